What follows belongs to an exercise in optimizing a design on an open flow for a short achievable clock period and few clock cycles per item; a production flow would make more cautious choices. In this exercise RTL edits were held to simulation tests only and were not proved equivalent to the original. The runs stand in the order in which they began. Some may have run side by side, so a run need not build on the results above it, and the first need not be the original design. The series may have gaps, and a smaller design here may also do less where the tests do not look. Power figures rest on the tool's default switching activity, not on a simulated workload.

## design.v

```verilog
module irrx (
    input  wire        clk,
    input  wire        rst,
    input  wire        cmd_valid,
    output wire        cmd_ready,
    input  wire [31:0] cmd_data,
    output reg         rsp_valid,
    output reg  [31:0] rsp_data,
    output reg         mem_en,
    output reg         mem_we,
    output reg  [15:0] mem_addr,
    output reg  [7:0]  mem_wdata,
    input  wire [7:0]  mem_rdata
);
    localparam [1:0] S_UNINIT = 2'd0, S_AWAIT = 2'd1, S_ASSEMBLE = 2'd2, S_ERROR = 2'd3;
    localparam [3:0] O_CONT = 4'd0, O_BOUND = 4'd1, O_SESS = 4'd2, O_CMD = 4'd3;
    localparam [3:0] E_TOVF = 4'd1, E_UNREC = 4'd2, E_FMT = 4'd3, E_SHORT = 4'd4,
                     E_UNEXP = 4'd5, E_BOVF = 4'd6, E_SMALL = 4'd7, E_NOINIT = 4'd8,
                     E_ILL = 4'd9, E_OOR = 4'd10;
    localparam [1:0] K_DATA = 2'd0, K_SAME = 2'd1, K_REP = 2'd2;
    localparam [15:0] HDR_SIZE = 16'd22;
    reg [1:0]  st;
    reg [15:0] cap;
    reg [3:0]  err_kind;
    reg [14:0] lm;
    reg [14:0] ls;
    reg        lmv;
    reg [19:0] eacc;
    localparam [5:0]
        F_IDLE   = 6'd0,
        F_DEC    = 6'd1,
        F_RESP   = 6'd2,
        F_ZERO   = 6'd3,
        F_STAT1  = 6'd4,
        F_STAT2  = 6'd5,
        F_RDONE  = 6'd6,    
        F_RF1    = 6'd7,
        F_RF2    = 6'd8,
        F_RF3    = 6'd9,
        F_RF4    = 6'd10,
        F_RF5    = 6'd11,
        F_RF6    = 6'd12,
        F_RF7    = 6'd13,
        F_RF8    = 6'd14,
        F_L1     = 6'd15,
        F_L2     = 6'd16,
        F_L3     = 6'd17,
        F_L4     = 6'd18,
        F_L5     = 6'd19,
        F_L6     = 6'd20,
        F_L7     = 6'd21,
        F_LW     = 6'd22,
        F_A1     = 6'd23,
        F_A2     = 6'd24,
        F_A3     = 6'd25,
        F_A4     = 6'd26,
        F_A5     = 6'd27,
        F_A6     = 6'd28,
        F_A7     = 6'd29,
        F_B1     = 6'd30,
        F_BW     = 6'd31,
        F_SW     = 6'd32,
        F_Q1     = 6'd33,
        F_Q2     = 6'd34,
        F_Q3     = 6'd35,
        F_Q4     = 6'd36,
        F_C0     = 6'd38,
        F_C1     = 6'd39,
        F_C2     = 6'd40,
        F_SEAL   = 6'd41,
        F_LOFF   = 6'd42;
    reg [5:0]  fs;
    reg [31:0] cmd;
    reg [7:0]  fmt;       
    reg [7:0]  nfr;       
    reg [15:0] p;         
    reg [15:0] q;         
    reg [15:0] kb;        
    reg [13:0] qbc;       
    reg [7:0]  tmp;       
    reg [15:0] cnt;       
    reg [16:0] off;       
    reg [2:0]  widx;      
    reg [1:0]  lkind;     
    reg [1:0]  lfmt;      
    reg [19:0] enew;      
    reg        bit_v;     
    assign cmd_ready = (fs == F_IDLE);
    wire is_init   = (cmd & 32'hFFFF0000) == 32'h10000000;
    wire is_mark   = (cmd & 32'hFF000000) == 32'h21000000;
    wire is_space  = (cmd & 32'hFF000000) == 32'h20000000;
    wire is_sample = is_mark | is_space;
    wire is_rdcnt  = cmd == 32'h30000000;
    wire is_rdfrm  = (cmd & 32'hFFFFFC00) == 32'h40000000;
    wire is_rdbyte = (cmd & 32'hFFFF0000) == 32'h50000000;
    wire is_rdstat = (cmd & 32'hFFFFFFFC) == 32'h60000000;
    wire [23:0] dur   = cmd[23:0];
    wire [14:0] d     = cmd[14:0];
    wire [15:0] c16   = cmd[15:0];
    wire [7:0]  index = cmd[7:0];
    wire [1:0]  rfsel = cmd[9:8];
    wire [1:0]  rssel = cmd[1:0];
    function in_rng;
        input [14:0] v;
        input [14:0] lo;
        input [14:0] hi;
        begin
            in_rng = (v >= lo) && (v <= hi);
        end
    endfunction
    wire nec_m  = in_rng(lm, 15'd7194, 15'd10790);
    wire nec_s  = in_rng(d,  15'd3597, 15'd5395);
    wire nec_r  = in_rng(d,  15'd1799, 15'd2697);
    wire kad_m  = in_rng(lm, 15'd2720, 15'd4080);
    wire kad_s  = in_rng(d,  15'd1360, 15'd2040);
    wire kad_r  = in_rng(d,  15'd2720, 15'd4080);
    wire sony_m = in_rng(lm, 15'd1920, 15'd2880);
    reg       lead_ok;
    reg [1:0] lead_fmt;
    reg [1:0] lead_kind;
    always @(*) begin
        lead_ok   = 1'b1;
        lead_fmt  = 2'd0;
        lead_kind = K_DATA;
        if (nec_m && (nec_s || nec_r)) begin
            lead_fmt  = 2'd1;
            lead_kind = nec_s ? K_DATA : K_REP;
        end else if (kad_m && (kad_s || kad_r)) begin
            lead_fmt  = 2'd2;
            lead_kind = kad_s ? K_DATA : K_REP;
        end else if (sony_m) begin
            lead_fmt  = 2'd3;
            lead_kind = K_DATA;
        end else begin
            lead_ok   = 1'b0;
        end
    end
    reg [14:0] s0lo, s0hi, s1lo, s1hi, lmlo, lmhi;
    reg        info_mark;
    always @(*) begin
        case (fmt[1:0])
            2'd1: begin
                s0lo = 15'd450;  s0hi = 15'd674;  s1lo = 15'd1349; s1hi = 15'd2023;
                lmlo = 15'd7194; lmhi = 15'd10790; info_mark = 1'b0;
            end
            2'd2: begin
                s0lo = 15'd340;  s0hi = 15'd510;  s1lo = 15'd1020; s1hi = 15'd1530;
                lmlo = 15'd2720; lmhi = 15'd4080; info_mark = 1'b0;
            end
            default: begin
                s0lo = 15'd480;  s0hi = 15'd720;  s1lo = 15'd960;  s1hi = 15'd1440;
                lmlo = 15'd1920; lmhi = 15'd2880; info_mark = 1'b1;
            end
        endcase
    end
    wire in_s0  = in_rng(d, s0lo, s0hi);
    wire in_s1  = in_rng(d, s1lo, s1hi);
    wire in_lm  = in_rng(d, lmlo, lmhi);
    wire is_info = (cmd[24] == info_mark);
    wire [1:0]  kind     = kb[15:14];
    wire [13:0] bc       = kb[13:0];
    wire [13:0] bc_bytes = {3'd0, bc[13:3]} + {13'd0, (bc[2:0] != 3'd0)};
    wire        boundary = (d > s0hi) && (d > s1hi) && (bc[2:0] == 3'd0) && in_lm;
    wire [16:0] pay_addr = {1'b0, p} + 17'd4 + {6'd0, bc[13:3]};
    wire [13:0] bc_inc   = bc + 14'd1;
    wire [20:0] eacc_sum = {1'b0, eacc} + {6'd0, d};
    wire [19:0] eacc_sat = eacc_sum[20] ? 20'hFFFFF : eacc_sum[19:0];
    wire [20:0] lead_sum = {6'd0, lm} + {6'd0, d};
    wire [19:0] lead_e   = lead_sum[20] ? 20'hFFFFF : lead_sum[19:0];
    wire [16:0] prev_end = {1'b0, p} + 17'd4 +
                           ((kind == K_DATA) ? {3'd0, bc_bytes} : 17'd0);
    wire [16:0] next_off = prev_end + {16'd0, prev_end[0]};
    task respond;
        input [3:0]  o;
        input [3:0]  k;
        input [15:0] dat;
        begin
            rsp_data <= {o, k, 8'h00, dat};
            fs       <= F_RESP;
        end
    endtask
    task sess_err;
        input [3:0] k;
        begin
            st       <= S_ERROR;
            err_kind <= k;
            respond(O_SESS, k, 16'h0000);
        end
    endtask
    task mem_rd;
        input [15:0] a;
        begin
            mem_en   <= 1'b1;
            mem_we   <= 1'b0;
            mem_addr <= a;
        end
    endtask
    task mem_wr;
        input [15:0] a;
        input [7:0]  v;
        begin
            mem_en    <= 1'b1;
            mem_we    <= 1'b1;
            mem_addr  <= a;
            mem_wdata <= v;
        end
    endtask
    reg rd_wait;
    always @(posedge clk) begin
        if (rst) begin
            st        <= S_UNINIT;
            cap       <= 16'd0;
            err_kind  <= 4'd0;
            lm        <= 15'd0;
            ls        <= 15'd0;
            lmv       <= 1'b0;
            eacc      <= 20'd0;
            fs        <= F_IDLE;
            rsp_valid <= 1'b0;
            mem_en    <= 1'b0;
            mem_we    <= 1'b0;
            rd_wait   <= 1'b0;
        end else begin
            rsp_valid <= 1'b0;
            mem_en    <= 1'b0;
            mem_we    <= 1'b0;
            rd_wait   <= 1'b0;
            if (rd_wait) begin
            end else begin
            case (fs)
            F_IDLE: begin
                if (cmd_valid) begin
                    cmd <= cmd_data;
                    fs  <= F_DEC;
                end
            end
            F_RESP: begin
                rsp_valid <= 1'b1;
                fs        <= F_IDLE;
            end
            F_DEC: begin
                if (is_rdstat) begin
                    case (rssel)
                        2'd0: begin
                            if (st == S_UNINIT)
                                respond(O_CONT, 4'd0, {4'd0, err_kind, 3'd0, lmv, 2'd0, st});
                            else begin
                                mem_rd(16'd0); rd_wait <= 1'b1;
                                fs <= F_STAT1;
                            end
                        end
                        2'd1: respond(O_CONT, 4'd0, {1'b0, lm});
                        2'd2: respond(O_CONT, 4'd0, {1'b0, ls});
                        default: respond(O_CONT, 4'd0, cap);
                    endcase
                end else if (is_init) begin
                    if (c16 < HDR_SIZE) begin
                        st       <= S_UNINIT;
                        cap      <= 16'd0;
                        err_kind <= E_SMALL;
                        lmv      <= 1'b0;
                        respond(O_SESS, E_SMALL, 16'h0000);
                    end else begin
                        cnt <= 16'd0;
                        fs  <= F_ZERO;
                    end
                end else if (!(is_sample || is_rdcnt || is_rdfrm || is_rdbyte)) begin
                    respond(O_CMD, E_ILL, 16'h0000);
                end else if (st == S_UNINIT) begin
                    respond(O_CMD, E_NOINIT, 16'h0000);
                end else if (is_rdcnt) begin
                    mem_rd(16'd1); rd_wait <= 1'b1;
                    fs <= F_RDONE;
                end else if (is_rdbyte) begin
                    if (c16 >= cap)
                        respond(O_CMD, E_OOR, 16'h0000);
                    else begin
                        mem_rd(c16); rd_wait <= 1'b1;
                        fs <= F_RDONE;
                    end
                end else if (is_rdfrm) begin
                    mem_rd(16'd1); rd_wait <= 1'b1;
                    fs <= F_RF1;
                end else begin
                    if (st == S_ERROR) begin
                        respond(O_SESS, err_kind, 16'h0000);
                    end else if (dur > 24'h007FFF) begin
                        sess_err(E_TOVF);
                    end else if (st == S_AWAIT) begin
                        if (is_mark) begin
                            lm  <= d;
                            lmv <= 1'b1;
                            respond(O_CONT, 4'd0, 16'h0000);
                        end else if (!lmv) begin
                            respond(O_CONT, 4'd0, 16'h0000);
                        end else begin
                            ls  <= d;
                            lmv <= 1'b0;
                            if (!lead_ok) begin
                                sess_err(E_UNREC);
                            end else begin
                                lfmt  <= lead_fmt;
                                lkind <= lead_kind;
                                enew  <= lead_e;
                                mem_rd(16'd0); rd_wait <= 1'b1;
                                fs <= F_L1;
                            end
                        end
                    end else begin
                        mem_rd(16'd0); rd_wait <= 1'b1;
                        fs <= F_A1;
                    end
                end
            end
            F_ZERO: begin
                mem_wr(cnt, 8'h00);
                cnt <= cnt + 16'd1;
                if (cnt == c16 - 16'd1) begin
                    cap      <= c16;
                    st       <= S_AWAIT;
                    err_kind <= 4'd0;
                    lm       <= 15'd0;
                    ls       <= 15'd0;
                    lmv      <= 1'b0;
                    eacc     <= 20'd0;
                    respond(O_CONT, 4'd0, 16'h0000);
                end
            end
            F_STAT1: begin
                fmt <= mem_rdata;
                mem_rd(16'd1); rd_wait <= 1'b1;
                fs <= F_STAT2;
            end
            F_STAT2: begin
                respond(O_CONT, 4'd0, {mem_rdata[3:0], err_kind, 3'd0, lmv, fmt[1:0], st});
            end
            F_RDONE: begin
                respond(O_CONT, 4'd0, {8'd0, mem_rdata});
            end
            F_RF1: begin
                if (index >= mem_rdata)
                    respond(O_CMD, E_OOR, 16'h0000);
                else begin
                    mem_rd(16'd2 + {7'd0, index, 1'b0}); rd_wait <= 1'b1;
                    fs <= F_RF2;
                end
            end
            F_RF2: begin
                p[7:0] <= mem_rdata;
                mem_rd(16'd3 + {7'd0, index, 1'b0}); rd_wait <= 1'b1;
                fs <= F_RF3;
            end
            F_RF3: begin
                p[15:8] <= mem_rdata;
                case (rfsel)
                    2'd0: begin
                        mem_rd({mem_rdata, p[7:0]}); rd_wait <= 1'b1;
                        fs <= F_RF4;
                    end
                    2'd1: begin
                        mem_rd({mem_rdata, p[7:0]} + 16'd2); rd_wait <= 1'b1;
                        fs <= F_RF4;
                    end
                    2'd2: begin
                        mem_rd({mem_rdata, p[7:0]} + 16'd1); rd_wait <= 1'b1;
                        fs <= F_RF6;
                    end
                    default: respond(O_CONT, 4'd0, {mem_rdata, p[7:0]});
                endcase
            end
            F_RF4: begin
                tmp <= mem_rdata;
                mem_rd(p + ((rfsel == 2'd1) ? 16'd3 : 16'd1)); rd_wait <= 1'b1;
                fs <= F_RF5;
            end
            F_RF5: begin
                respond(O_CONT, 4'd0, {mem_rdata, tmp});
            end
            F_RF6: begin
                if (mem_rdata[7:6] == K_SAME) begin
                    mem_rd(16'd2); rd_wait <= 1'b1;
                    fs <= F_RF7;
                end else
                    respond(O_CONT, 4'd0, p + 16'd4);
            end
            F_RF7: begin
                tmp <= mem_rdata;
                mem_rd(16'd3); rd_wait <= 1'b1;
                fs <= F_RF8;
            end
            F_RF8: begin
                respond(O_CONT, 4'd0, {mem_rdata, tmp} + 16'd4);
            end
            F_L1: begin
                fmt <= mem_rdata;
                if (mem_rdata != 8'd0 && mem_rdata != {6'd0, lfmt})
                    sess_err(E_FMT);
                else begin
                    mem_rd(16'd1); rd_wait <= 1'b1;
                    fs <= F_L2;
                end
            end
            F_L2: begin
                nfr <= mem_rdata;
                if (mem_rdata == 8'd10)
                    sess_err(E_BOVF);
                else if (mem_rdata == 8'd0) begin
                    off <= {1'b0, HDR_SIZE};
                    fs  <= F_L7;
                end else begin
                    mem_rd(16'd2 + {7'd0, mem_rdata - 8'd1, 1'b0}); rd_wait <= 1'b1;
                    fs <= F_L3;
                end
            end
            F_L3: begin
                p[7:0] <= mem_rdata;
                mem_rd(16'd3 + {7'd0, nfr - 8'd1, 1'b0}); rd_wait <= 1'b1;
                fs <= F_L4;
            end
            F_L4: begin
                p[15:8] <= mem_rdata;
                mem_rd({mem_rdata, p[7:0]}); rd_wait <= 1'b1;
                fs <= F_L5;
            end
            F_L5: begin
                kb[7:0] <= mem_rdata;
                mem_rd(p + 16'd1); rd_wait <= 1'b1;
                fs <= F_L6;
            end
            F_L6: begin
                kb[15:8] <= mem_rdata;
                fs <= F_LOFF;
            end
            F_LOFF: begin
                off <= next_off;
                fs  <= F_L7;
            end
            F_L7: begin
                if (off + 17'd4 > {1'b0, cap})
                    sess_err(E_BOVF);
                else begin
                    widx <= 3'd0;
                    fs   <= F_LW;
                end
            end
            F_LW: begin
                widx <= widx + 3'd1;
                case (widx)
                    3'd0: mem_wr(16'd2 + {7'd0, nfr, 1'b0}, off[7:0]);
                    3'd1: mem_wr(16'd3 + {7'd0, nfr, 1'b0}, off[15:8]);
                    3'd2: mem_wr(off[15:0], 8'h00);
                    3'd3: mem_wr(off[15:0] + 16'd1, {lkind, 6'd0});
                    3'd4: mem_wr(off[15:0] + 16'd2, enew[11:4]);
                    3'd5: mem_wr(off[15:0] + 16'd3, enew[19:12]);
                    3'd6: mem_wr(16'd1, nfr + 8'd1);
                    default: begin
                        if (fmt == 8'd0)
                            mem_wr(16'd0, {6'd0, lfmt});
                        eacc <= enew;
                        st   <= S_ASSEMBLE;
                        respond(O_CONT, 4'd0, 16'h0000);
                    end
                endcase
            end
            F_A1: begin
                fmt <= mem_rdata;
                mem_rd(16'd1); rd_wait <= 1'b1;
                fs <= F_A2;
            end
            F_A2: begin
                nfr <= mem_rdata;
                mem_rd(16'd2 + {7'd0, mem_rdata - 8'd1, 1'b0}); rd_wait <= 1'b1;
                fs <= F_A3;
            end
            F_A3: begin
                p[7:0] <= mem_rdata;
                mem_rd(16'd3 + {7'd0, nfr - 8'd1, 1'b0}); rd_wait <= 1'b1;
                fs <= F_A4;
            end
            F_A4: begin
                p[15:8] <= mem_rdata;
                mem_rd({mem_rdata, p[7:0]}); rd_wait <= 1'b1;
                fs <= F_A5;
            end
            F_A5: begin
                kb[7:0] <= mem_rdata;
                mem_rd(p + 16'd1); rd_wait <= 1'b1;
                fs <= F_A6;
            end
            F_A6: begin
                kb[15:8] <= mem_rdata;
                fs <= F_A7;
            end
            F_A7: begin
                enew <= eacc_sat;
                if (!is_info) begin
                    if (d < s0lo)
                        sess_err(E_SHORT);
                    else begin
                        widx <= 3'd2;
                        fs   <= F_BW;
                    end
                end else if (in_s0 || in_s1) begin
                    bit_v <= !in_s0;
                    if (kind == K_REP)
                        sess_err(E_UNEXP);
                    else if (bc == 14'h3FFF)
                        sess_err(E_BOVF);
                    else if (bc[2:0] == 3'd0) begin
                        if (pay_addr >= {1'b0, cap})
                            sess_err(E_BOVF);
                        else begin
                            mem_wr(pay_addr[15:0], {!in_s0, 7'd0});
                            widx <= 3'd0;
                            fs   <= F_BW;
                        end
                    end else begin
                        mem_rd(pay_addr[15:0]); rd_wait <= 1'b1;
                        fs <= F_B1;
                    end
                end else if (boundary) begin
                    fs <= F_SEAL;
                end else begin
                    sess_err(E_UNEXP);
                end
            end
            F_B1: begin
                mem_wr(pay_addr[15:0], mem_rdata | ({bit_v, 7'd0} >> bc[2:0]));
                widx <= 3'd0;
                fs   <= F_BW;
            end
            F_BW: begin
                widx <= widx + 3'd1;
                case (widx)
                    3'd0: mem_wr(p, bc_inc[7:0]);
                    3'd1: mem_wr(p + 16'd1, {kind, bc_inc[13:8]});
                    3'd2: mem_wr(p + 16'd2, enew[11:4]);
                    default: begin
                        mem_wr(p + 16'd3, enew[19:12]);
                        eacc <= enew;
                        respond(O_CONT, 4'd0, 16'h0000);
                    end
                endcase
            end
            F_SEAL: begin
                if (nfr == 8'd1 || kind != K_DATA)
                    fs <= F_SW;
                else begin
                    mem_rd(16'd2); rd_wait <= 1'b1;
                    fs <= F_Q1;
                end
            end
            F_Q1: begin
                q[7:0] <= mem_rdata;
                mem_rd(16'd3); rd_wait <= 1'b1;
                fs <= F_Q2;
            end
            F_Q2: begin
                q[15:8] <= mem_rdata;
                mem_rd({mem_rdata, q[7:0]}); rd_wait <= 1'b1;
                fs <= F_Q3;
            end
            F_Q3: begin
                qbc[7:0] <= mem_rdata;
                mem_rd(q + 16'd1); rd_wait <= 1'b1;
                fs <= F_Q4;
            end
            F_Q4: begin
                qbc[13:8] <= mem_rdata[5:0];
                if ({mem_rdata[5:0], qbc[7:0]} != bc)
                    fs <= F_SW;
                else begin
                    cnt <= 16'd0;
                    fs  <= F_C0;
                end
            end
            F_C0: begin
                if (cnt[13:0] == bc_bytes) begin
                    mem_wr(p + 16'd1, {K_SAME, bc[13:8]});
                    fs <= F_SW;
                end else begin
                    mem_rd(p + 16'd4 + cnt); rd_wait <= 1'b1;
                    fs <= F_C1;
                end
            end
            F_C1: begin
                tmp <= mem_rdata;
                mem_rd(q + 16'd4 + cnt); rd_wait <= 1'b1;
                fs <= F_C2;
            end
            F_C2: begin
                if (mem_rdata != tmp)
                    fs <= F_SW;
                else begin
                    cnt <= cnt + 16'd1;
                    fs  <= F_C0;
                end
            end
            F_SW: begin
                st  <= S_AWAIT;
                lm  <= d;
                lmv <= 1'b1;
                respond(O_BOUND, 4'd0, 16'h0000);
            end
            default: fs <= F_IDLE;
            endcase
            end
        end
    end
endmodule
```

## run.sh

```bash
#!/bin/bash
# synth_recipe.tcl (not shown) runs the flow's synth.tcl, then flattens the netlist and writes it again
# the make line also repeats each setting of config.mk as NAME=value (left out here)
make -C /OpenROAD-flow-scripts/flow DESIGN_CONFIG=/design/flow/config.mk WORK_HOME=/design/flow/orfs CLKGATE_MAP_FILE= SYNTH_SCRIPT=/design/flow/synth_recipe.tcl finish
```

## config.mk

```make
export PLATFORM = sky130hd
export DESIGN_NAME = irrx
export DESIGN_NICKNAME = irrx
export VERILOG_FILES = /design/flow/design.v
export SDC_FILE = /design/flow/constraint.sdc
export NUM_CORES = 4
export LEC_CHECK = 0
export CAP_MARGIN = 20
export CORE_MARGIN = 2
export CORE_UTILIZATION = 40
export SLEW_MARGIN = 20
```

## constraint.sdc

```tcl
create_clock -name core_clock -period 10.0 [get_ports {clk}]
set_input_delay 2.0000 -clock core_clock [delete_from_list [all_inputs] [get_ports {clk}]]
set_output_delay 2.0000 -clock core_clock [all_outputs]
set_load 0.01 [all_outputs]
```

==> reports/metrics.csv, run 1 <==
stage,metric,value,unit
run_status,status,"complete, no violations",
logic_synthesis,synth_area,28700,um2
floorplan,core.rowCount,98,
drt,met1_length,59700,um
finish,area_delta_synth_final,11.7,%
drt,routed-wl-met2,61500,um
place,dpl_cell_area,30800,um2
power_and_ir_drop,p_clk_share,34.6,%
logic_synthesis,synth_edf_count,217,
clock_network,root_buffer,clkbuf_16,
critical_path,crit_chain,ha_1 > nand3_4 > nor2_1 > buf_4 > xnor2_1 > buf_4 > ha_1 > and3_1 > a311o_1 > a21o_1 > a21oi_1 > xnor2_1 > ha_1 > nand4_1 > nor3_1 > o311ai_0 > o211ai_1 > a32oi_1 > a31oi_1 > nand2_1 > a311oi_4 > buf_6,
drt,top_layer_used,met5,
drt,dr_wl_met3,20400,um
clock_network,clock_sinks,299,
clock_network,path_clk_slew,0.06,ns
critical_path,critPathMaxFanout,18,
critical_path,cpMostUsedCell,ha_1,
power_and_ir_drop,p_seq_share,37.8,%
clock_network,ctsHoldBuffers,0,
sta,fin_crit,7.47,ns
power_and_ir_drop,swShare,36.9,%
clock_network,clock_path_buffers,3,
drt,dr.pass1.iters,9,
logic_synthesis,synth_comb_area_leader,compound AO/OA/AOI/OAI gates,
floorplan,start_util,40.3,%
sta,finalSetupViolations,0,
logic_synthesis,postSynthAreaPerCell,8.14,um2
logic_synthesis,synth_common_cells,"340 x nor2_1, 289 x nand2_1, 271 x a21oi_1, 232 x ha_1, 217 x edfxtp_1",
clock_network,post-cts-setup-buffers,0,
sta,rsz0062_at_grt,no,
global_route,grt_start_max_net_pins,58,
worst_hold_path,hold_class,reg2reg,
clock_network,clk_latency,0.60,ns
clock_network,cts_tree,built,
sta,timing.final.crit_share,74.7,%
power_and_ir_drop,p_per_area,124,nW/um2
sta,finalClockSkew,0.0266,ns
finish,drive_above_1_share,7.46,%
logic_synthesis,synth_xor_xnor_area_share,8.53,%
finish,fin_area,32100,um2
global_route,antenna_found_initial,5,
sta,tightest_slew,1.26,ns
power_and_ir_drop,p_comb_share,27.5,%
sta,finalHoldViolCount,0,
global_route,grt_pass1_vias,27800,
critical_path,crit_slowest_cell,edfxtp_1,
floorplan,core_area,71200,um2
floorplan,die_w,272,um
drt,drt_iter0_drc,4937,
critical_path,worstPathArrival,7.76,ns
logic_synthesis,ys.flop_type,edfxtp_1,
drt,totalWireLength,151000,um
drt,final_antenna_net_count,0,
logic_synthesis,syn_inst,3524,
global_route,grt_usage,39.6,%
logic_synthesis,synth-compound-area-share,24.6,%
place,place_ws,2.87,ns
logic_synthesis,netlist.area_leader.share,22.7,%
logic_synthesis,yosys_register_bits,299,
critical_path,worstSetupStartpointType,flop,
sta,setup_ws,2.53,ns
clock_network,cts_buffers,36,
logic_synthesis,synthMuxAreaShare,0.907,%
drt,wire_per_inst,33.6,um
flow_run,max-cap-violations,0,
global_route,gr-total-overflow,0,
finish,fillers,7139,
logic_synthesis,synth.area.top_cells,"edfxtp_1 23%, ha_1 10%, dfxtp_1 5.7%",
floorplan,dieArea,73900,um2
clock_network,ctsResizeCount,0,
logic_synthesis,yosysWarnings,1,
sta,maxSlewViolCount,0,
floorplan,die_h,272,um
place,gp_congestion,1.10,
floorplan,io_pins,103,
place,hpwl,114000,um
critical_path,end_kind,flop,
drt,drc,0,
power_and_ir_drop,ir_drop,0.125,mV
power_and_ir_drop,leakage,11.3,nW
global_route,grt_pass1_wl,211000,um
drt,vias_per_cell,6.80,
logic_synthesis,ys_types,103,
critical_path,required,10.29,ns
logic_synthesis,synth_seq_area_share,28.4,%
logic_synthesis,synth-simple-area-share,21.8,%
logic_synthesis,synthAdderAreaFrac,10.6,%
logic_synthesis,ys_async_sr_fraction,0,%
critical_path,worstSetupPathType,reg2reg,
logic_synthesis,yosys.area.top_type,edfxtp_1,
sta,tns,0,ns
place,portBuffers,92,
power_and_ir_drop,intPower,2.51,mW
critical_path,crit_path_max_incr_delay,0.78,ns
finish,final_nets,3809,
drt,via_count,30600,
power_and_ir_drop,power_switching,1.47,mW
sta,fmax,134,MHz
logic_synthesis,synth.most_common_cell,nor2_1,
sta,maxSlewHeadroom,15.7,%
clock_network,htreeDepth,2,
==> stage by stage <==
step	util (%)	cells	hold slack [ns]	power, mW
6_report	45.0	4507	0.454	3.98
5_1_grt	45.0	4504	0.476	4.09
4_1_cts	44.9	4503	0.451	3.94
3_5_place_dp	43.3	4438	0.442	2.57
3_3_place_gp	43.2	4437	0.439	2.57
2_1_floorplan	-	3533	0.431	2.13
==> cells in the final DEF, fill, tap and decap left out, drive strengths merged, types with 42 or more instances in the layout <==
| cell | synthesis | final |
|---|---|---|
| a21oi | 272 | 272 |
| ha | 232 | 232 |
| xor2 | 105 | 105 |
| nor4 | 42 | 42 |
| nor2 | 340 | 340 |
| o21ai | 212 | 212 |
| dfxtp | 82 | 82 |
| nor3 | 127 | 127 |
| xnor2 | 171 | 171 |
| nand2 | 289 | 289 |
| nand2b | 46 | 46 |
| and3 | 43 | 43 |
| buf | 56 | 121 |
| edfxtp | 217 | 217 |
| clkdlybuf4s50 | 0 | 90 |
| nand3 | 133 | 133 |
| a22oi | 71 | 71 |
| nand4 | 58 | 58 |
| inv | 109 | 115 |
| a31oi | 52 | 52 |
==> power by group through the flow <==
stage               Combinational (mW)  Sequential (mW)  Clock [mW]
floorplan                        0.630             1.49           0
global placement                  1.04             1.53           0
detailed placement                1.04             1.53           0
CTS                               1.05             1.50        1.39
global route                      1.15             1.51        1.44
finish                            1.10             1.51        1.38
==> registers in the layout, summed over array words and instances, names as in the netlist, 20 cells and up <==
signal,cells
rsp_data,22
eacc,20
enew,20
cmd,32
==> cell families after synthesis <==
group,after synthesis
other,1
muxes,25
xor gates and xnor gates,277
AOI/OAI and AO/OA,1052
DFF,299
buffers and inverters,367
and+or+nand+nor,1264
adders and majority gates,239
==> final timing paths <==
check	start	end	slack [ns]	cells past startpoint
setup reg to reg	p[3]	rsp_data[6]	2.53	22
setup / recovery	p[3]	rsp_data[6]	2.53	22
hold / removal	ls[8]	ls[8]	0.45	2
hold reg to reg	ls[8]	ls[8]	0.45	2
==> worst max-delay path: cells and delay by family, from the launching register on <==
family | cells | cell delay, ns
compound gates | 8 | 2.88
buf+inv | 3 | 0.70
fa+ha+maj | 3 | 1.25
simple gates | 6 | 1.28
flops | 1 | 0.78
xor+xnor | 2 | 0.28
==> layer usage <==
| layer | global-route usage [%] | vias up |
|---|---|---|
| met5 | 0 | - |
| met4 | 20.3 | 4 |
| met3 | 13.2 | 483 |
| met2 | 57.0 | 2174 |
| met1 | 52.7 | 14700 |
| li1 | - | 13300 |
==> area by class of cell <==
cell class / count / area, um2 / share of cell area (%)
antenna: 3 / 7.51 / 0.0234
clock buffer: 41 / 951 / 2.97
clock inverter: 24 / 243 / 0.757
inverter: 112 / 420 / 1.31
multi-input combinational: 2867 / 19300 / 60.1
sequential: 299 / 8160 / 25.4
tap: 950 / 1190 / 3.71
timing repair buffer: 211 / 1810 / 5.65
Testbench counts, summed over its fixed seeds: cycles 525,848, commands 28,374.
==> run 2: changes to the inputs <==
==> design.v (replaced) <==
module irrx (
    input  wire        clk,
    input  wire        rst,
    input  wire        cmd_valid,
    output wire        cmd_ready,
    input  wire [31:0] cmd_data,
    output reg         rsp_valid,
    output reg  [31:0] rsp_data,
    output reg         mem_en,
    output reg         mem_we,
    output reg  [15:0] mem_addr,
    output reg  [7:0]  mem_wdata,
    input  wire [7:0]  mem_rdata
);
    localparam [3:0] E_TOVF = 4'd1, E_UNREC = 4'd2, E_FMT = 4'd3, E_SHORT = 4'd4,
                     E_UNEXP = 4'd5, E_BOVF = 4'd6, E_SMALL = 4'd7, E_NOINIT = 4'd8,
                     E_ILL = 4'd9, E_OOR = 4'd10;
    localparam [15:0] HDR_SIZE = 16'd22;
    localparam [15:0] PAY0     = 16'd26;    
    reg  rdy;
    assign cmd_ready = rdy;
    wire take = cmd_valid & rdy;
    function in_rng;
        input [14:0] v;
        input [14:0] lo;
        input [14:0] hi;
        begin
            in_rng = (v >= lo) && (v <= hi);
        end
    endfunction
    reg        su, sa, sm, se;      
    reg [15:0] cap;
    reg [15:0] capm1, capm4, capm8;
    reg [3:0]  err_kind;
    reg [14:0] lm;
    reg [2:0]  lmf;                 
    reg [14:0] ls;
    reg        lmv;
    reg [19:0] eacc;
    reg        f1, f2, f3;          
    reg [3:0]  cnt;                 
    reg [9:0]  curhot;              
    reg [9:0]  nxhot;               
    reg [9:0]  vmask;               
    reg        crep, csame;         
    reg [13:0] cbc;
    reg        bcmax;               
    reg [15:0] pend;                
    reg [15:0] pa;                  
    reg [7:0]  pb;                  
    reg        match;               
    reg [7:0]  f0b;                 
    reg [15:0] f0addr;              
    reg        payovf;              
    reg        ovfA;                
    reg        ovfB;                
    reg        zgt;                 
    reg [15:0] hend;                
    reg [15:0] cand;                
    reg        cand_ovf;            
    reg [15:0] zmark;
    reg        fb_last;             
    reg [1:0]  lk;                  
    reg [13:0] lbc;                 
    reg [15:0] lel;
    reg        init_last;           
    reg        lead_last;           
    reg [15:0] aoff  [0:9];
    reg [1:0]  akind [0:9];
    reg [13:0] abc   [0:9];
    reg [15:0] ael   [0:9];
    reg        v0;
    reg [31:0] c0;
    always @(posedge clk) begin
        v0 <= take & ~rst;
        c0 <= cmd_data;
    end
    reg        v1;
    reg        q_stat, q_init, q_initbad, q_ill, q_rdcnt, q_rdbyte, q_rdfrm, q_samp;
    reg        q_mark;
    reg [15:0] a1;
    reg [14:0] d1;
    reg        tovf1;
    reg        init26;              
    reg [15:0] capm1_1, capm4_1, capm8_1;
    reg [3:1]  lo0_1, in0_1, in1_1, bnd_1;
    reg        nec_s1, nec_r1, kad_s1, kad_r1;
    reg        oor1;                
    reg        hdr1;                
    reg        ha0_1, ha1_1;        
    reg [9:0]  hhot1;               
    reg [7:0]  hoffb1;              
    reg [9:0]  hv1;                 
    reg [9:0]  he1;                 
    reg        hxk1, hnk1;          
    reg        hxe1, hne1;          
    reg        eqp1, eqpa1;         
    reg        bz1;                 
    reg [9:0]  rhot1;               
    reg [15:0] rfoff1;              
    reg [1:0]  rfk1;                
    reg [13:0] rfbc1;               
    reg [15:0] rfel1;
    reg        rfwas1;              
    wire [14:0] dc = c0[14:0];
    wire [15:0] ac = c0[15:0];
    wire c_init  = c0[31:16] == 16'h1000;
    wire c_samp  = c0[31:25] == 7'h10;
    wire c_rdcnt = c0 == 32'h30000000;
    wire c_rdfrm = c0[31:10] == 22'h100000;
    wire c_rdbyt = c0[31:16] == 16'h5000;
    wire c_rdst  = c0[31:2] == 30'h18000000;
    wire x_init    = v1 & q_init;
    wire x_initany = v1 & (q_init | q_initbad);
    wire [15:0] capb = x_initany ? (q_init ? a1 : 16'd0) : cap;
    function hdr_hit_kb;
        input [15:0] a;
        input [15:0] o;
        begin
            hdr_hit_kb = (a[15:2] == o[15:2]) & (a[1] == o[1]);
        end
    endfunction
    function hdr_hit_el;
        input [15:0] a;
        input [15:0] o;
        reg   [13:0] o4;
        begin
            o4 = o[15:2] + 14'd1;
            hdr_hit_el = o[1] ? ((a[15:2] == o4) & ~a[1])
                              : ((a[15:2] == o[15:2]) & a[1]);
        end
    endfunction
    reg [9:0]  hv_c, he_c;
    reg [9:0]  rsel, hsel;
    reg [15:0] rf_a, hoff_a;
    reg [1:0]  rfk_c;
    reg [13:0] rfbc_c;
    reg [15:0] rfel_c;
    integer    j;
    always @(*) begin
        rf_a = 16'd0; hoff_a = 16'd0;
        rfk_c = 2'd0; rfbc_c = 14'd0; rfel_c = 16'd0;
        for (j = 0; j < 10; j = j + 1) begin
            hv_c[j] = nxhot[j] ? hdr_hit_kb(ac, cand) : hdr_hit_kb(ac, aoff[j]);
            he_c[j] = nxhot[j] ? hdr_hit_el(ac, cand) : hdr_hit_el(ac, aoff[j]);
            rsel[j] = c0[7:0] == j;
            hsel[j] = ac[4:1] == j + 1;
            if (rsel[j]) begin
                rf_a   = rf_a   | aoff[j];
                rfk_c  = rfk_c  | akind[j];
                rfbc_c = rfbc_c | abc[j];
                rfel_c = rfel_c | ael[j];
            end
            if (hsel[j])
                hoff_a = hoff_a | aoff[j];
        end
    end
    wire [15:0] rf_c   = (|(rsel & nxhot)) ? cand : rf_a;
    wire [15:0] hoff_c = (|(hsel & nxhot)) ? cand : hoff_a;
    integer k;
    always @(posedge clk) begin
        v1        <= v0 & ~rst;
        q_stat    <= c_rdst;
        q_init    <= c_init & (ac >= HDR_SIZE);
        q_initbad <= c_init & (ac < HDR_SIZE);
        q_ill     <= !(c_init | c_samp | c_rdcnt | c_rdfrm | c_rdbyt | c_rdst);
        q_rdcnt   <= c_rdcnt;
        q_rdbyte  <= c_rdbyt;
        q_rdfrm   <= c_rdfrm;
        q_samp    <= c_samp;
        q_mark    <= c0[24];
        a1        <= ac;
        d1        <= dc;
        tovf1     <= c0[23:15] != 9'd0;
        init26    <= ac < 16'd26;
        capm1_1   <= ac - 16'd1;
        capm4_1   <= ac - 16'd4;
        capm8_1   <= ac - 16'd8;
        lo0_1[1] <= dc < 15'd450;
        in0_1[1] <= in_rng(dc, 15'd450, 15'd674);
        in1_1[1] <= in_rng(dc, 15'd1349, 15'd2023);
        bnd_1[1] <= in_rng(dc, 15'd7194, 15'd10790);
        lo0_1[2] <= dc < 15'd340;
        in0_1[2] <= in_rng(dc, 15'd340, 15'd510);
        in1_1[2] <= in_rng(dc, 15'd1020, 15'd1530);
        bnd_1[2] <= in_rng(dc, 15'd2720, 15'd4080);
        lo0_1[3] <= dc < 15'd480;
        in0_1[3] <= in_rng(dc, 15'd480, 15'd720);
        in1_1[3] <= in_rng(dc, 15'd960, 15'd1440);
        bnd_1[3] <= in_rng(dc, 15'd1920, 15'd2880);
        nec_s1   <= in_rng(dc, 15'd3597, 15'd5395);
        nec_r1   <= in_rng(dc, 15'd1799, 15'd2697);
        kad_s1   <= in_rng(dc, 15'd1360, 15'd2040);
        kad_r1   <= in_rng(dc, 15'd2720, 15'd4080);
        oor1     <= ac >= capb;
        hdr1     <= ac < HDR_SIZE;
        ha0_1    <= ac == 16'd0;
        ha1_1    <= ac == 16'd1;
        for (k = 0; k < 10; k = k + 1)
            hhot1[k] <= (ac[4:1] == k + 1);
        hoffb1   <= ac[0] ? hoff_c[15:8] : hoff_c[7:0];
        hv1      <= hv_c & (vmask | nxhot);
        he1      <= he_c & (vmask | nxhot);
        hxk1     <= |(hv_c & vmask);
        hnk1     <= |(hv_c & nxhot);
        hxe1     <= |(he_c & vmask);
        hne1     <= |(he_c & nxhot);
        eqp1     <= ac == pend;
        eqpa1    <= ac == pa;
        bz1      <= ac < zmark;
        for (k = 0; k < 10; k = k + 1)
            rhot1[k] <= (c0[7:0] == k);
        rfoff1   <= rf_c;
        rfk1     <= rfk_c;
        rfbc1    <= rfbc_c;
        rfel1    <= rfel_c;
        rfwas1   <= |(rsel & curhot);
    end
    wire s_lo0 = (f1 & lo0_1[1]) | (f2 & lo0_1[2]) | (~(f1 | f2) & lo0_1[3]);
    wire s_in0 = (f1 & in0_1[1]) | (f2 & in0_1[2]) | (~(f1 | f2) & in0_1[3]);
    wire s_in1 = (f1 & in1_1[1]) | (f2 & in1_1[2]) | (~(f1 | f2) & in1_1[3]);
    wire s_bnd = (f1 & bnd_1[1]) | (f2 & bnd_1[2]) | (~(f1 | f2) & bnd_1[3]);
    wire s_info = (f1 | f2) ? ~q_mark : q_mark;
    wire b0 = cbc[2:0] == 3'd0;
    wire b7 = cbc[2:0] == 3'd7;
    wire smp    = v1 & q_samp;
    wire smp_u  = smp & su;
    wire smp_e  = smp & se;
    wire smp_t  = smp & (sa | sm) & tovf1;
    wire smp_ok = smp & ~tovf1;
    wire aw_mk  = smp_ok & sa & q_mark;
    wire aw_sp  = smp_ok & sa & ~q_mark & lmv;
    wire as_s   = smp_ok & sm;
    wire ev_sync  = as_s & ~s_info;
    wire ev_short = ev_sync & s_lo0;
    wire ev_bit   = as_s & s_info & (s_in0 | s_in1);
    wire bit_err  = crep | bcmax | (b0 & payovf);
    wire ev_bitok = ev_bit & ~bit_err;
    wire ev_seal  = as_s & s_info & ~(s_in0 | s_in1) & s_bnd & b0;
    wire ev_unexp = (as_s & s_info & ~(s_in0 | s_in1) & ~(s_bnd & b0)) | (ev_bit & crep);
    wire ev_bovf1 = ev_bit & ~crep & (bcmax | (b0 & payovf));
    wire l_nec   = lmf[0] & (nec_s1 | nec_r1);
    wire l_kad   = lmf[1] & (kad_s1 | kad_r1);
    wire l_sony  = lmf[2];
    wire n1      = l_nec;
    wire n2      = ~l_nec & l_kad;
    wire n3      = ~l_nec & ~l_kad & l_sony;
    wire lead_ok = l_nec | l_kad | l_sony;
    wire lrep    = l_nec ? ~nec_s1 : (l_kad & ~kad_s1);
    wire fmt_ok  = ~(f1 | f2 | f3) | (f1 & n1) | (f2 & n2) | (f3 & n3);
    wire ev_unrec = aw_sp & ~lead_ok;
    wire ev_fmt   = aw_sp & lead_ok & ~fmt_ok;
    wire ev_bovf2 = aw_sp & lead_ok & fmt_ok & (vmask[9] | cand_ovf);
    wire ev_lead  = aw_sp & lead_ok & fmt_ok & ~vmask[9] & ~cand_ovf;
    wire ev_err   = smp_t | ev_unrec | ev_fmt | ev_bovf2 | ev_short | ev_unexp | ev_bovf1;
    wire [3:0] ek = smp_t    ? E_TOVF  :
                    ev_unrec ? E_UNREC :
                    ev_fmt   ? E_FMT   :
                    ev_short ? E_SHORT :
                    ev_unexp ? E_UNEXP : E_BOVF;
    wire ev_init  = v1 & q_init;
    wire ev_initb = v1 & q_initbad;
    wire [20:0] eacc_sum = {1'b0, eacc} + {6'd0, d1};
    wire [19:0] enew     = eacc_sum[20] ? 20'hFFFFF : eacc_sum[19:0];
    wire [15:0] lead_e   = {1'b0, lm} + {1'b0, d1};
    wire [7:0]  bitmask  = 8'h80 >> cbc[2:0];
    wire [7:0]  pb_new   = b0 ? {s_in1, 7'd0} : (pb | (s_in1 ? bitmask : 8'h00));
    wire        byte_eq  = (pb[7:1] == f0b[7:1]) & (s_in1 == f0b[0]);
    wire        same     = vmask[1] & ~crep & ~csame & (cbc == abc[0]) & match;
    wire [15:0] pend_ev  = pend + {15'd0, pend[0]};
    wire [15:0] cand_p4  = cand + 16'd4;
    wire [1:0] fmt_enc = {f2 | f3, f1 | f3};
    wire [1:0] st_enc  = {sm | se, sa | se};
    reg [1:0]  hk;
    reg [13:0] hbc;
    reg [15:0] hel;
    reg [1:0]  hk_a;
    reg [13:0] hbc_a;
    reg [15:0] hel_a;
    always @(*) begin
        hk_a = 2'd0; hbc_a = 14'd0; hel_a = 16'd0;
        for (j = 0; j < 10; j = j + 1) begin
            if (hv1[j]) begin
                hk_a  = hk_a  | akind[j];
                hbc_a = hbc_a | abc[j];
            end
            if (he1[j])
                hel_a = hel_a | ael[j];
        end
    end
    wire        h_cur = |((hv1 | he1) & curhot);
    always @(*) begin
        hk  = h_cur ? {crep, csame} : hk_a;
        hbc = h_cur ? cbc           : hbc_a;
        hel = h_cur ? eacc[19:4]    : hel_a;
    end
    wire        rf_cur = |(rhot1 & curhot);
    wire        rf_old = rfwas1 & ~rf_cur;
    wire [1:0]  rk  = rf_cur ? {crep, csame} : rf_old ? lk : rfk1;
    wire [13:0] rbc = rf_cur ? cbc           : rf_old ? lbc : rfbc1;
    wire [15:0] rel = rf_cur ? eacc[19:4]    : rf_old ? lel : rfel1;
    wire rh_kb  = ~init_last & (hxk1 | (lead_last & hnk1));
    wire rh_el  = ~init_last & (hxe1 | (lead_last & hne1));
    wire rh_hit = rh_kb | rh_el;
    wire [1:0] hbs = {rh_el, a1[0]};
    reg [7:0] rh_b;
    always @(*) begin
        case (hbs)
            2'd0: rh_b = hbc[7:0];
            2'd1: rh_b = {hk, hbc[13:8]};
            2'd2: rh_b = hel[7:0];
            default: rh_b = hel[15:8];
        endcase
    end
    wire [7:0] hb = ha0_1 ? {6'd0, fmt_enc} :
                    ha1_1 ? {4'd0, cnt} :
                    (|(hhot1 & vmask)) ? hoffb1 : 8'd0;
    wire part_hit = ~b0 & (fb_last ? eqp1 : eqpa1);
    wire below_z  = bz1 & ~init_last;
    wire rf_ok    = |(rhot1 & vmask);
    reg [15:0] rf_dat;
    always @(*) begin
        case (a1[9:8])
            2'd0: rf_dat = {rk, rbc};
            2'd1: rf_dat = rel;
            2'd2: rf_dat = (rk == 2'd1) ? PAY0 : rfoff1 + 16'd4;
            default: rf_dat = rfoff1;
        endcase
    end
    wire c_u     = su & (q_rdcnt | q_rdbyte | q_rdfrm | q_samp);
    wire c_cnt   = ~su & q_rdcnt;
    wire c_rb    = ~su & q_rdbyte;
    wire c_rf    = ~su & q_rdfrm;
    wire c_smp   = ~su & q_samp;
    wire rb_oor  = c_rb & oor1;
    wire rf_oor  = c_rf & ~rf_ok;
    wire smp_e2  = c_smp & (se | ev_err);
    reg [15:0] st_d;
    always @(*) begin
        case (a1[1:0])
            2'd0: st_d = su ? {4'd0, err_kind, 3'd0, lmv, 4'd0}
                            : {cnt, err_kind, 3'd0, lmv, fmt_enc, st_enc};
            2'd1: st_d = {1'b0, lm};
            2'd2: st_d = {1'b0, ls};
            default: st_d = cap;
        endcase
    end
    wire       wqn  = wqv[~wqw] & (wqa[~wqw] == a1);    
    wire       wqo  = wqv[wqw]  & (wqa[wqw]  == a1);    
    wire       wqhm = mem_we & (mem_addr == a1);
    wire       wq_hit = ~hdr1 & ~rh_hit & ~part_hit & (wqn | wqo | wqhm);
    wire [7:0] wq_d   = wqn ? wqd[~wqw] : wqo ? wqd[wqw] : mem_wdata;
    wire [7:0] rb_d = ({8{hdr1}} & hb) | ({8{rh_hit}} & rh_b) | ({8{part_hit}} & pb) |
                      ({8{wq_hit}} & wq_d);
    wire       r_m  = c_rb & ~oor1 & ~hdr1 & ~rh_hit & ~part_hit & ~wqn & ~wqo & ~wqhm & below_z;
    wire [3:0] r_o = ({4{q_initbad | smp_e2}} & 4'd2) |
                     ({4{q_ill | c_u | rb_oor | rf_oor}} & 4'd3) |
                     ({4{c_smp & ~se & ~ev_err & ev_seal}} & 4'd1);
    wire [3:0] r_k = ({4{q_initbad}} & E_SMALL) |
                     ({4{q_ill}} & E_ILL) |
                     ({4{c_u}} & E_NOINIT) |
                     ({4{rb_oor | rf_oor}} & E_OOR) |
                     ({4{c_smp & se}} & err_kind) |
                     ({4{c_smp & ~se & ev_err}} & ek);
    wire [15:0] r_d = ({16{q_stat}} & st_d) |
                      ({16{c_cnt}} & {12'd0, cnt}) |
                      ({16{c_rb & ~oor1}} & {8'd0, rb_d}) |
                      ({16{c_rf & rf_ok}} & rf_dat);
    reg        g3, g4;       
    reg [1:0]  wqv;
    reg [15:0] wqa [0:1];
    reg [7:0]  wqd [0:1];
    reg        wqw, wqr;
    wire        s2_wr = (ev_bitok & b7) | (ev_seal & pend[0] & ~zgt & ~payovf);
    wire [15:0] s2_wa = b7 ? pa : pend;
    wire [7:0]  s2_wd = b7 ? pb_new : 8'h00;
    wire        rd_s0 = take & (cmd_data[31:28] == 4'h5);
    wire        wq_any = |wqv;
    wire        pop   = ~rd_s0 & wq_any;
    wire        direct = ~rd_s0 & ~wq_any & s2_wr;
    wire        push  = s2_wr & ~direct;
    always @(posedge clk) begin
        if (rst) begin
            su <= 1'b1; sa <= 1'b0; sm <= 1'b0; se <= 1'b0;
            cap      <= 16'd0;
            err_kind <= 4'd0;
            lm       <= 15'd0;
            lmf      <= 3'd0;
            ls       <= 15'd0;
            lmv      <= 1'b0;
            eacc     <= 20'd0;
            g3       <= 1'b0;
            mem_en   <= 1'b0;
            mem_we   <= 1'b0;
            wqv      <= 2'b00;
            rdy      <= 1'b1;
            wqw      <= 1'b0;
            wqr      <= 1'b0;
            fb_last  <= 1'b0;
            init_last <= 1'b0;
            lead_last <= 1'b0;
        end else begin
            fb_last   <= ev_bitok & b0;
            init_last <= ev_init;
            lead_last <= ev_lead;
            mem_en    <= 1'b1;
            mem_we    <= pop | direct;
            g3        <= ~rd_s0 & ~wq_any & ~s2_wr;
            if (push) begin
                wqa[wqw] <= s2_wa;
                wqd[wqw] <= s2_wd;
                wqw      <= ~wqw;
            end
            if (pop)
                wqr <= ~wqr;
            wqv[0] <= (push & ~wqw) | (wqv[0] & ~(pop & ~wqr));
            wqv[1] <= (push &  wqw) | (wqv[1] & ~(pop &  wqr));
            rdy    <= ~(push | (wq_any & ~(pop & ~(wqv[0] & wqv[1]))));
            if (zmark < pend)
                zmark <= pend;
            zgt    <= zmark > pend;
            payovf <= pend >= cap;
            ovfB   <= (pend > capm4) | (pend[0] & (pend == capm4));
            lk  <= {crep, csame};
            lbc <= cbc;
            lel <= eacc[19:4];
            for (k = 0; k < 10; k = k + 1) begin
                if (curhot[k]) begin
                    akind[k] <= {crep, csame};
                    abc[k]   <= cbc;
                    ael[k]   <= eacc[19:4];
                end
                if (nxhot[k])
                    aoff[k] <= cand;
            end
            if (sa) begin
                hend   <= cand + 16'd4;
                bcmax  <= 1'b0;
                match  <= 1'b1;
                f0addr <= PAY0;
                payovf <= cand >= capm4;
                ovfA   <= cand > capm8;
                ovfB   <= cand > capm8;
            end
            if (ev_initb) begin
                su <= 1'b1; sa <= 1'b0; sm <= 1'b0; se <= 1'b0;
                cap      <= 16'd0;
                err_kind <= E_SMALL;
                lmv      <= 1'b0;
            end
            if (ev_init) begin
                su <= 1'b0; sa <= 1'b1; sm <= 1'b0; se <= 1'b0;
                cap      <= a1;
                capm1    <= capm1_1;
                capm4    <= capm4_1;
                capm8    <= capm8_1;
                err_kind <= 4'd0;
                lm       <= 15'd0;
                lmf      <= 3'd0;
                ls       <= 15'd0;
                lmv      <= 1'b0;
                eacc     <= 20'd0;
                f1 <= 1'b0; f2 <= 1'b0; f3 <= 1'b0;
                cnt      <= 4'd0;
                curhot   <= 10'd0;
                nxhot    <= 10'd1;
                vmask    <= 10'd0;
                cbc      <= 14'd0;
                pend     <= HDR_SIZE;
                zmark    <= HDR_SIZE;
                cand     <= HDR_SIZE;
                cand_ovf <= init26;
            end
            if (ev_err) begin
                su <= 1'b0; sa <= 1'b0; sm <= 1'b0; se <= 1'b1;
                err_kind <= ek;
            end
            if (aw_mk) begin
                lm  <= d1;
                lmf <= bnd_1;
                lmv <= 1'b1;
            end
            if (aw_sp) begin
                ls  <= d1;
                lmv <= 1'b0;
            end
            if (ev_lead) begin
                pend   <= cand_p4;
                crep   <= lrep;
                csame  <= 1'b0;
                cbc    <= 14'd0;
                eacc   <= {4'd0, lead_e};
                cnt    <= cnt + 4'd1;
                curhot <= nxhot;
                nxhot  <= {nxhot[8:0], 1'b0};
                vmask  <= {vmask[8:0], 1'b1};
                f1 <= n1; f2 <= n2; f3 <= n3;
                su <= 1'b0; sa <= 1'b0; sm <= 1'b1; se <= 1'b0;
            end
            if (ev_sync & ~s_lo0)
                eacc <= enew;
            if (ev_bitok) begin
                pb    <= pb_new;
                cbc   <= cbc + 14'd1;
                bcmax <= cbc == 14'h3FFE;
                eacc  <= enew;
                if (b0) begin
                    pend <= pend + 16'd1;
                    pa   <= pend;
                end
                if (b7) begin
                    if (!byte_eq)
                        match <= 1'b0;
                    f0addr <= f0addr + 16'd1;
                end
            end
            if (ev_seal) begin
                csame    <= same;
                cand     <= same ? hend : pend_ev;
                cand_ovf <= same ? ovfA : ovfB;
                lm       <= d1;
                lmf      <= bnd_1;
                lmv      <= 1'b1;
                su <= 1'b0; sa <= 1'b1; sm <= 1'b0; se <= 1'b0;
            end
        end
    end
    always @(posedge clk) begin
        mem_addr  <= rd_s0 ? cmd_data[15:0] : wq_any ? wqa[wqr] : s2_wr ? s2_wa : f0addr;
        mem_wdata <= wq_any ? wqd[wqr] : s2_wd;
    end
    always @(posedge clk) begin
        if (rst) begin
            rsp_valid <= 1'b0;
            g4        <= 1'b0;
        end else begin
            rsp_valid <= v1;
            g4        <= g3;
        end
        rsp_data <= {r_o, r_k, 8'h00, r_d[15:8], r_m ? mem_rdata : r_d[7:0]};
        if (g4)
            f0b <= mem_rdata;
    end
endmodule
==> flow/run.sh (new file) <==
#!/bin/bash
# The standard layout, with timing repair aiming further below the clock period.
set -euo pipefail
bash standard.sh SETUP_SLACK_MARGIN=7.3 finish > standard_make.log 2>&1
==> standard.sh (new file) <==
#!/bin/bash
# synth_recipe.tcl (not shown) runs the flow's synth.tcl, then flattens the netlist and writes it again
# the make line also repeats each setting of config.mk as NAME=value (left out here)
make -C /OpenROAD-flow-scripts/flow DESIGN_CONFIG=/design/flow/config.mk WORK_HOME=/design/flow/orfs CLKGATE_MAP_FILE= SYNTH_SCRIPT=/design/flow/synth_recipe.tcl "${@:-finish}"
--- a/config.mk
+++ b/config.mk
@@ -9,3 +9,3 @@
 export CORE_MARGIN = 2
-export CORE_UTILIZATION = 40
+export CORE_UTILIZATION = 65
 export SLEW_MARGIN = 20
removed: run.sh
==> run 2 against run 1 <==
Compared with the run above:
- the layout now fails its checks (capacitance limit, slew limit)
- worst hold slack got worse by 0.050 ns
- cell count rose by 58%
- core utilization rose by 36 points
- fmax rose by 120%
- global-route usage rose by 13 points
- sequential power rose to 3.3 times the previous value
- critical path depth fell by 12
- first-iteration DRC count rose by 120%
- clock power rose to 3.2 times the previous value
- design area rose by 120%
- clock skew rose by 0.0066 ns
- critical endpoint is now wqa[1][14]
- die area rose by 24%
==> reports/metrics.csv, run 2 <==
stage,metric,value,unit
run_status,status,finished with violations,
run_status,so.violations,"capacitance limit, slew limit",
sta,timing.final.crit_share,33.3,%
power_and_ir_drop,intPower,7.70,mW
clock_network,ctsHoldBuffers,0,
place,place_ws,5.09,ns
drt,dr.pass1.iters,12,
global_route,grt_pass1_vias,50500,
finish,utilization,81.3,%
drt,top_layer_used,met5,
worst_hold_path,whs_path_depth,0,
finish,final_nets,6061,
drt,via_count,55600,
critical_path,r2r-start,cbc[1],
logic_synthesis,ys_types,98,
global_route,antenna_found_initial,17,
power_and_ir_drop,p_seq_share,49.3,%
global_route,grt_start_max_net_pins,52,
critical_path,crit_path_max_incr_delay,0.42,ns
finish,mostFrequentLayoutCell,edfxtp_1,
clock_network,clock_path_buffers,3,
logic_synthesis,synth_edf_count,753,
drt,vias_per_cell,7.81,
power_and_ir_drop,power_switching,2.54,mW
floorplan,core.rowCount,109,
sta,tns,0,ns
clock_network,htreeDepth,3,
logic_synthesis,synth_common_cells,"753 x edfxtp_1, 355 x nor2_1, 349 x dfxtp_1, 322 x a22oi_1, 319 x nand2_1",
place,hpwl,149000,um
floorplan,start_util,65.6,%
sta,finalClockSkew,0.0332,ns
place,gp_congestion,1.03,
floorplan,die_w,303,um
global_route,gr-total-overflow,0,
power_and_ir_drop,ir_drop,0.226,mV
flow_run,max-cap-violations,1,
logic_synthesis,synth_area,57900,um2
logic_synthesis,synth.most_common_cell,edfxtp_1,
logic_synthesis,yosys.area.top_type,edfxtp_1,
logic_synthesis,syn_inst,5420,
critical_path,worstPathArrival,3.78,ns
power_and_ir_drop,leakage,26.1,nW
critical_path,critPathMaxFanout,6,
place,numPlacedInstances,6419,
logic_synthesis,synth_seq_area_share,51.1,%
drt,dr_wl_met3,47500,um
critical_path,crit_buf_inv,6,
finish,reg.largest.list,"ael (160), aoff (160), abc (140)",
clock_network,cts_tree,built,
global_route,grt_usage,52.6,%
logic_synthesis,ys.flop_type,edfxtp_1,
drt,drt_iter0_drc,11100,
clock_network,root_buffer,clkbuf_16,
sta,maxSlewHeadroom,-11.8,%
drt,met1_length,81600,um
finish,regArea,29800,um2
clock_network,path_clk_slew,0.06,ns
finish,multi_input_area,28500,um2
sta,tightest_slew,1.66,ns
finish,drive_above_1_share,23.2,%
worst_hold_path,hold_class,reg2reg,
place,portBuffers,92,
clock_network,cts_buffers,109,
drt,totalWireLength,260000,um
power_and_ir_drop,swShare,24.8,%
finish,fillers,4835,
power_and_ir_drop,p_comb_share,7.4,%
drt,drc,0,
logic_synthesis,postSynthAreaPerCell,10.7,um2
critical_path,worstSetupStartpointType,primary input,
drt,wire_per_inst,36.6,um
finish,area_delta_synth_final,24.0,%
logic_synthesis,ys_async_sr_fraction,0,%
drt,final_antenna_net_count,0,
sta,rsz0062_at_grt,yes,
drt,routed-wl-met2,103000,um
sta,finalSetupViolations,0,
critical_path,critPathTopFamily,buffers and inverters,
finish,final_cells,7112,
global_route,grt_pass1_wl,347000,um
critical_path,crit_chain,buf_8 > nor4bb_4 > buf_4 > nand3_4 > buf_12 > a21o_4 > nor3_4 > buf_4 > buf_6 > buf_12,
clock_network,clock_sinks,1102,
critical_path,crit_slowest_cell,nor4bb_4,
sta,fmax,300,MHz
logic_synthesis,synth.area.top_cells,"edfxtp_1 39%, dfxtp_1 12%, a22oi_1 4.2%",
critical_path,rr_worst_depth,8,
critical_path,end_kind,flop,
logic_synthesis,yosys_register_bits,1102,
sta,finalHoldViolCount,0,
floorplan,io_pins,103,
critical_path,worstSetupPathType,in2reg,
power_and_ir_drop,p_per_area,143,nW/um2
finish,final_cell_mix,"753 x edfxtp_1, 396 x buf_4, 319 x a22oi_1",
logic_synthesis,netlist.area_leader.share,39.0,%
logic_synthesis,yosysWarnings,5,
floorplan,dieArea,91500,um2
worst_hold_path,hp-start,capm8_1[11],
critical_path,startpoint,cmd_data[29],
clock_network,clk_latency,0.75,ns
sta,setup_ws,6.67,ns
floorplan,die_h,303,um
critical_path,required,10.45,ns
floorplan,core_area,88400,um2
power_and_ir_drop,p_clk_share,43.2,%
power_and_ir_drop,power,10.2,mW
sta,fin_crit,3.33,ns
critical_path,cp.depth,10,
sta,maxSlewViolCount,4,
==> run 2: layout make-up <==
cell class              count  share of cell area, %
inverters                 155                  0.933
repair inverters            2                 0.0313
clock buffers             156                   4.65
clock inverters            49                  0.651
repair buffers            700                   10.6
flip-flops and latches   1102                   41.4
diodes                     10                 0.0348
well taps                1165                   2.03
multi-input cells        3773                   39.6
==> run 2: timing repair <==
action,CTS,global route
hold endpoints to repair,0,0
setup buffers,274,163
endpoints found under the setup margin,957,394
resized for setup,843,358
pin swaps,93,154
cloned,31,9
==> run 2: routing by layer <==
metal	vias to the layer above	GRT usage, %
met3	2046	23.1
met5	-	0.207
li1	21500	-
met1	25800	64.0
met4	28	39.0
met2	6203	73.9
==> run 2: power groups by stage <==
stage                     sequential, mW  combinational, mW  clock, mW
after CTS                           5.03              0.648       4.33
final                               5.05              0.762       4.43
after global routing                5.05              0.777       4.54
after global placement              5.14              0.535          0
after floorplan                     5.07              0.385          0
after detailed placement            5.15              0.547          0
==> run 2: worst paths after layout <==
check,slack [ns],to
min reg2reg,0.40,capm8[11]
min,0.40,capm8[11]
max reg2reg,6.69,mem_addr[14]
max,6.67,wqa[1][14]
==> run 2: kinds of logic after synthesis <==
group,Yosys count,synth area share [%]
xor gates and xnor gates,432,6.53
and+or+nand+nor,1513,13.3
adders and majority gates,175,3.81
buffers and inverters,562,3.93
muxes,200,3.98
DFF,1102,51.1
AOI/OAI and AO/OA,1435,17.4
other,1,0.00647
==> run 2: stage by stage <==
stage	hold WS (ns)	instance area [um2]
after floorplan	0.332	58400
after global placement	0.386	60000
after detailed placement	0.389	60000
after CTS	0.403	68900
after global routing	0.408	71800
final	0.403	71900
Testbench counts for the RTL of run 2, summed over its fixed seeds: cycles 28,694, commands 28,374.
==> run 3: changes to the inputs <==
--- a/config.mk
+++ b/config.mk
@@ -9,3 +9,3 @@
 export CORE_MARGIN = 2
-export CORE_UTILIZATION = 65
+export CORE_UTILIZATION = 55
 export SLEW_MARGIN = 20
==> run 3 against run 2 <==
Compared with the run above:
- critical path type is now reg2reg
- largest power group unchanged
- the run now finishes clean
- cell count rose by 4.4%
- register-to-register slack got worse by 0.07 ns
- flip-flop and latch count stayed put
- worst hold slack got worse by 0.033 ns
- clock skew up 0.018 ns
- count of clock-buffer cells in the layout decreased by 5
- global-route usage is 6.4 points lower
==> reports/metrics.csv, run 3 <==
stage,metric,value,unit
run_status,status,"complete, no violations",
logic_synthesis,ys_types,98,
sta,tightest_slew,1.13,ns
clock_network,clock_sinks,1102,
logic_synthesis,netlist.area_leader.share,39.0,%
drt,final_antenna_net_count,0,
place,hpwl,158000,um
sta,fmax,296,MHz
finish,fin_area,73200,um2
critical_path,end_kind,flop,
sta,rsz0062_at_grt,yes,
clock_network,root_buffer,clkbuf_16,
worst_hold_path,hold_class,reg2reg,
floorplan,start_util,55.3,%
global_route,grt_pass1_wl,356000,um
floorplan,core.rowCount,119,
sta,timing.final.crit_share,33.8,%
worst_hold_path,whs_path_depth,0,
power_and_ir_drop,swShare,24.5,%
place,place_ws,4.74,ns
critical_path,rr_worst_depth,6,
critical_path,crit_chain,nor2_1 > and2_1 > a21oi_2 > a222oi_1 > a21oi_1 > o31a_1,
clock_network,clk_latency,0.77,ns
power_and_ir_drop,power,10.5,mW
floorplan,die_w,329,um
sta,setup_ws,6.62,ns
clock_network,ctsHoldBuffers,0,
logic_synthesis,syn_inst,5420,
power_and_ir_drop,ir_drop,0.191,mV
power_and_ir_drop,p_per_area,143,nW/um2
drt,wire_per_inst,35.5,um
power_and_ir_drop,p_comb_share,7.3,%
floorplan,core_area,105000,um2
sta,tns,0,ns
logic_synthesis,ys_async_sr_fraction,0,%
drt,drt_iter0_drc,8678,
global_route,antenna_found_initial,15,
clock_network,clock_path_buffers,3,
logic_synthesis,synth_area,57900,um2
floorplan,die_h,329,um
drt,vias_per_cell,7.22,
clock_network,cts_buffers,116,
logic_synthesis,yosysWarnings,5,
place,gp_congestion,1.03,
place,dpl_cell_area,60400,um2
logic_synthesis,synth_seq_area_share,51.1,%
logic_synthesis,yosys_register_bits,1102,
logic_synthesis,synth_common_cells,"753 x edfxtp_1, 355 x nor2_1, 349 x dfxtp_1, 322 x a22oi_1, 319 x nand2_1",
sta,finalClockSkew,0.0511,ns
floorplan,io_pins,103,
global_route,grt_start_max_net_pins,52,
critical_path,worstSetupPathType,reg2reg,
power_and_ir_drop,intPower,7.90,mW
critical_path,crit_path_max_incr_delay,0.89,ns
logic_synthesis,postSynthAreaPerCell,10.7,um2
logic_synthesis,synth.area.top_cells,"edfxtp_1 39%, dfxtp_1 12%, a22oi_1 4.2%",
global_route,grt_usage,46.2,%
place,portBuffers,92,
flow_run,max-cap-violations,0,
clock_network,cts_tree,built,
critical_path,critPathMaxFanout,10,
sta,finalSetupViolations,0,
logic_synthesis,ys.flop_type,edfxtp_1,
power_and_ir_drop,leakage,26.7,nW
floorplan,dieArea,108000,um2
finish,reg.largest.list,"ael (160), aoff (160), abc (140)",
critical_path,worstPathArrival,4.03,ns
sta,maxSlewHeadroom,23.6,%
critical_path,crit_slowest_cell,nor2_1,
drt,via_count,53600,
sta,fin_crit,3.38,ns
drt,drc,0,
finish,area_delta_synth_final,26.4,%
critical_path,required,10.65,ns
sta,maxSlewViolCount,0,
clock_network,path_clk_slew,0.07,ns
drt,dr.pass1.iters,11,
finish,drive_above_1_share,24.2,%
critical_path,worstSetupStartpointType,flop,
logic_synthesis,yosys.area.top_type,edfxtp_1,
power_and_ir_drop,p_clk_share,44.6,%
drt,totalWireLength,263000,um
finish,final_cell_mix,"753 x edfxtp_1, 464 x buf_4, 317 x a22oi_1",
logic_synthesis,synth_edf_count,753,
finish,final_nets,6140,
sta,finalHoldViolCount,0,
global_route,gr-total-overflow,0,
power_and_ir_drop,p_seq_share,48.1,%
sta,fin_hold_ws,0.370,ns
critical_path,rrSetupSlack,6.62,ns
clock_network,htreeDepth,3,
logic_synthesis,synth.most_common_cell,edfxtp_1,
finish,mostFrequentLayoutCell,edfxtp_1,
global_route,grt_pass1_vias,49000,
power_and_ir_drop,power_switching,2.56,mW
run 3: layout make-up:
| class | count | area [um2] |
|---|---|---|
| clock buffer | 151 | 3320 |
| fill | 7554 | 31600 |
| timing repair buffer | 769 | 8410 |
| inverter | 155 | 707 |
| multi-input combinational | 3776 | 28400 |
| tap | 1391 | 1740 |
| clock inverter | 71 | 838 |
| timing repair inverter | 2 | 22.5 |
| antenna | 9 | 22.5 |
| sequential | 1102 | 29700 |
run 3: logic make-up (layout without fill, tap and decap cells):
kind of cell,after synthesis,in the layout,synth area share [%]
multiplexers,200,200,3.98
other,1,19,0.00647
XOR/XNOR,432,432,6.53
adder cells (fa/ha/maj),175,175,3.81
buffers and inverters,562,1148,3.93
AO/OA/AOI/OAI,1435,1436,17.4
flip-flops,1102,1102,51.1
AND/OR/NAND/NOR,1513,1523,13.3
run 3: through the flow:
stage | cells | util, %
after floorplan | 5429 | -
after CTS | 7256 | 67.4
final | 7426 | 69.9
after detailed placement | 6650 | 57.6
after global routing | 7417 | 69.8
after global placement | 6650 | 57.6
run 3: power by group through the flow:
stage	sequential [mW]	combinational [mW]	clock, mW
2_1_floorplan	5.07	0.385	0
3_3_place_gp	5.14	0.561	0
4_1_cts	5.02	0.689	4.65
5_1_grt	5.03	0.790	4.81
6_report	5.03	0.763	4.67
3_5_place_dp	5.14	0.566	0
run 3: worst paths after layout:
check,from,end
worst max-delay path,init_last,rsp_data[5]
worst min-delay path,c0[0],capm8_1[0]
worst max register to register,init_last,rsp_data[5]
worst min register to register,c0[0],capm8_1[0]
run 3: repair_timing:
| action | 4_1_cts | 5_1_grt |
|---|---|---|
| setup buffers | 345 | 149 |
| resized for setup | 898 | 275 |
| pin swaps | 111 | 140 |
| cloned | 39 | 12 |
| endpoints found under the setup margin | 1081 | 403 |
run 3: metal layers:
layer | track usage (%) | vias to the layer above | part of all wire [%] | wire (um)
li1 | - | 21700 | - | -
met1 | 59.5 | 25800 | 35 | 92500
met2 | 67.3 | 4879 | 42 | 111000
met3 | 15.2 | 1215 | 15 | 40400
met4 | 28.5 | 12 | 7.5 | 19900
met5 | 0 | - | 0.034 | 90
run 3: critical path: cells and delay by family (launching register included):
family             cells  cell delay [ns]
and+or+nand+nor        2             1.42
AOI/OAI and AO/OA      4             1.37
DFF                    1             0.46
==> run 4: changes to the inputs <==
--- a/config.mk
+++ b/config.mk
@@ -7,5 +7,5 @@
 export LEC_CHECK = 0
-export CAP_MARGIN = 20
+export CAP_MARGIN = 30
 export CORE_MARGIN = 2
-export CORE_UTILIZATION = 55
-export SLEW_MARGIN = 20
+export CORE_UTILIZATION = 60
+export SLEW_MARGIN = 30
==> run 4 against run 3 <==
Compared with the run above:
- still clean
- clock power shrank 3%
- non-clock buffer count shrank 16
- count of clock-buffer cells in the layout shrank 3
- clock skew grew 0.0035 ns
- core utilization grew 7.2 points
- wire length shrank 1.3%
- critical endpoint is now wqa[1][6]
- highest routed layer unchanged
==> reports/metrics.csv, run 4 <==
stage,metric,value,unit
logic_synthesis,yosys.area.top_type,edfxtp_1,
clock_network,path_clk_slew,0.07,ns
power_and_ir_drop,p_seq_share,48.7,%
place,portBuffers,92,
finish,area_delta_synth_final,26.8,%
drt,via_count,54100,
global_route,grt_pass1_wl,347000,um
sta,tightest_slew,1.31,ns
drt,drc,0,
logic_synthesis,ys_types,98,
clock_network,clk_latency,0.79,ns
critical_path,r2r-start,nxhot[4],
sta,finalClockSkew,0.0545,ns
clock_network,root_buffer,clkbuf_16,
logic_synthesis,synth.most_common_cell,edfxtp_1,
place,gp_congestion,1.04,
logic_synthesis,synth_common_cells,"753 x edfxtp_1, 355 x nor2_1, 349 x dfxtp_1, 322 x a22oi_1, 319 x nand2_1",
power_and_ir_drop,leakage,26.9,nW
drt,final_antenna_net_count,0,
sta,finalHoldViolCount,0,
floorplan,die_w,315,um
critical_path,critPathMaxFanout,6,
drt,vias_per_cell,7.44,
critical_path,worstSetupPathType,in2reg,
clock_network,htreeDepth,3,
global_route,grt_pass1_vias,49600,
worst_hold_path,hp-start,capm8_1[4],
logic_synthesis,synth.area.top_cells,"edfxtp_1 39%, dfxtp_1 12%, a22oi_1 4.2%",
critical_path,required,10.47,ns
logic_synthesis,yosys_register_bits,1102,
sta,fmax,305,MHz
worst_hold_path,hold_class,reg2reg,
sta,tns,0,ns
sta,fin_crit,3.28,ns
logic_synthesis,synth_edf_count,753,
sta,timing.final.crit_share,32.8,%
drt,totalWireLength,260000,um
drt,drt_iter0_drc,9873,
finish,final_cell_mix,"753 x edfxtp_1, 413 x buf_4, 319 x a22oi_1",
logic_synthesis,syn_inst,5420,
logic_synthesis,netlist.area_leader.share,39.0,%
sta,maxSlewHeadroom,11.5,%
critical_path,end_kind,flop,
global_route,use_met2,70.0,%
run_status,status,"complete, no violations",
floorplan,core_area,95300,um2
clock_network,clock_sinks,1102,
global_route,gr-usage-met3,17.8,%
drt,dr.pass1.iters,11,
drt,wire_per_inst,35.7,um
floorplan,die_h,315,um
finish,drive_above_1_share,24.1,%
finish,final_nets,6120,
critical_path,worstSetupStartpointType,primary input,
power_and_ir_drop,p_comb_share,7.4,%
sta,finalSetupViolations,0,
floorplan,dieArea,99100,um2
power_and_ir_drop,swShare,24.7,%
place,hpwl,150000,um
clock_network,ctsHoldBuffers,0,
power_and_ir_drop,p_clk_share,43.9,%
clock_network,clock_path_buffers,3,
floorplan,start_util,60.8,%
power_and_ir_drop,intPower,7.80,mW
critical_path,startpoint,cmd_data[31],
critical_path,worstPathArrival,3.75,ns
global_route,grt_start_max_net_pins,52,
finish,final_cells,7276,
logic_synthesis,yosysWarnings,5,
finish,fillers,5981,
finish,reg.largest.list,"ael (160), aoff (160), abc (140)",
place,numPlacedInstances,6519,
flow_run,max-cap-violations,0,
floorplan,core.rowCount,113,
logic_synthesis,ys_async_sr_fraction,0,%
logic_synthesis,synth_seq_area_share,51.1,%
global_route,busiest_layer,met2,
logic_synthesis,synth_area,57900,um2
logic_synthesis,postSynthAreaPerCell,10.7,um2
global_route,grt_usage,48.7,%
floorplan,io_pins,103,
finish,mostFrequentLayoutCell,edfxtp_1,
sta,rsz0062_at_grt,yes,
power_and_ir_drop,power_switching,2.56,mW
sta,maxSlewViolCount,0,
global_route,antenna_found_initial,13,
power_and_ir_drop,p_per_area,141,nW/um2
global_route,gr-total-overflow,0,
clock_network,cts_buffers,115,
global_route,use_met1,61.1,%
clock_network,cts_tree,built,
logic_synthesis,ys.flop_type,edfxtp_1,
power_and_ir_drop,ir_drop,0.180,mV
-- run 4: cell type report --
cell class,instances,area [um2],share of cell area [%]
repair buffers,753,8750,11.9
inverters,155,679,0.925
diodes,7,17.5,0.0238
clock inverters,71,763,1.04
clock buffers,148,3250,4.42
well taps,1265,1580,2.15
flip-flops and latches,1102,29800,40.5
repair inverters,2,22.5,0.0307
multi-input cells,3773,28600,39.0
-- run 4: what timing repair did --
item	in CTS	in global routing
setup buffers	302	167
pin swaps	128	168
gates cloned	43	18
gates resized for setup	942	335
endpoints found under the setup margin	1013	448
-- run 4: per-stage QoR --
stage	area [um2]	power [mW]	hold slack [ns]	worst slack, ns	util, %
after detailed placement	60200	5.70	0.389	5.18	63.2
after CTS	70300	10.2	0.388	6.74	73.8
after global placement	60200	5.69	0.387	5.24	63.1
after floorplan	58400	5.45	0.332	6.22	-
final	73500	10.4	0.385	6.72	77.1
after global routing	73400	10.5	0.398	6.72	77.1
-- run 4: routing by layer --
layer	up-vias	wire length, um
li1	21700	-
met3	1589	45400
met5	-	206
met4	20	25000
met2	5359	105000
met1	25500	84200
-- run 4: cells by family after synthesis --
| group | synth area share, % |
|---|---|
| and+or+nand+nor | 13.3 |
| AOI/OAI and AO/OA | 17.4 |
| DFF | 51.1 |
| buffers and inverters | 3.93 |
| xor gates and xnor gates | 6.53 |
| muxes | 3.98 |
| adders and majority gates | 3.81 |
| other | 0.00647 |
-- run 4: worst paths after layout --
path,endpoint,slack (ns),cells past startpoint
worst max-delay path,wqa[1][6],6.72,10
worst min-delay path,capm8[4],0.38,0
worst max register to register,rsp_data[5],6.79,12
worst min register to register,capm8[4],0.38,0
-- run 4: worst max-delay path, stage by stage --
cell      delay (ns)
buf_8           0.10
nor4bb_4        0.40
buf_6           0.19
nand3_4         0.08
buf_12          0.15
a21o_4          0.22
buf_6           0.12
nor3_4          0.15
buf_6           0.18
buf_16          0.14
-- run 4: power groups by stage --
stage	Clock (mW)	Sequential, mW	Combinational, mW
finish	4.55	5.04	0.766
global route	4.69	5.04	0.788
CTS	4.50	5.03	0.676
detailed placement	0	5.14	0.552
global placement	0	5.14	0.544
floorplan	0	5.07	0.385
==> run 5: changes to the inputs <==
--- a/config.mk
+++ b/config.mk
@@ -9,3 +9,3 @@
 export CORE_MARGIN = 2
-export CORE_UTILIZATION = 60
+export CORE_UTILIZATION = 65
 export SLEW_MARGIN = 30
==> run 5 against run 4 <==
Compared with the run above:
- non-clock buffer count down 74
- sequential power about the same
- largest power group unchanged
- worst hold slack better by 0.016 ns
- sequential share of layout area up 0.94 points
- still clean
- die area down 7.6%
- synthesized cell count unchanged
==> reports/metrics.csv, run 5 <==
stage,metric,value,unit
run_status,status,"complete, no violations",
place,dpl_cell_area,60100,um2
place,portBuffers,92,
logic_synthesis,ys_types,98,
finish,final_cells,7100,
sta,maxSlewViolCount,0,
logic_synthesis,syn_inst,5420,
finish,mostFrequentLayoutCell,edfxtp_1,
drt,dr.pass1.iters,17,
drt,totalWireLength,258000,um
finish,area_delta_synth_final,23.9,%
global_route,antenna_found_initial,19,
logic_synthesis,ys_async_sr_fraction,0,%
global_route,use_met1,65.1,%
logic_synthesis,netlist.area_leader.share,39.0,%
sta,finalClockSkew,0.0272,ns
sta,fin_hold_ws,0.400,ns
floorplan,dieArea,91500,um2
clock_network,htreeDepth,3,
logic_synthesis,synth_edf_count,753,
critical_path,end_kind,flop,
clock_network,cts_tree,built,
critical_path,required,10.46,ns
power_and_ir_drop,ir_drop,0.166,mV
clock_network,clock_sinks,1102,
global_route,gr-usage-met3,20.6,%
finish,reg.largest.list,"ael (160), aoff (160), abc (140)",
critical_path,critPathMaxFanout,6,
critical_path,worstSetupPathType,in2reg,
sta,tns,0,ns
worst_hold_path,hold_class,reg2reg,
global_route,grt_start_max_net_pins,52,
power_and_ir_drop,p_per_area,142,nW/um2
global_route,grt_pass1_wl,342000,um
flow_run,max-cap-violations,0,
critical_path,r2r-start,curhot[9],
floorplan,die_w,303,um
clock_network,ctsHoldBuffers,0,
logic_synthesis,synth_seq_area_share,51.1,%
sta,maxSlewHeadroom,15.6,%
critical_path,worstPathArrival,3.83,ns
sta,fin_crit,3.38,ns
clock_network,clock_path_buffers,3,
global_route,grt_usage,51.9,%
clock_network,cts_buffers,109,
drt,drt_iter0_drc,11700,
sta,tightest_slew,1.25,ns
floorplan,die_h,303,um
worst_hold_path,hp-start,capm4_1[4],
floorplan,core_area,88400,um2
logic_synthesis,postSynthAreaPerCell,10.7,um2
drt,via_count,55400,
floorplan,core.rowCount,109,
power_and_ir_drop,leakage,26.1,nW
logic_synthesis,ys.flop_type,edfxtp_1,
logic_synthesis,synth.most_common_cell,edfxtp_1,
global_route,gr-total-overflow,0,
drt,final_antenna_net_count,0,
logic_synthesis,synth_area,57900,um2
finish,drive_above_1_share,23.0,%
finish,final_cell_mix,"753 x edfxtp_1, 384 x buf_4, 318 x a22oi_1",
place,numPlacedInstances,6420,
logic_synthesis,yosysWarnings,5,
place,hpwl,149000,um
place,gp_congestion,1.03,
finish,final_nets,6041,
floorplan,io_pins,103,
drt,vias_per_cell,7.81,
clock_network,root_buffer,clkbuf_16,
clock_network,path_clk_slew,0.07,ns
floorplan,start_util,65.6,%
sta,fmax,296,MHz
global_route,busiest_layer,met2,
sta,rsz0062_at_grt,yes,
drt,wire_per_inst,36.3,um
critical_path,worstSetupStartpointType,primary input,
drt,drc,0,
critical_path,startpoint,cmd_data[29],
sta,timing.final.crit_share,33.8,%
logic_synthesis,synth_common_cells,"753 x edfxtp_1, 355 x nor2_1, 349 x dfxtp_1, 322 x a22oi_1, 319 x nand2_1",
logic_synthesis,yosys.area.top_type,edfxtp_1,
clock_network,clk_latency,0.75,ns
sta,finalHoldViolCount,0,
global_route,grt_pass1_vias,49600,
logic_synthesis,synth.area.top_cells,"edfxtp_1 39%, dfxtp_1 12%, a22oi_1 4.2%",
global_route,use_met2,73.7,%
power_and_ir_drop,power,10.2,mW
sta,finalSetupViolations,0,
finish,fin_area,71800,um2
logic_synthesis,yosys_register_bits,1102,
[run 5: critical path, cell delays in order]
cell and delay (ns):
buf_8 0.10, nor4bb_4 0.42, buf_4 0.23, nand3_4 0.09, buf_12 0.16, a21o_4 0.22, buf_6 0.12, nor3_4 0.15
buf_12 0.17, clkbuf_16 0.16
[run 5: final cells by class]
type,instances,area (um2)
Antenna cell,15,37.5
Clock buffer,158,3300
Clock inverter,50,505
Fill cell,4866,16600
Inverter,155,679
Multi-Input combinational cell,3774,28600
Sequential cell,1102,29800
Tap cell,1165,1460
Timing Repair Buffer,679,7420
Timing Repair inverter,2,22.5
[run 5: metal layers]
layer | routed length, um | share of wire (%)
met1 | 80500 | 31
met5 | 257 | 0.10
met2 | 103000 | 40
met3 | 47100 | 18
met4 | 27100 | 11
[run 5: timing repair]
action,4_1_cts,5_1_grt
pin swaps,110,143
setup endpoints to repair,957,420
gates cloned,30,15
resized for setup,825,378
setup buffers,253,158
[run 5: metrics by stage]
| step | util [%] | setup WS (ns) |
|---|---|---|
| final | 81.3 | 6.62 |
| after global routing | 81.2 | 6.63 |
| after CTS | 77.7 | 6.72 |
| after detailed placement | 68.0 | 5.08 |
| after global placement | 67.9 | 5.12 |
| after floorplan | - | 6.22 |
[run 5: power by group]
group	internal (mW)	total [mW]	switching, mW
sequential	4.92	5.05	0.129
combinational	0.289	0.749	0.460
clock	2.46	4.38	1.92
total	7.67	10.2	2.51
[run 5: final timing paths]
check / slack (ns) / endpoint / depth (start not counted)
min reg2reg: 0.40 / capm4[4] / 0
max: 6.62 / wqa[0][10] / 10
min: 0.40 / capm4[4] / 0
max reg2reg: 6.79 / rsp_data[2] / 13
[run 5: cells by family after synthesis]
| kind of cell | after synthesis | share of synthesized area, % |
|---|---|---|
| AND/OR/NAND/NOR | 1513 | 13.3 |
| AO/OA/AOI/OAI | 1435 | 17.4 |
| flip-flops | 1102 | 51.1 |
| buffers and inverters | 562 | 3.93 |
| XOR/XNOR | 432 | 6.53 |
| multiplexers | 200 | 3.98 |
| adder cells (fa/ha/maj) | 175 | 3.81 |
| other | 1 | 0.00647 |
==> run 6: changes to the inputs <==
--- a/design.v
+++ b/design.v
@@ -408,7 +408,8 @@
             g3        <= ~rd_s0 & ~wq_any & ~s2_wr;
-            if (push) begin
+            if (~(wqv[0] & wqv[1])) begin
                 wqa[wqw] <= s2_wa;
                 wqd[wqw] <= s2_wd;
-                wqw      <= ~wqw;
             end
+            if (push)
+                wqw <= ~wqw;
             if (pop)
--- a/config.mk
+++ b/config.mk
@@ -9,3 +9,3 @@
 export CORE_MARGIN = 2
-export CORE_UTILIZATION = 65
+export CORE_UTILIZATION = 60
 export SLEW_MARGIN = 30
==> run 6 against run 5 <==
Compared with the run above:
- first-iteration DRC count fell by 4.1%
- synthesized area is 0.57% lower
- wire length up 2.4%
- die area is 7.6% higher
- non-clock buffer count is 74 higher
- fmax rose by 2.9%
- sequential share of layout area shrank 1.1 points
- clock power rose by 4%
- still clean
- sequential power is essentially flat
- flip-flop and latch count unchanged
- design area rose by 2.6%
- core utilization is 3.7 points lower
==> reports/metrics.csv, run 6 <==
stage,metric,value,unit
logic_synthesis,ys_async_sr_fraction,0,%
global_route,antenna_found_initial,11,
clock_network,cts_tree,built,
sta,maxSlewHeadroom,27.1,%
sta,maxSlewViolCount,0,
drt,drc,0,
logic_synthesis,synth_seq_area_share,51.4,%
logic_synthesis,postSynthAreaPerCell,10.6,um2
floorplan,dieArea,98500,um2
floorplan,die_w,314,um
finish,area_delta_synth_final,27.9,%
sta,fmax,305,MHz
sta,timing.final.crit_share,32.8,%
drt,vias_per_cell,7.52,
flow_run,max-cap-violations,0,
logic_synthesis,yosys.area.top_type,edfxtp_1,
critical_path,worstSetupStartpointType,flop,
sta,finalClockSkew,0.0678,ns
finish,utilization,77.5,%
logic_synthesis,syn_inst,5428,
drt,dr.pass1.iters,14,
sta,rsz0062_at_grt,yes,
critical_path,startpoint,cand[9],
clock_network,clock_path_buffers,3,
clock_network,ctsHoldBuffers,0,
floorplan,core_area,95000,um2
finish,mostFrequentLayoutCell,edfxtp_1,
global_route,grt_pass1_wl,353000,um
clock_network,path_clk_slew,0.07,ns
finish,final_cell_mix,"753 x edfxtp_1, 419 x buf_4, 394 x nand2_1",
critical_path,worstPathArrival,3.91,ns
power_and_ir_drop,ir_drop,0.163,mV
sta,finalHoldViolCount,0,
drt,final_antenna_net_count,0,
place,portBuffers,92,
sta,finalSetupViolations,0,
worst_hold_path,hold_class,reg2reg,
place,hpwl,150000,um
power_and_ir_drop,leakage,26.9,nW
logic_synthesis,ys_types,90,
drt,drt_iter0_drc,11200,
critical_path,worstSetupPathType,reg2reg,
clock_network,clk_latency,0.77,ns
global_route,grt_start_max_net_pins,52,
floorplan,die_h,314,um
logic_synthesis,synth.most_common_cell,edfxtp_1,
global_route,gr-total-overflow,0,
logic_synthesis,synth_edf_count,753,
logic_synthesis,synth_area,57600,um2
worst_hold_path,hp-start,capm8_1[15],
critical_path,r2r-start,cand[9],
sta,tightest_slew,1.08,ns
critical_path,end_kind,flop,
run_status,status,"complete, no violations",
clock_network,clock_sinks,1102,
power_and_ir_drop,power,10.4,mW
logic_synthesis,synth.area.top_cells,"edfxtp_1 39%, dfxtp_1 12%, xnor2_1 4.3%",
sta,tns,0,ns
logic_synthesis,netlist.area_leader.share,39.3,%
drt,wire_per_inst,36.2,um
sta,fin_hold_ws,0.397,ns
floorplan,io_pins,103,
critical_path,critPathMaxFanout,10,
critical_path,required,10.64,ns
drt,totalWireLength,264000,um
global_route,grt_pass1_vias,49500,
power_and_ir_drop,p_per_area,141,nW/um2
sta,fin_crit,3.28,ns
floorplan,start_util,60.6,%
clock_network,root_buffer,clkbuf_16,
place,gp_congestion,1.01,
drt,via_count,54800,
finish,reg.largest.list,"ael (160), aoff (160), abc (140)",
logic_synthesis,yosysWarnings,5,
finish,fillers,5876,
finish,final_nets,6136,
logic_synthesis,ys.flop_type,edfxtp_1,
logic_synthesis,yosys_register_bits,1102,
global_route,grt_usage,50.0,%
clock_network,htreeDepth,3,
clock_network,cts_buffers,115,
logic_synthesis,synth_common_cells,"753 x edfxtp_1, 416 x nand2_1, 389 x nor2_1, 349 x dfxtp_1, 288 x clkbuf_1",
finish,drive_above_1_share,25.3,%
floorplan,core.rowCount,113,
## run 6: cell types whose count changed after synthesis, sizes merged, moves of 16 or more
cell    change
a222oi     +99
a22o       -42
a22oi      -89
mux2       +18
mux2i      -54
nand2      +98
nand4      -23
nor2       +36
o22ai      -16
xnor2      +37
xor2       -36
## run 6: worst paths after layout
check / end / slack [ns] / cells after the start
max: hxe1 / 6.72 / 12
min: capm8[15] / 0.40 / 0
max reg2reg: hxe1 / 6.72 / 12
min reg2reg: capm8[15] / 0.40 / 0
## run 6: layer usage
metal,global-route usage [%],wire length (um),vias to the layer above,share of wire (%)
met5,0.145,74,-,0.028
met4,35.8,25700,4,9.7
met3,19.0,45400,1597,17
met2,69.9,105000,5538,40
met1,63.4,87700,25900,33
li1,-,-,21700,-
## run 6: timing repair
action / in CTS / in global routing
setup buffers: 300 / 171
pin swaps: 125 / 235
cloned: 46 / 17
gates resized for setup: 890 / 391
endpoints found under the setup margin: 1003 / 409
## run 6: worst max-delay path: stages, from the launching register on
cell	delay, ns
edfxtp_1	0.41
buf_12	0.19
nand4_1	0.15
or4_1	0.52
nand4_1	0.13
nor4_2	0.07
a41o_2	0.40
buf_12	0.19
a211oi_2	0.24
o221ai_1	0.15
a221o_1	0.31
a2111oi_2	0.22
o2111ai_1	0.16
## run 6: cell families after synthesis
kind of cell,count (synthesis),synth area share (%)
buf+inv,555,3.83
fa+ha+maj,175,3.83
flops,1102,51.4
mux,163,3.38
other cells,1,0.00651
simple gates,1584,13.6
compound gates,1415,17.4
xor+xnor,433,6.58
## run 6: cell type report
type                    count  area (um2)  area share (%)
diodes                      8        20.0          0.0272
clock buffers             145        3090            4.20
clock inverters            74         876            1.19
inverters                 154         633           0.859
multi-input cells        3791       29100            39.4
flip-flops and latches   1102       29800            40.4
well taps                1265        1580            2.15
repair buffers            753        8640            11.7
repair inverters            1        7.51          0.0102
## run 6: stage by stage
stage	worst slack [ns]	instance area (um2)	instances
after floorplan	6.16	58200	5437
after global placement	5.06	60000	6530
after detailed placement	5.03	60000	6532
after CTS	6.75	70300	7097
after global routing	6.66	73700	7286
final	6.72	73700	7293
## run 6: power breakdown
part / switching (mW) / internal (mW)
clock: 1.96 / 2.61
combinational: 0.459 / 0.311
sequential: 0.126 / 4.93
total: 2.54 / 7.85
Testbench counts for the RTL of run 6, summed over its fixed seeds: cycles 28,694, commands 28,374.

-- port drivers added, routing unchanged --
The flow's constraints put no driver on any port. The routed layouts listed below were extracted and timed again, unchanged, in two steps. Step 1, drivers: a clkbuf_16 drives clk and a buf_2 each remaining input, both assumed. Step 2, shift: input delay + t, output delay - t, t = (earliest + latest rising clock arrival at the registers) / 2. This alone moves slack from input paths to output paths. Three values: ideal, step 1, step 2; two values: the first two.
run | shift t [ns] | setup slack, ns | worst setup path after step 2 | worst data-port slew with drivers (ns)
run 1 | 0.660 | 2.532 / 2.532 / 2.532 | register to register | 0.05
run 2 | 0.805 | 6.671 / 6.690 / 5.901 | input to register | 0.10
run 3 | 0.829 | 6.619 / 6.619 / 5.919 | input to register | 0.18
run 4 | 0.834 | 6.717 / 6.680 / 5.917 | input to register | 0.08
run 5 | 0.812 | 6.625 / 6.664 / 5.854 | input to register | 0.07
run 6 | 0.813 | 6.721 / 6.673 / 6.284 | input to register | 0.25
The setup slack of run 4, which loses most, moves by -0.037 ns with the drivers and by -0.800 ns with both steps.
